What follows belongs to an exercise in optimizing a design on an open flow for small area; a production flow would make more cautious choices. Only simulation tests tie the RTL to the original design; equivalence was not proved. Runs are listed by start time; runs that overlapped did not see each other's results, and the first one shown may already differ from the original design. Not every run is shown, and edits may drop behaviour that the tests do not exercise. The clock port is modelled as an ideal driver; clocking choices that lean on that would not hold on a real chip.

File: config.mk
export PLATFORM = sky130hd
export DESIGN_NAME = bl0940_block
export DESIGN_NICKNAME = bl0940_block
export VERILOG_FILES = /design/flow/design.v
export SDC_FILE = /design/flow/constraint.sdc
export NUM_CORES = 4
export LEC_CHECK = 0
export CAP_MARGIN = 20
export CORE_MARGIN = 2
export CORE_UTILIZATION = 40
export SLEW_MARGIN = 20
File: constraint.sdc
create_clock -name core_clock -period 10.0 [get_ports {clk}]
set_input_delay 2.0000 -clock core_clock [delete_from_list [all_inputs] [get_ports {clk}]]
set_output_delay 2.0000 -clock core_clock [all_outputs]
set_load 0.01 [all_outputs]
File: design.v
module bl0940_tx (
    input  wire        clk,
    input  wire        rst,
    input  wire        start,
    input  wire [47:0] frame,       
    input  wire        frame_long,  
    output reg         done,        
    output reg         fail,        
    output wire        rx_flush,
    output wire        tx_valid,
    output wire [7:0]  tx_data,
    output wire        tx_last,
    input  wire        tx_ready,
    input  wire        tx_fail
);
    localparam S_IDLE  = 2'd0;
    localparam S_FLUSH = 2'd1;
    localparam S_BYTES = 2'd2;
    reg [1:0]  state;
    reg [47:0] buf_q;
    reg [2:0]  len_q;
    reg [2:0]  idx;
    assign rx_flush = (state == S_FLUSH);
    assign tx_valid = (state == S_BYTES);
    assign tx_data  = buf_q[idx*8 +: 8];
    assign tx_last  = (idx == len_q - 3'd1);
    always @(posedge clk) begin
        if (rst) begin
            state <= S_IDLE;
            buf_q <= 48'd0;
            len_q <= 3'd0;
            idx   <= 3'd0;
            done  <= 1'b0;
            fail  <= 1'b0;
        end else begin
            done <= 1'b0;
            case (state)
                S_IDLE: begin
                    if (start) begin
                        buf_q <= frame;
                        len_q <= frame_long ? 3'd6 : 3'd2;
                        idx   <= 3'd0;
                        state <= S_FLUSH;
                    end
                end
                S_FLUSH: begin
                    state <= S_BYTES;
                end
                S_BYTES: begin
                    if (tx_ready) begin
                        if (tx_last) begin
                            done  <= 1'b1;
                            fail  <= tx_fail;
                            state <= S_IDLE;
                        end else begin
                            idx <= idx + 3'd1;
                        end
                    end
                end
                default: state <= S_IDLE;
            endcase
        end
    end
endmodule
module bl0940_rx (
    input  wire         clk,
    input  wire         rst,
    input  wire         start,
    input  wire         bulk,        
    output reg          done,        
    output reg          full,        
    output reg  [279:0] frame,       
    output wire         rx_active,
    input  wire         rx_valid,
    input  wire [7:0]   rx_data,
    input  wire         rx_timeout
);
    reg       active;
    reg       bulk_q;
    reg [5:0] cnt;
    wire [5:0] need = bulk_q ? 6'd35 : 6'd4;
    wire [5:0] cnt_next = rx_valid ? cnt + 6'd1 : cnt;
    assign rx_active = active;
    always @(posedge clk) begin
        if (rst) begin
            active <= 1'b0;
            bulk_q <= 1'b0;
            cnt    <= 6'd0;
            done   <= 1'b0;
            full   <= 1'b0;
            frame  <= 280'd0;
        end else begin
            done <= 1'b0;
            if (!active) begin
                if (start) begin
                    active <= 1'b1;
                    bulk_q <= bulk;
                    cnt    <= 6'd0;
                    frame  <= 280'd0;
                end
            end else begin
                if (rx_valid)
                    frame[cnt*8 +: 8] <= rx_data;
                cnt <= cnt_next;
                if (cnt_next == need || rx_timeout) begin
                    active <= 1'b0;
                    done   <= 1'b1;
                    full   <= (cnt_next == need);
                end
            end
        end
    end
endmodule
module bl0940_block (
    input  wire        clk,
    input  wire        rst,
    input  wire        csr_we,
    input  wire [7:0]  csr_idx,
    input  wire [63:0] csr_wdata,
    output reg  [63:0] csr_rdata,
    output wire        busy,
    output wire        rx_flush,
    output wire        tx_valid,
    output wire [7:0]  tx_data,
    output wire        tx_last,
    input  wire        tx_ready,
    input  wire        tx_fail,
    output wire        rx_active,
    input  wire        rx_valid,
    input  wire [7:0]  rx_data,
    input  wire        rx_timeout
);
    localparam [7:0] RD_HDR      = 8'h58;
    localparam [7:0] WR_HDR      = 8'hA8;
    localparam [7:0] BULK_SUB    = 8'hAA;
    localparam [7:0] WP_ADDR     = 8'h1A;
    localparam [7:0] UNLOCK_CODE = 8'h55;
    localparam [7:0] LOCK_CODE   = 8'h00;
    localparam [7:0] MODE_ADDR   = 8'h18;
    localparam [7:0] ANGLE_ADDR  = 8'h0C;
    localparam [7:0] IDX_CMD     = 8'h00;
    localparam [7:0] IDX_ERR     = 8'h01;
    localparam [7:0] IDX_STATUS  = 8'h02;
    localparam [7:0] IDX_ARG     = 8'h03;
    localparam [7:0] IDX_RESULT  = 8'h04;
    localparam [7:0] IDX_CFG     = 8'h05;
    localparam [7:0] IDX_CAL_DIV = 8'h06;
    localparam [7:0] IDX_CAL_RSH = 8'h07;
    localparam [2:0] E_NONE     = 3'd0;
    localparam [2:0] E_RDLEN    = 3'd1;
    localparam [2:0] E_RDCKSUM  = 3'd2;
    localparam [2:0] E_WRSEND   = 3'd3;
    localparam [2:0] E_WRVERIFY = 3'd4;
    localparam [7:0] OPC_READ  = 8'h01;
    localparam [7:0] OPC_WRITE = 8'h02;
    localparam [7:0] OPC_APPLY = 8'h03;
    localparam [7:0] OPC_GET   = 8'h04;
    localparam [63:0] F64_ONE = 64'h3FF0000000000000;
    localparam [3:0] Q_IDLE      = 4'd0;
    localparam [3:0] Q_RD_SEND   = 4'd1;
    localparam [3:0] Q_RD_RECV   = 4'd2;
    localparam [3:0] Q_WR_UNLOCK = 4'd3;
    localparam [3:0] Q_WR_WRITE  = 4'd4;
    localparam [3:0] Q_WR_VERIFY = 4'd5;
    localparam [3:0] Q_WR_RELOCK = 4'd6;
    localparam [3:0] Q_GR_SEND   = 4'd9;
    localparam [3:0] Q_GR_RECV   = 4'd10;
    localparam [3:0] Q_GR_ANGLE  = 4'd11;
    localparam [3:0] Q_GR_COMMIT = 4'd12;
    localparam [1:0] RC_HOST   = 2'd0;
    localparam [1:0] RC_VERIFY = 2'd1;
    localparam [1:0] RC_MODE   = 2'd2;
    localparam [1:0] RC_ANGLE  = 2'd3;
    function [7:0] cksum5;
        input [39:0] b;
        reg [15:0] s;
        integer k;
        begin
            s = 16'd0;
            for (k = 0; k < 5; k = k + 1)
                s = s + {8'd0, b[k*8 +: 8]};
            cksum5 = ~s[7:0];
        end
    endfunction
    function [7:0] cksum_bulk;
        input [279:0] f;
        reg [15:0] s;
        integer k;
        begin
            s = {8'd0, RD_HDR};
            for (k = 0; k < 34; k = k + 1)
                s = s + {8'd0, f[k*8 +: 8]};
            cksum_bulk = ~s[7:0];
        end
    endfunction
    function [47:0] enc_wr;
        input [7:0]  a;
        input [23:0] v;
        reg [39:0] f;
        begin
            f = {v, a, WR_HDR};
            enc_wr = {cksum5(f), f};
        end
    endfunction
    reg [15:0]  cmd_q;        
    reg [2:0]   err_q;
    reg         ill_q;
    reg         snap_valid_q;
    reg [23:0]  arg_q;
    reg [23:0]  result_q;
    reg [5:0]   cfg_q;
    reg [63:0]  cal_div_q;
    reg [63:0]  cal_rsh_q;
    reg [23:0]  raw_q [0:7];  
    reg [3:0]   seq;
    reg         launched;     
    reg [1:0]   rd_caller;
    reg [7:0]   rd_addr;      
    reg [7:0]   wr_addr;      
    reg [23:0]  wr_val;
    reg [23:0]  fld [0:6];    
    assign busy = (seq != Q_IDLE);
    reg         snd_start;
    reg [47:0]  snd_frame;
    reg         snd_long;
    wire        snd_done;
    wire        snd_fail;
    bl0940_tx u_tx (
        .clk(clk), .rst(rst),
        .start(snd_start), .frame(snd_frame), .frame_long(snd_long),
        .done(snd_done), .fail(snd_fail),
        .rx_flush(rx_flush), .tx_valid(tx_valid), .tx_data(tx_data),
        .tx_last(tx_last), .tx_ready(tx_ready), .tx_fail(tx_fail)
    );
    reg          rcv_start;
    reg          rcv_bulk;
    wire         rcv_done;
    wire         rcv_full;
    wire [279:0] rcv_frame;
    bl0940_rx u_rx (
        .clk(clk), .rst(rst),
        .start(rcv_start), .bulk(rcv_bulk),
        .done(rcv_done), .full(rcv_full), .frame(rcv_frame),
        .rx_active(rx_active), .rx_valid(rx_valid), .rx_data(rx_data),
        .rx_timeout(rx_timeout)
    );
    wire [23:0] rd_value  = rcv_frame[23:0];
    wire        rd_ck_ok  = (cksum5({rcv_frame[23:0], rd_addr, RD_HDR}) == rcv_frame[31:24]);
    wire        blk_ck_ok = (cksum_bulk(rcv_frame) == rcv_frame[279:272]);
    wire [23:0] mode_new;
    assign mode_new = {rd_value[23:20], cfg_q[3:2], cfg_q[1:0],
                       rd_value[15:10], cfg_q[5], cfg_q[4], rd_value[7:0]};
    wire        host_we  = csr_we && !busy;
    wire [7:0]  w_opc    = csr_wdata[7:0];
    wire [7:0]  w_addr   = csr_wdata[15:8];
    wire        cmd_legal = (w_opc >= OPC_READ) && (w_opc <= OPC_GET) &&
                            (csr_wdata[63:16] == 48'd0) &&
                            !((w_opc == OPC_APPLY || w_opc == OPC_GET) && w_addr != 8'd0);
    wire        cfg_legal = (csr_wdata[1:0] != 2'd3) && (csr_wdata[3:2] != 2'd3);
    wire        cal_legal = !csr_wdata[63] && (csr_wdata[62:52] != 11'h7FF) &&
                            (csr_wdata[62:0] != 63'd0);
    always @(*) begin
        csr_rdata = 64'd0;
        case (csr_idx)
            IDX_CMD:     csr_rdata = {48'd0, cmd_q};
            IDX_ERR:     csr_rdata = {61'd0, err_q};
            IDX_STATUS:  csr_rdata = {62'd0, snap_valid_q, ill_q};
            IDX_ARG:     csr_rdata = {40'd0, arg_q};
            IDX_RESULT:  csr_rdata = {40'd0, result_q};
            IDX_CFG:     csr_rdata = {58'd0, cfg_q};
            IDX_CAL_DIV: csr_rdata = cal_div_q;
            IDX_CAL_RSH: csr_rdata = cal_rsh_q;
            8'h10, 8'h11, 8'h12, 8'h13, 8'h14, 8'h15, 8'h16, 8'h17:
                         csr_rdata = {40'd0, raw_q[csr_idx[2:0]]};
            default:     csr_rdata = 64'd0;
        endcase
    end
    integer i;
    task start_read;
        input [7:0] a;
        input [1:0] c;
        begin
            rd_addr   <= a;
            rd_caller <= c;
            launched  <= 1'b0;
            seq       <= Q_RD_SEND;
        end
    endtask
    task start_write;
        input [7:0]  a;
        input [23:0] v;
        begin
            wr_addr  <= a;
            wr_val   <= v;
            launched <= 1'b0;
            seq      <= (a == WP_ADDR) ? Q_WR_WRITE : Q_WR_UNLOCK;
        end
    endtask
    task finish;
        begin
            launched <= 1'b0;
            seq      <= Q_IDLE;
        end
    endtask
    always @(posedge clk) begin
        if (rst) begin
            cmd_q        <= 16'd0;
            err_q        <= E_NONE;
            ill_q        <= 1'b0;
            snap_valid_q <= 1'b0;
            arg_q        <= 24'd0;
            result_q     <= 24'd0;
            cfg_q        <= 6'd0;
            cal_div_q    <= F64_ONE;
            cal_rsh_q    <= F64_ONE;
            for (i = 0; i < 8; i = i + 1)
                raw_q[i] <= 24'd0;
            for (i = 0; i < 7; i = i + 1)
                fld[i] <= 24'd0;
            seq          <= Q_IDLE;
            launched     <= 1'b0;
            rd_caller    <= RC_HOST;
            rd_addr      <= 8'd0;
            wr_addr      <= 8'd0;
            wr_val       <= 24'd0;
            snd_start    <= 1'b0;
            snd_frame    <= 48'd0;
            snd_long     <= 1'b0;
            rcv_start    <= 1'b0;
            rcv_bulk     <= 1'b0;
        end else begin
            snd_start <= 1'b0;
            rcv_start <= 1'b0;
            case (seq)
                Q_IDLE: begin
                    if (host_we) begin
                        case (csr_idx)
                            IDX_CMD: begin
                                if (cmd_legal) begin
                                    ill_q <= 1'b0;
                                    cmd_q <= csr_wdata[15:0];
                                    err_q <= E_NONE;
                                    case (w_opc)
                                        OPC_READ:  start_read(w_addr, RC_HOST);
                                        OPC_WRITE: start_write(w_addr, arg_q);
                                        OPC_APPLY: start_read(MODE_ADDR, RC_MODE);
                                        default: begin
                                            launched <= 1'b0;
                                            seq      <= Q_GR_SEND;
                                        end
                                    endcase
                                end else begin
                                    ill_q <= 1'b1;
                                end
                            end
                            IDX_ARG: begin
                                arg_q <= csr_wdata[23:0];
                                ill_q <= 1'b0;
                            end
                            IDX_CFG: begin
                                if (cfg_legal) begin
                                    cfg_q <= csr_wdata[5:0];
                                    ill_q <= 1'b0;
                                end else begin
                                    ill_q <= 1'b1;
                                end
                            end
                            IDX_CAL_DIV: begin
                                if (cal_legal) begin
                                    cal_div_q <= csr_wdata;
                                    ill_q     <= 1'b0;
                                end else begin
                                    ill_q <= 1'b1;
                                end
                            end
                            IDX_CAL_RSH: begin
                                if (cal_legal) begin
                                    cal_rsh_q <= csr_wdata;
                                    ill_q     <= 1'b0;
                                end else begin
                                    ill_q <= 1'b1;
                                end
                            end
                            default: ill_q <= 1'b1;
                        endcase
                    end
                end
                Q_RD_SEND: begin
                    if (!launched) begin
                        snd_start <= 1'b1;
                        snd_frame <= {32'd0, rd_addr, RD_HDR};
                        snd_long  <= 1'b0;
                        launched  <= 1'b1;
                    end else if (snd_done) begin
                        launched <= 1'b0;
                        if (snd_fail) begin
                            err_q <= E_WRSEND;
                            if (rd_caller == RC_HOST)
                                result_q <= 24'd0;
                            finish;
                        end else begin
                            seq <= Q_RD_RECV;
                        end
                    end
                end
                Q_RD_RECV: begin
                    if (!launched) begin
                        rcv_start <= 1'b1;
                        rcv_bulk  <= 1'b0;
                        launched  <= 1'b1;
                    end else if (rcv_done) begin
                        launched <= 1'b0;
                        if (!rcv_full || !rd_ck_ok) begin
                            err_q <= !rcv_full ? E_RDLEN : E_RDCKSUM;
                            if (rd_caller == RC_HOST)
                                result_q <= 24'd0;
                            finish;
                        end else begin
                            case (rd_caller)
                                RC_HOST: begin
                                    result_q <= rd_value;
                                    finish;
                                end
                                RC_VERIFY: begin
                                    if (rd_value != wr_val) begin
                                        err_q <= E_WRVERIFY;
                                        finish;
                                    end else begin
                                        seq <= Q_WR_RELOCK;
                                    end
                                end
                                RC_MODE: begin
                                    start_write(MODE_ADDR, mode_new);
                                end
                                default: begin  
                                    raw_q[7] <= rd_value;
                                    seq      <= Q_GR_COMMIT;
                                end
                            endcase
                        end
                    end
                end
                Q_WR_UNLOCK: begin
                    if (!launched) begin
                        snd_start <= 1'b1;
                        snd_frame <= enc_wr(WP_ADDR, {16'd0, UNLOCK_CODE});
                        snd_long  <= 1'b1;
                        launched  <= 1'b1;
                    end else if (snd_done) begin
                        launched <= 1'b0;
                        if (snd_fail) begin
                            err_q <= E_WRSEND;
                            finish;
                        end else begin
                            seq <= Q_WR_WRITE;
                        end
                    end
                end
                Q_WR_WRITE: begin
                    if (!launched) begin
                        snd_start <= 1'b1;
                        snd_frame <= enc_wr(wr_addr, wr_val);
                        snd_long  <= 1'b1;
                        launched  <= 1'b1;
                    end else if (snd_done) begin
                        launched <= 1'b0;
                        if (snd_fail) begin
                            err_q <= E_WRSEND;
                            finish;
                        end else if (wr_addr == WP_ADDR) begin
                            finish;
                        end else begin
                            seq <= Q_WR_VERIFY;
                        end
                    end
                end
                Q_WR_VERIFY: begin
                    start_read(wr_addr, RC_VERIFY);
                end
                Q_WR_RELOCK: begin
                    if (!launched) begin
                        snd_start <= 1'b1;
                        snd_frame <= enc_wr(WP_ADDR, {16'd0, LOCK_CODE});
                        snd_long  <= 1'b1;
                        launched  <= 1'b1;
                    end else if (snd_done) begin
                        finish;
                    end
                end
                Q_GR_SEND: begin
                    if (!launched) begin
                        snd_start <= 1'b1;
                        snd_frame <= {32'd0, BULK_SUB, RD_HDR};
                        snd_long  <= 1'b0;
                        launched  <= 1'b1;
                    end else if (snd_done) begin
                        launched <= 1'b0;
                        if (snd_fail) begin
                            err_q <= E_WRSEND;
                            finish;
                        end else begin
                            seq <= Q_GR_RECV;
                        end
                    end
                end
                Q_GR_RECV: begin
                    if (!launched) begin
                        rcv_start <= 1'b1;
                        rcv_bulk  <= 1'b1;
                        launched  <= 1'b1;
                    end else if (rcv_done) begin
                        launched <= 1'b0;
                        if (!rcv_full || !blk_ck_ok) begin
                            err_q <= !rcv_full ? E_RDLEN : E_RDCKSUM;
                            finish;
                        end else begin
                            fld[0] <= rcv_frame[1*8 +: 24];    
                            fld[1] <= rcv_frame[4*8 +: 24];    
                            fld[2] <= rcv_frame[10*8 +: 24];   
                            fld[3] <= rcv_frame[16*8 +: 24];   
                            fld[4] <= rcv_frame[22*8 +: 24];   
                            fld[5] <= rcv_frame[28*8 +: 24];   
                            fld[6] <= rcv_frame[31*8 +: 24];   
                            seq    <= Q_GR_ANGLE;
                        end
                    end
                end
                Q_GR_ANGLE: begin
                    start_read(ANGLE_ADDR, RC_ANGLE);
                end
                Q_GR_COMMIT: begin
                    for (i = 0; i < 7; i = i + 1)
                        raw_q[i] <= fld[i];
                    snap_valid_q <= 1'b1;
                    finish;
                end
                default: finish;
            endcase
        end
    end
endmodule
File: run.sh
#!/bin/bash
# synth_recipe.tcl (not shown) runs the flow's synth.tcl, then flattens the netlist and writes it again
# the make line also repeats each setting of config.mk as NAME=value (left out here)
make -C /OpenROAD-flow-scripts/flow DESIGN_CONFIG=/design/flow/config.mk WORK_HOME=/design/flow/orfs CLKGATE_MAP_FILE= SYNTH_SCRIPT=/design/flow/synth_recipe.tcl finish
==> impl_metrics.yaml, run 1 <==
global_route:
  track_usage: 0.263
  grt.overflow.total: 0
  antenna_found_initial: 0
  grt_max_degree: 188
  grt_pass1_vias: 36100
  grt_pass1_wl_um: 239000
sta:
  final_hold_viol_count: 0
  max_slew.worst_pin.slew_ns: 1.28
  setup_violations: 0
  timing.slew.headroom: 0.149
  rsz0062_at_grt: "false"
  fmax_mhz: 124
  fin_ws_ns: 1.93
  skew_ns: 0.0319
  finalMaxSlewViolations: 0
  post-route-period-util: 0.807
  fin_tns_setup_ns: 0
  finalCriticalPeriod_ns: 8.07
setup_path:
  cp_max_fo: 91
  crit_slowest_cell: "buf_12"
  cp-start-kind: "register"
  max_stage_delay_ns: 0.63
  worstPathArrival_ns: 8.63
  cp-end-kind: "register"
  timing.critical_path.mode_cell: "fa_1"
  path_cells: "fa_1 -> inv_1 -> fa_1 -> fa_1 -> fa_1 -> fa_1 -> fa_1 -> fa_1 -> inv_1 -> fa_1 -> ha_1 -> inv_1 -> fa_1 -> inv_1 -> a21o_1 -> a21oi_1 -> xnor2_1 -> xnor2_1 -> xnor3_1 -> nor3_2 -> buf_12 -> mux2i_1 -> nor2_1"
  path_buf_inv: 5
  required_ns: 10.56
  cp_top_family: "adder cells"
  worstSetupPathType: "reg -> reg"
cts:
  postCtsSetupRepairBufs: 0
  clk_latency_ns: 0.72
  hold_buffers: 0
  clk_pin_slew_ns: 0.06
  cts_made_buffers: 105
  cts_resized: 0
  cts_sinks: 999
  cts_root_buffer: "clkbuf_16"
  clock_path_buffers: 3
  cts_max_level: 3
  cts_tree: "built"
yosys:
  seq_area_frac_synth: 0.430
  async_reset_ff_frac: 0
  synth_top_area_cell: "dfxtp_1"
  synth_area_um2: 46500
  synth_ff_type: "dfxtp_1"
  synth_area_leaders: "dfxtp_1, fa_1, nand2_1"
  ys_seq_elements: 999
  postSynthAreaPerCell_um2: 8.80
  yosys_warnings: 5
  syn-num-nets: 5652
  synth_cell_types: 68
  netlist_instances: 5286
  yosysTopAreaCellShare: 0.430
  synth_edf_count: 0
finish:
  regArea_um2: 20000
  multi_input_area_um2: 24300
  nets: 5625
  nFillCells: 11300
  drive_gt1_frac: 0.0565
  finalNonFillerCells: 6868
  area.growth.synth_to_final_pct: 13.1
floorplanning:
  rows: 125
  start_util: 0.402
  die_h_um: 345
  io_pins: 164
  core_um2: 116000
  dieArea_um2: 119000
  die_w_um: 345
placed_design:
  hpwl_um: 112000
  routabilityCongestion: 0.946
  place_ws_ns: 2.02
  place_inst: 6676
  portBuffers: 163
detailed_routing:
  drtIter0Drc: 4673
  avgViaCountPerCell: 5.64
  post-route-drc-count: 0
  finalWirelength_um: 161000
  dr.pass1.iters: 6
  antenna_left: 0
  vias: 38800
  drt-wirelength-per-cell_um: 23.5
worst_hold_path:
  worstHoldPathType: "reg -> reg"
run_status:
  status: "complete, no violations"
job:
  maxCapViolations: 0
## layout by cell type (no fill, tap or decap), types with 22 or more instances in the layout
cell type,instances
o21ai_1,36
xor2_1,31
o21ai_0,78
clkbuf_1,22
clkdlybuf4s50_1,151
dfxtp_1,999
a21oi_1,472
nand3b_1,23
xnor2_1,101
ha_1,56
nand2_1,927
nand3_1,78
a22o_1,53
clkbuf_8,28
inv_1,226
nor2_1,702
mux2i_1,269
nor3_1,47
buf_4,54
o22ai_1,23
fa_1,223
a22oi_1,304
clkbuf_16,105
## registers in the layout, summed over array words and instances (netlist names), 2 cells and up
register    flops
cmd_q          16
u_rx.cnt        6
rd_addr         8
rd_caller       2
seq             4
err_q           3
arg_q          24
cfg_q           6
u_tx.len_q      2
wr_val         24
wr_addr         8
result_q       24
u_tx.idx        3
cal_div_q      64
u_tx.state      2
u_tx.buf_q     43
cal_rsh_q      64
snd_frame      43
raw_q         192
u_rx.frame    280
fld           168
## final timing paths
check	from	to	slack, ns	cells past startpoint
worst max-delay path	u_rx.frame[19]$_SDFFE_PP0P_	fld[0][13]$_SDFFE_PP0P_	1.93	23
worst min-delay path	fld[0][9]$_SDFFE_PP0P_	raw_q[0][9]$_SDFFE_PP0N_	0.44	2
worst max register to register	u_rx.frame[19]$_SDFFE_PP0P_	fld[0][13]$_SDFFE_PP0P_	1.93	23
worst min register to register	fld[0][9]$_SDFFE_PP0P_	raw_q[0][9]$_SDFFE_PP0N_	0.44	2
## per-stage QoR
step / hold slack [ns] / util / cell area [um2]
after global placement: 0.439 / 0.424 / 49100
after global routing: 0.467 / 0.455 / 52600
after floorplan: 0.429 / - / 46500
after CTS: 0.435 / 0.454 / 52600
after detailed placement: 0.442 / 0.424 / 49100
final: 0.440 / 0.455 / 52600
## worst reg2reg max path: cells and delay by family (launching register included)
kind / cells / cell delay (ns)
mux: 1 / 0.35
compound gates: 2 / 0.18
buf+inv: 5 / 0.87
flops: 1 / 0.44
simple gates: 2 / 0.44
xor+xnor: 3 / 0.85
fa+ha+maj: 10 / 4.80
## Yosys cell counts (all sizes together), types with 78 or more instances
cell	n
a21oi	472
a22oi	304
dfxtp	999
mux2i	269
nand2	933
o21ai	115
nand3	78
fa	223
inv	226
clkbuf	304
xnor2	102
nor2	704
## cell families (layout without fill, tap and decap cells)
family | after synthesis | in the layout | share of synthesized area
AOI/OAI and AO/OA | 1079 | 1079 | 0.145
xor gates and xnor gates | 134 | 134 | 0.0257
adders and majority gates | 279 | 279 | 0.111
buffers and inverters | 580 | 637 | 0.0501
DFF | 999 | 999 | 0.430
muxes | 308 | 308 | 0.0719
other | 0 | 1 | 0
and+or+nand+nor | 1907 | 1907 | 0.166
## area by class of cell
cell class                 instances  area share
antenna                            1   0.0000476
clock buffer                     155      0.0588
clock inverter                    36     0.00816
inverter                         227      0.0162
multi-input combinational       3707       0.461
sequential                       999       0.380
tap                             1524      0.0362
timing repair buffer             219      0.0391
## routing by layer
| layer | global-route usage | share of wire |
|---|---|---|
| met3 | 0.0422 | 0.080 |
| met4 | 0.0938 | 0.039 |
| met2 | 0.403 | 0.44 |
| met5 | 0 | 0 |
| met1 | 0.373 | 0.44 |
Power of run 1 is not shown: the default activity estimate is doubtful for this run.
==> inputs of run 2 (changes only) <==
==> design.v (replaced) <==
module bl0940_block (
    input  wire        clk,
    input  wire        rst,
    input  wire        csr_we,
    input  wire [7:0]  csr_idx,
    input  wire [63:0] csr_wdata,
    output reg  [63:0] csr_rdata,
    output wire        busy,
    output wire        rx_flush,
    output wire        tx_valid,
    output reg  [7:0]  tx_data,
    output wire        tx_last,
    input  wire        tx_ready,
    input  wire        tx_fail,
    output wire        rx_active,
    input  wire        rx_valid,
    input  wire [7:0]  rx_data,
    input  wire        rx_timeout
);
    localparam [2:0] E_NONE     = 3'd0;
    localparam [2:0] E_RDLEN    = 3'd1;
    localparam [2:0] E_RDCKSUM  = 3'd2;
    localparam [2:0] E_WRSEND   = 3'd3;
    localparam [2:0] E_WRVERIFY = 3'd4;
    localparam [2:0] OPC_READ  = 3'd1;
    localparam [2:0] OPC_WRITE = 3'd2;
    localparam [2:0] OPC_APPLY = 3'd3;
    localparam [2:0] OPC_GET   = 3'd4;
    localparam [1:0] P_IDLE  = 2'd0;
    localparam [1:0] P_FLUSH = 2'd1;
    localparam [1:0] P_TX    = 2'd2;
    localparam [1:0] P_RX    = 2'd3;
    localparam [2:0] S_RD   = 3'd0;   
    localparam [2:0] S_RDV  = 3'd1;   
    localparam [2:0] S_BULK = 3'd2;   
    localparam [2:0] S_UNL  = 3'd4;   
    localparam [2:0] S_WR   = 3'd5;   
    localparam [2:0] S_REL  = 3'd6;   
    reg [2:0]   opc_q;        
    reg [7:0]   addr_q;       
    reg [2:0]   err_q;
    reg         ill_q;
    reg         snap_q;       
    reg [23:0]  arg_q;
    reg         arg_v;
    reg [23:0]  res_q;
    reg         res_v;
    reg [5:0]   cfg_q;
    reg [62:0]  div_q;
    reg         div_v;
    reg [62:0]  rsh_q;
    reg         rsh_v;
    reg [191:0] raw_q;        
    reg [191:0] tmp_q;        
    reg [1:0]   phase;
    reg [2:0]   step;
    reg [5:0]   cnt;          
    reg [7:0]   acc;          
    reg         mism;         
    assign busy      = (phase != P_IDLE);
    assign rx_flush  = (phase == P_FLUSH);
    assign tx_valid  = (phase == P_TX);
    assign rx_active = (phase == P_RX);
    wire is_wr   = step[2];
    wire is_bulk = (step == S_BULK);
    wire op_rd   = (opc_q == OPC_READ);
    wire op_wr   = (opc_q == OPC_WRITE);
    wire op_ap   = (opc_q == OPC_APPLY);
    wire op_get  = (opc_q == OPC_GET);
    wire [7:0] caddr = (op_rd | op_wr) ? addr_q :
                       op_ap ? 8'h18 : 8'h0C;
    wire [23:0] mode_v = {tmp_q[191:188], cfg_q[3:2], cfg_q[1:0],
                          tmp_q[183:178], cfg_q[5], cfg_q[4], tmp_q[175:168]};
    wire [23:0] cval   = op_wr ? (arg_v ? arg_q : 24'd0) : mode_v;
    wire [23:0] wval   = (step == S_UNL) ? 24'h000055 :
                         (step == S_REL) ? 24'h000000 : cval;
    reg [7:0] vbyte;
    always @(*) begin
        case (cnt[1:0])
            2'd2:    vbyte = wval[7:0];
            2'd3:    vbyte = wval[15:8];
            default: vbyte = wval[23:16];
        endcase
    end
    always @(*) begin
        case (cnt[2:0])
            3'd0:    tx_data = is_wr ? 8'hA8 : 8'h58;
            3'd1:    tx_data = is_bulk ? 8'hAA :
                               (step == S_WR) ? caddr :
                               is_wr ? 8'h1A : caddr;
            3'd5:    tx_data = ~acc;
            default: tx_data = vbyte;
        endcase
    end
    assign tx_last = is_wr ? (cnt[2:0] == 3'd5) : (cnt[2:0] == 3'd1);
    wire       tx_hs   = tx_valid && tx_ready;
    wire       rx_take = rx_active && rx_valid;
    wire [7:0] acc_in  = rx_active ? rx_data : tx_data;
    wire [7:0] acc_nx  = acc + acc_in;
    wire [5:0] cnt_nx  = cnt + 6'd1;
    wire       rx_full = rx_take && (cnt_nx == (is_bulk ? 6'd37 : 6'd6));
    wire       rx_end  = rx_active && (rx_timeout || rx_full);
    wire       ck_ok   = (acc_nx == 8'hFF);
    wire       val_b   = (cnt >= 6'd2) && (cnt <= 6'd4);
    wire       fld_b   = (cnt >= 6'd3  && cnt <= 6'd8)  ||
                         (cnt >= 6'd12 && cnt <= 6'd14) ||
                         (cnt >= 6'd18 && cnt <= 6'd20) ||
                         (cnt >= 6'd24 && cnt <= 6'd26) ||
                         (cnt >= 6'd30 && cnt <= 6'd35);
    wire       tmp_sh  = rx_take && (is_bulk ? fld_b : (step == S_RD && val_b));
    wire       res_sh  = rx_take && step == S_RD && op_rd && val_b;
    always @(posedge clk) begin
        if (tmp_sh)
            tmp_q <= {rx_data, tmp_q[191:8]};
        if (res_sh)
            res_q <= {rx_data, res_q[23:8]};
    end
    wire        host_we   = csr_we && !busy;
    wire [7:0]  w_opc     = csr_wdata[7:0];
    wire        cmd_legal = (w_opc >= 8'd1) && (w_opc <= 8'd4) &&
                            (csr_wdata[63:16] == 48'd0) &&
                            !(w_opc[2] | w_opc[1] & w_opc[0] && csr_wdata[15:8] != 8'd0);
    wire        cfg_legal = (csr_wdata[1:0] != 2'd3) && (csr_wdata[3:2] != 2'd3);
    wire        cal_legal = !csr_wdata[63] && (csr_wdata[62:52] != 11'h7FF) &&
                            (csr_wdata[62:0] != 63'd0);
    wire        we_cmd    = host_we && csr_idx == 8'h00 && cmd_legal;
    always @(posedge clk) begin
        if (we_cmd)
            addr_q <= csr_wdata[15:8];
        if (host_we && csr_idx == 8'h03)
            arg_q <= csr_wdata[23:0];
        if (host_we && csr_idx == 8'h06 && cal_legal)
            div_q <= csr_wdata[62:0];
        if (host_we && csr_idx == 8'h07 && cal_legal)
            rsh_q <= csr_wdata[62:0];
        if (phase == P_RX && rx_end && rx_full && ck_ok && step == S_RD && op_get)
            raw_q <= tmp_q;
    end
    always @(*) begin
        csr_rdata = 64'd0;
        case (csr_idx)
            8'h00: csr_rdata = {48'd0, (opc_q != 3'd0) ? addr_q : 8'd0, 5'd0, opc_q};
            8'h01: csr_rdata = {61'd0, err_q};
            8'h02: csr_rdata = {62'd0, snap_q, ill_q};
            8'h03: csr_rdata = {40'd0, arg_v ? arg_q : 24'd0};
            8'h04: csr_rdata = {40'd0, res_v ? res_q : 24'd0};
            8'h05: csr_rdata = {58'd0, cfg_q};
            8'h06: csr_rdata = div_v ? {1'b0, div_q} : 64'h3FF0000000000000;
            8'h07: csr_rdata = rsh_v ? {1'b0, rsh_q} : 64'h3FF0000000000000;
            8'h10, 8'h11, 8'h12, 8'h13, 8'h14, 8'h15, 8'h16, 8'h17:
                   csr_rdata = {40'd0, snap_q ? raw_q[csr_idx[2:0]*24 +: 24] : 24'd0};
            default: csr_rdata = 64'd0;
        endcase
    end
    always @(posedge clk) begin
        if (rst) begin
            opc_q  <= 3'd0;
            err_q  <= E_NONE;
            ill_q  <= 1'b0;
            snap_q <= 1'b0;
            arg_v  <= 1'b0;
            res_v  <= 1'b0;
            cfg_q  <= 6'd0;
            div_v  <= 1'b0;
            rsh_v  <= 1'b0;
            phase  <= P_IDLE;
        end else begin
            case (phase)
                P_IDLE: begin
                    if (host_we) begin
                        ill_q <= 1'b1;
                        case (csr_idx)
                            8'h00: if (cmd_legal) begin
                                ill_q <= 1'b0;
                                opc_q <= w_opc[2:0];
                                err_q <= E_NONE;
                                phase <= P_FLUSH;
                                case (w_opc[2:0])
                                    OPC_WRITE: step <= (csr_wdata[15:8] == 8'h1A) ? S_WR : S_UNL;
                                    OPC_GET:   step <= S_BULK;
                                    default:   step <= S_RD;
                                endcase
                            end
                            8'h03: begin
                                ill_q <= 1'b0;
                                arg_v <= 1'b1;
                            end
                            8'h05: if (cfg_legal) begin
                                ill_q <= 1'b0;
                                cfg_q <= csr_wdata[5:0];
                            end
                            8'h06: if (cal_legal) begin
                                ill_q <= 1'b0;
                                div_v <= 1'b1;
                            end
                            8'h07: if (cal_legal) begin
                                ill_q <= 1'b0;
                                rsh_v <= 1'b1;
                            end
                            default: ;
                        endcase
                    end
                end
                P_FLUSH: begin
                    cnt   <= 6'd0;
                    acc   <= 8'd0;
                    mism  <= 1'b0;
                    phase <= P_TX;
                end
                P_TX: begin
                    if (tx_ready) begin
                        cnt <= cnt_nx;
                        if (!(is_bulk && cnt[0]))
                            acc <= acc_nx;
                        if (tx_last) begin
                            if (tx_fail && step != S_REL) begin
                                err_q <= E_WRSEND;
                                if (step == S_RD && op_rd)
                                    res_v <= 1'b0;
                                phase <= P_IDLE;
                            end else begin
                                case (step)
                                    S_UNL: begin
                                        step  <= S_WR;
                                        phase <= P_FLUSH;
                                    end
                                    S_WR: begin
                                        if (op_wr && addr_q == 8'h1A) begin
                                            phase <= P_IDLE;
                                        end else begin
                                            step  <= S_RDV;
                                            phase <= P_FLUSH;
                                        end
                                    end
                                    S_REL:   phase <= P_IDLE;
                                    default: phase <= P_RX;
                                endcase
                            end
                        end
                    end
                end
                default: begin  
                    if (rx_take) begin
                        cnt <= cnt_nx;
                        acc <= acc_nx;
                        if (val_b && rx_data != vbyte)
                            mism <= 1'b1;
                    end
                    if (rx_end) begin
                        if (!rx_full || !ck_ok) begin
                            err_q <= !rx_full ? E_RDLEN : E_RDCKSUM;
                            if (step == S_RD && op_rd)
                                res_v <= 1'b0;
                            phase <= P_IDLE;
                        end else begin
                            case (step)
                                S_BULK: begin
                                    step  <= S_RD;
                                    phase <= P_FLUSH;
                                end
                                S_RDV: begin
                                    if (mism) begin
                                        err_q <= E_WRVERIFY;
                                        phase <= P_IDLE;
                                    end else begin
                                        step  <= S_REL;
                                        phase <= P_FLUSH;
                                    end
                                end
                                default: begin  
                                    if (op_ap) begin
                                        step  <= S_UNL;
                                        phase <= P_FLUSH;
                                    end else begin
                                        if (op_rd)
                                            res_v <= 1'b1;
                                        if (op_get)
                                            snap_q <= 1'b1;
                                        phase <= P_IDLE;
                                    end
                                end
                            endcase
                        end
                    end
                end
            endcase
        end
    end
endmodule
==> impl_metrics.yaml, run 2 <==
sta:
  final_hold_viol_count: 0
  timing.slew.headroom: 0.230
  fin_ws_ns: 1.80
  fmax_mhz: 122
  rsz0062_at_grt: "false"
  finalCriticalPeriod_ns: 8.20
  finalMaxSlewViolations: 0
  skew_ns: 0.0526
  max_slew.worst_pin.slew_ns: 1.16
  post-route-period-util: 0.820
  fin_tns_setup_ns: 0
  setup_violations: 0
global_route:
  grt_max_degree: 157
  grt_pass1_wl_um: 87500
  grt.met3_usage: 0.0380
  grt_pass1_vias: 13800
  gr-usage-met1: 0.265
  grt.overflow.total: 0
  track_usage: 0.194
  grt.met2_usage: 0.312
  busiest_layer: "met2"
  antenna_found_initial: 3
cts:
  hold_buffers: 0
  cts_tree: "built"
  cts_sinks: 604
  clock_path_buffers: 3
  cts_made_buffers: 60
  clk_pin_slew_ns: 0.07
  cts_resized: 0
  postCtsSetupRepairBufs: 0
  cts_root_buffer: "clkbuf_16"
  clk_latency_ns: 0.66
  cts_max_level: 2
setup_path:
  cp-start-kind: "primary input"
  worstSetupPathType: "in -> out"
  timing.rr.start: "cnt[0]$_SDFFCE_PP0P_"
  cp-end-kind: "primary output"
  crit_end: "csr_rdata[32]"
  cp-startpoint: "csr_idx[3]"
  crit-reg2reg-capture: "raw_q[122]$_DFFE_PP_"
  crit_slowest_cell: "nor2_4"
  path_buf_inv: 3
  worst-path-stages: 8
  r2r_slack_ns: 3.10
  worstPathArrival_ns: 6.20
  cp_top_family: "simple AND/OR/NAND/NOR gates"
  timing.critical_path.mode_cell: "clkdlybuf4s50_1"
  path_cells: "clkdlybuf4s50_1 -> nor4_2 -> and2b_1 -> nand4b_1 -> nor2_4 -> buf_4 -> a22o_1 -> clkdlybuf4s50_1"
  required_ns: 8.00
  r2r_cells: 17
  max_stage_delay_ns: 1.01
  cp_max_fo: 29
finish:
  largestRegisters: "raw_q x192, tmp_q x192"
  final_design_area_no_fill_um2: 28400
  regArea_um2: 17900
  drive_gt1_frac: 0.124
  final_common_cell: "edfxtp_1"
  multi_input_area_um2: 5460
  post-route-util: 0.482
  nFillCells: 4902
  area.growth.synth_to_final_pct: 19.5
  nets: 1680
  layout_common_cells: "edfxtp_1, clkdlybuf4s50_1, nor2_1"
yosys:
  syn-num-nets: 1508
  postSynthAreaPerCell_um2: 16.9
  ys_seq_elements: 604
  synth_area_leaders: "edfxtp_1, mux4_2, dfxtp_1"
  synth_top_area_cell: "edfxtp_1"
  synth_area_um2: 23700
  yosys_warnings: 1
  netlist_instances: 1404
  seq_area_frac_synth: 0.756
  netlist_top_cells_count: "edfxtp_1, nor2_1, nand2_1"
  synth_ff_type: "edfxtp_1"
  async_reset_ff_frac: 0
  synth_edf_count: 584
  synth.most_common_cell: "edfxtp_1"
  synth_cell_types: 79
  yosysTopAreaCellShare: 0.739
run_status:
  status: "complete, no violations"
floorplanning:
  io_pins: 164
  rows: 89
  start_util: 0.404
  die_w_um: 248
  dieArea_um2: 61300
  die_h_um: 248
  core_um2: 58800
detailed_routing:
  avgViaCountPerCell: 5.68
  finalWirelength_um: 59800
  drt-wirelength-per-cell_um: 24.9
  drtIter0Drc: 1619
  dr.pass1.iters: 7
  vias: 13600
  post-route-drc-count: 0
  antenna_left: 0
placed_design:
  place_ws_ns: 1.90
  hpwl_um: 40000
  routabilityCongestion: 0.904
  dpl-instance-area_um2: 26200
  portBuffers: 162
worst_hold_path:
  min-delay-start: "tmp_q[162]$_DFFE_PP_"
  worstHoldPathType: "reg -> reg"
  hold_depth: 0
job:
  maxCapViolations: 0
==> run 2: changes by cell type after synthesis, moves of 91 or more <==
cell	before	now
edfxtp_1	0	584
a22oi_1	304	12
clkbuf_1	303	51
xnor2_1	101	10
fa_1	223	1
mux2i_1	269	23
a21oi_1	472	47
nand2_1	933	73
dfxtp_1	999	20
inv_1	226	24
nor2_1	704	90
==> run 2: logic make-up after synthesis <==
| logic type | synth area share |
|---|---|
| buffers and inverters | 0.0163 |
| muxes | 0.0647 |
| xor gates and xnor gates | 0.00517 |
| other | 0.000158 |
| DFF | 0.756 |
| AOI/OAI and AO/OA | 0.0786 |
| adders and majority gates | 0.00970 |
| and+or+nand+nor | 0.0697 |
==> run 2: metrics by stage <==
stage               instances  hold WS, ns
floorplan                1404        0.400
global placement         2287        0.405
detailed placement       2287        0.405
CTS                      2398        0.421
global route             2400        0.422
finish                   2401        0.418
==> run 2: worst min path at each step <==
| stage | endpoint | slack, ns |
|---|---|---|
| after global routing | raw_q[162]$_DFFE_PP_ | 0.42 |
| after detailed placement | raw_q[2]$_DFFE_PP_ | 0.41 |
| after floorplan | raw_q[0]$_DFFE_PP_ | 0.40 |
| after global placement | raw_q[2]$_DFFE_PP_ | 0.41 |
| after CTS | raw_q[2]$_DFFE_PP_ | 0.42 |
| final | raw_q[162]$_DFFE_PP_ | 0.42 |
==> run 2: worst reg2reg max path: stages (launching register included) <==
cell      delay (ns)
edfxtp_1        0.51
inv_1           0.15
ha_1            0.70
a22o_1          0.34
a22oi_1         0.09
o22ai_1         0.36
nor2_1          0.14
o32ai_1         0.70
mux2_2          0.33
ha_1            0.25
a211oi_1        0.27
nor2_1          0.14
o21ai_0         0.27
xnor2_1         0.17
xnor2_1         0.22
nor3_1          0.38
and4_4          0.69
buf_12          0.66
==> run 2: layout make-up <==
cell class,instances,share of cell area
tap,773,0.0341
multi-input combinational,706,0.193
clock buffer,66,0.0537
inverter,25,0.00331
clock inverter,45,0.0216
timing repair buffer,179,0.0621
antenna,3,0.000265
sequential,604,0.632
==> run 2: layer usage <==
metal | part of all wire | up-vias
met4 | 0.027 | 2
li1 | - | 6033
met5 | 0.00022 | -
met3 | 0.073 | 106
met2 | 0.49 | 573
met1 | 0.41 | 6918
Power of run 2 is not shown: the default activity estimate is doubtful for this run.
==> inputs of run 3 (changes only) <==
--- a/design.v
+++ b/design.v
@@ -138,17 +138,32 @@
     end
+    wire lo0 = (csr_idx[7:3] == 5'd0);
+    wire hi2 = (csr_idx[7:3] == 5'b00010) & snap_q;
+    wire s_cmd = lo0 & (csr_idx[2:0] == 3'd0);
+    wire s_err = lo0 & (csr_idx[2:0] == 3'd1);
+    wire s_st  = lo0 & (csr_idx[2:0] == 3'd2);
+    wire s_arg = lo0 & (csr_idx[2:0] == 3'd3) & arg_v;
+    wire s_res = lo0 & (csr_idx[2:0] == 3'd4) & res_v;
+    wire s_cfg = lo0 & (csr_idx[2:0] == 3'd5);
+    wire s_div = lo0 & (csr_idx[2:0] == 3'd6);
+    wire s_rsh = lo0 & (csr_idx[2:0] == 3'd7);
+    wire s_addr = s_cmd & (opc_q != 3'd0);
+    wire [7:0] s_raw;
+    genvar gi;
+    generate for (gi = 0; gi < 8; gi = gi + 1) begin : g_rs
+        assign s_raw[gi] = hi2 & (csr_idx[2:0] == gi);
+    end endgenerate
+    reg [23:0] raw_rd;
+    integer ri;
     always @(*) begin
-        csr_rdata = 64'd0;
-        case (csr_idx)
-            8'h00: csr_rdata = {48'd0, (opc_q != 3'd0) ? addr_q : 8'd0, 5'd0, opc_q};
-            8'h01: csr_rdata = {61'd0, err_q};
-            8'h02: csr_rdata = {62'd0, snap_q, ill_q};
-            8'h03: csr_rdata = {40'd0, arg_v ? arg_q : 24'd0};
-            8'h04: csr_rdata = {40'd0, res_v ? res_q : 24'd0};
-            8'h05: csr_rdata = {58'd0, cfg_q};
-            8'h06: csr_rdata = div_v ? {1'b0, div_q} : 64'h3FF0000000000000;
-            8'h07: csr_rdata = rsh_v ? {1'b0, rsh_q} : 64'h3FF0000000000000;
-            8'h10, 8'h11, 8'h12, 8'h13, 8'h14, 8'h15, 8'h16, 8'h17:
-                   csr_rdata = {40'd0, snap_q ? raw_q[csr_idx[2:0]*24 +: 24] : 24'd0};
-            default: csr_rdata = 64'd0;
-        endcase
+        raw_rd = 24'd0;
+        for (ri = 0; ri < 8; ri = ri + 1)
+            raw_rd = raw_rd | ({24{s_raw[ri]}} & raw_q[ri*24 +: 24]);
+    end
+    wire [63:0] div_rd = div_v ? {1'b0, div_q} : 64'h3FF0000000000000;
+    wire [63:0] rsh_rd = rsh_v ? {1'b0, rsh_q} : 64'h3FF0000000000000;
+    always @(*) begin
+        csr_rdata = ({64{s_div}} & div_rd) | ({64{s_rsh}} & rsh_rd) |
+                    {40'd0, raw_rd | ({24{s_arg}} & arg_q) | ({24{s_res}} & res_q)} |
+                    {48'd0, {8{s_addr}} & addr_q, 5'd0, {3{s_err}} & err_q | {3{s_cmd}} & opc_q | {1'b0, {2{s_st}} & {snap_q, ill_q}}} |
+                    {58'd0, {6{s_cfg}} & cfg_q};
     end
--- a/config.mk
+++ b/config.mk
@@ -10,2 +10,3 @@
 export CORE_UTILIZATION = 40
+export CTS_BUF_LIST = sky130_fd_sc_hd__clkbuf_4
 export SLEW_MARGIN = 20
==> impl_metrics.yaml, run 3 <==
floorplanning:
  start_util: 0.406
  die_h_um: 243
  rows: 87
  dieArea_um2: 59300
  io_pins: 164
  core_um2: 56500
  die_w_um: 243
detailed_routing:
  drtIter0Drc: 1918
  vias: 14500
  drt-wirelength-per-cell_um: 25.2
  finalWirelength_um: 63500
  m1WireLength_um: 26400
  post-route-drc-count: 0
  top_layer: "met4"
  dr.pass1.iters: 7
  antenna_left: 0
  dr_wl_met2_um: 28300
  met3WireLength_um: 7040
  avgViaCountPerCell: 5.75
yosys:
  yosysTopAreaCellShare: 0.765
  synth_cell_types: 74
  synth_comb_area_leader: "compound AO/OA/AOI/OAI gates"
  syn-num-nets: 1483
  synth-simple-area-share: 0.0702
  seq_area_frac_synth: 0.782
  ys_seq_elements: 604
  netlist_top_cells_count: "edfxtp_1, nor2_1, a22oi_1"
  postSynthAreaPerCell_um2: 16.6
  yosys_warnings: 1
  async_reset_ff_frac: 0
  synth.most_common_cell: "edfxtp_1"
  synth_top_area_cell: "edfxtp_1"
  post_synth_xor_area_fraction: 0.00573
  synth_fa_ha_area_frac: 0.0100
  netlist_instances: 1379
  synth-compound-area-share: 0.107
  synth_area_leaders: "edfxtp_1, a222oi_1, a22oi_1"
  synth_mux_area_frac: 0.00873
  synth_area_um2: 22900
  synth_edf_count: 584
  synth_ff_type: "edfxtp_1"
cts:
  cts_tree: "built"
  cts_made_buffers: 154
  cts_resized: 0
  hold_buffers: 0
  postCtsSetupRepairBufs: 0
  cts_sinks: 604
  cts_root_buffer: "clkbuf_4"
  cts_max_level: 4
  clk_latency_ns: 0.97
  clk_pin_slew_ns: 0.06
  clock_path_buffers: 3
placed_design:
  hpwl_um: 40000
  portBuffers: 162
  place_ws_ns: 1.93
  place_inst: 2251
  routabilityCongestion: 0.873
run_status:
  status: "complete, no violations"
global_route:
  grt_max_degree: 193
  antenna_found_initial: 3
  track_usage: 0.215
  grt_pass1_wl_um: 92700
  grt.overflow.total: 0
  grt_pass1_vias: 14300
finish:
  post-route-util: 0.488
  largestRegisters: "raw_q x192, tmp_q x192"
  nets: 1757
  layout_common_cells: "edfxtp_1, clkbuf_4, clkdlybuf4s50_1"
  area.growth.synth_to_final_pct: 20.3
  final_common_cell: "edfxtp_1"
  drive_gt1_frac: 0.171
  finalNonFillerCells: 2521
setup_path:
  cp_max_fo: 28
  max_stage_delay_ns: 1.00
  timing.critical_path.mode_cell: "clkdlybuf4s50_1"
  crit_slowest_cell: "nor2_4"
  cp-start-kind: "primary input"
  required_ns: 8.00
  worstPathArrival_ns: 6.09
  timing.rr.start: "cnt[0]$_SDFFCE_PP0P_"
  worstSetupPathType: "in -> out"
  r2r_cells: 16
  path_cells: "clkdlybuf4s50_1 -> nor4_2 -> nand2b_1 -> nor2_1 -> nand3_1 -> nor2_4 -> buf_4 -> a22o_1 -> clkdlybuf4s50_1"
  cp-startpoint: "csr_idx[3]"
  cp-end-kind: "primary output"
sta:
  max_slew.worst_pin.slew_ns: 1.06
  skew_ns: 0.0473
  fmax_mhz: 124
  fin_ws_ns: 1.91
  setup_violations: 0
  final_hold_viol_count: 0
  finalMaxSlewViolations: 0
  rsz0062_at_grt: "false"
  finalCriticalPeriod_ns: 8.09
  whs_ns: 0.414
  post-route-period-util: 0.809
  timing.slew.headroom: 0.291
job:
  maxCapViolations: 0
worst_hold_path:
  min-delay-start: "tmp_q[1]$_DFFE_PP_"
  hold_depth: 0
  worstHoldPathType: "reg -> reg"
-- run 3: cell types whose count changed after synthesis, sizes merged, moves of 10 or more --
cell    before  now
a222oi      19   46
a22oi       12   61
mux2        18    8
mux2i       23   11
mux4        49    0
nand2       73   49
nand4        9   20
-- run 3: final timing paths --
check / end / slack (ns)
worst min register to register: raw_q[1]$_DFFE_PP_ / 0.41
worst max register to register: raw_q[57]$_DFFE_PP_ / 3.81
worst min-delay path: raw_q[1]$_DFFE_PP_ / 0.41
worst max-delay path: csr_rdata[44] / 1.91
-- run 3: cell families (layout without fill, tap and decap cells) --
group                    count (synthesis)  in the layout
XOR/XNOR                                15             15
multiplexers                            19             19
flip-flops                             604            604
other                                    1              3
AO/OA/AOI/OAI                          322            322
AND/OR/NAND/NOR                        308            308
adder cells (fa/ha/maj)                 18             18
buffers and inverters                   92            476
-- run 3: layout make-up --
cell class                 count  area [um2]
fill                        4765       28900
sequential                   604       17900
multi-input combinational    683        4800
timing repair buffer         188        1890
clock buffer                 221        1660
tap                          756         946
clock inverter                45         264
inverter                      22        82.6
antenna                        2        5.00
-- run 3: per-layer routing --
layer / global-route usage / vias to the layer above
li1: - / 6310
met1: 0.292 / 7129
met2: 0.316 / 930
met3: 0.0794 / 120
met4: 0.0787 / 0
met5: 0 / -
-- run 3: stage by stage --
step	instance area, um2	setup TNS, ns
2_1_floorplan	23000	-94.70
3_3_place_gp	25600	0
3_5_place_dp	25600	0
4_1_cts	27500	0
5_1_grt	27600	0
6_report	27600	0
-- run 3: critical path: cells and delay by family --
kind	cells	cell delay (ns)
buf+inv	3	1.38
compound gates	1	0.22
simple gates	5	2.46
Power of run 3 is not shown: the default activity estimate is doubtful for this run.
==> inputs of run 4 (changes only) <==
--- a/config.mk
+++ b/config.mk
@@ -9,4 +9,5 @@
 export CORE_MARGIN = 2
-export CORE_UTILIZATION = 40
-export CTS_BUF_LIST = sky130_fd_sc_hd__clkbuf_4
+export CORE_UTILIZATION = 70
+export CTS_BUF_LIST = sky130_fd_sc_hd__clkbuf_8
+export CTS_CLUSTER_SIZE = 30
 export SLEW_MARGIN = 20
==> impl_metrics.yaml, run 4 <==
yosys:
  synth_cell_types: 74
  synth-compound-area-share: 0.107
  synth.most_common_cell: "edfxtp_1"
  async_reset_ff_frac: 0
  netlist_top_cells_count: "edfxtp_1, nor2_1, a22oi_1"
  synth_mux_area_frac: 0.00873
  seq_area_frac_synth: 0.782
  syn-num-nets: 1483
  synth_comb_area_leader: "compound AO/OA/AOI/OAI gates"
  netlist_instances: 1379
  post_synth_xor_area_fraction: 0.00573
  postSynthAreaPerCell_um2: 16.6
  synth_area_leaders: "edfxtp_1, a222oi_1, a22oi_1"
  synth_ff_type: "edfxtp_1"
  synth-simple-area-share: 0.0702
  yosysTopAreaCellShare: 0.765
  synth_area_um2: 22900
  synth_top_area_cell: "edfxtp_1"
  yosys_warnings: 1
  ys_seq_elements: 604
  synth_fa_ha_area_frac: 0.0100
  synth_edf_count: 584
finish:
  diodes: 0
  area.growth.synth_to_final_pct: 17.3
  largestRegisters: "raw_q x192, tmp_q x192"
  post-route-util: 0.831
  layout_common_cells: "edfxtp_1, clkdlybuf4s50_1, clkbuf_8"
  nets: 1692
  nFillCells: 1675
  drive_gt1_frac: 0.104
  final_common_cell: "edfxtp_1"
placed_design:
  place_ws_ns: 2.05
  hpwl_um: 36800
  routabilityCongestion: 0.933
  portBuffers: 162
setup_path:
  timing.rr.start: "step[2]$_DFFE_PP_"
  required_ns: 8.00
  worstSetupPathType: "in -> out"
  path_buf_inv: 3
  worstPathArrival_ns: 6.09
  r2r_cells: 15
  crit_slowest_cell: "nor2_4"
  cp_max_fo: 23
  max_stage_delay_ns: 0.79
  crit-reg2reg-capture: "raw_q[167]$_DFFE_PP_"
  r2r_slack_ns: 3.45
  worst-path-stages: 11
  cp-start-kind: "primary input"
  cp-end-kind: "primary output"
  path_cells: "clkdlybuf4s50_1 -> nor4_2 -> nand2b_1 -> nor2_1 -> nand3_1 -> nor2_4 -> buf_4 -> a222oi_1 -> and3_1 -> nand3_1 -> clkdlybuf4s50_1"
  cp_top_family: "simple AND/OR/NAND/NOR gates"
detailed_routing:
  drt-wirelength-per-cell_um: 28.1
  dr.pass1.iters: 9
  vias: 14600
  finalWirelength_um: 59000
  post-route-drc-count: 0
  drtIter0Drc: 2501
  avgViaCountPerCell: 6.97
  antenna_left: 0
worst_hold_path:
  hold_depth: 0
  min-delay-start: "tmp_q[0]$_DFFE_PP_"
  hold_end: "raw_q[0]$_DFFE_PP_"
  worstHoldPathType: "reg -> reg"
job:
  maxCapViolations: 0
global_route:
  track_usage: 0.349
  grt_max_degree: 122
  grt_pass1_wl_um: 85700
  grt_pass1_vias: 14100
  antenna_found_initial: 1
  grt.overflow.total: 0
sta:
  fin_ws_ns: 1.91
  final_hold_viol_count: 0
  max_slew.worst_pin.slew_ns: 1.24
  skew_ns: 0.0321
  finalCriticalPeriod_ns: 8.09
  finalMaxSlewViolations: 0
  fmax_mhz: 124
  post-route-period-util: 0.809
  timing.slew.headroom: 0.167
  fin_tns_setup_ns: 0
  rsz0062_at_grt: "false"
  setup_violations: 0
cts:
  cts_sinks: 604
  cts_root_buffer: "clkbuf_8"
  postCtsSetupRepairBufs: 0
  cts_resized: 0
  cts_tree: "built"
  clk_latency_ns: 0.66
  clock_path_buffers: 3
  hold_buffers: 0
  clk_pin_slew_ns: 0.06
  cts_max_level: 3
  cts_made_buffers: 90
floorplanning:
  rows: 66
  die_w_um: 185
  die_h_um: 185
  start_util: 0.708
  dieArea_um2: 34200
  core_um2: 32400
  io_pins: 164
run_status:
  status: "complete, no violations"
## run 4: cell counts after synthesis
Identical to the previous run, type by type.
## run 4: worst max-delay path by stage
| stage | start | end | slack, ns |
|---|---|---|---|
| 3_5_place_dp | csr_idx[3] | csr_rdata[10] | 2.05 |
| 5_1_grt | csr_idx[3] | csr_rdata[10] | 1.71 |
| 2_1_floorplan | rx_data[0] | raw_q[0]$_DFFE_PP_ | -0.49 |
| 4_1_cts | csr_idx[3] | csr_rdata[10] | 2.00 |
| 6_report | csr_idx[3] | csr_rdata[10] | 1.91 |
| 3_3_place_gp | csr_idx[3] | csr_rdata[9] | 2.12 |
## run 4: cell type report
type | count | area, um2 | area share
clock buffer | 95 | 1310 | 0.0486
clock inverter | 69 | 400 | 0.0149
inverter | 22 | 82.6 | 0.00307
multi-input combinational | 683 | 4790 | 0.178
sequential | 604 | 17900 | 0.667
tap | 442 | 553 | 0.0206
timing repair buffer | 187 | 1830 | 0.0679
## run 4: kinds of logic (layout without fill, tap and decap cells)
family | count (synthesis) | in the layout
AO/OA/AOI/OAI | 322 | 322
XOR/XNOR | 15 | 15
adder cells (fa/ha/maj) | 18 | 18
buffers and inverters | 92 | 373
flip-flops | 604 | 604
multiplexers | 19 | 19
other | 1 | 1
AND/OR/NAND/NOR | 308 | 308
## run 4: through the flow
stage | cell area (um2) | hold WS [ns] | instances
after global routing | 26900 | 0.433 | 2102
after detailed placement | 25200 | 0.407 | 1937
after floorplan | 23000 | 0.400 | 1379
after global placement | 25200 | 0.403 | 1937
after CTS | 26900 | 0.419 | 2101
final | 26900 | 0.418 | 2102
## run 4: per-layer routing
| layer | vias to the layer above | wire length, um | GRT usage |
|---|---|---|---|
| met5 | - | 12 | 0 |
| met4 | 2 | 2440 | 0.151 |
| met3 | 191 | 8520 | 0.106 |
| met2 | 1253 | 26000 | 0.507 |
| met1 | 7110 | 22100 | 0.500 |
| li1 | 6093 | - | - |
Power of run 4 is not shown: the default activity estimate is doubtful for this run.
==> inputs of run 5 (changes only) <==
==> flow/run.sh (new file) <==
#!/bin/bash
# Standard ORFS layout with smaller port buffers and a coarser clock tree.
set -uo pipefail
bash standard.sh \
  "BUFFER_PORTS_ARGS=-buffer_cell sky130_fd_sc_hd__buf_1" \
  "CTS_ARGS=-sink_clustering_enable -repair_clock_nets -buf_list sky130_fd_sc_hd__clkbuf_16 -sink_clustering_size 30 -sink_clustering_max_diameter 80 -dont_use_dummy_load" \
  finish > orfs_make.log 2>&1
==> standard.sh (new file) <==
#!/bin/bash
# synth_recipe.tcl (not shown) runs the flow's synth.tcl, then flattens the netlist and writes it again
# the make line also repeats each setting of config.mk as NAME=value (left out here)
make -C /OpenROAD-flow-scripts/flow DESIGN_CONFIG=/design/flow/config.mk WORK_HOME=/design/flow/orfs CLKGATE_MAP_FILE= SYNTH_SCRIPT=/design/flow/synth_recipe.tcl "${@:-finish}"
--- a/config.mk
+++ b/config.mk
@@ -10,4 +10,2 @@
 export CORE_UTILIZATION = 70
-export CTS_BUF_LIST = sky130_fd_sc_hd__clkbuf_8
-export CTS_CLUSTER_SIZE = 30
 export SLEW_MARGIN = 20
removed: run.sh
==> impl_metrics.yaml, run 5 <==
floorplanning:
  core_um2: 32400
  io_pins: 164
  start_util: 0.708
  die_w_um: 185
  dieArea_um2: 34200
  die_h_um: 185
  rows: 66
yosys:
  yosysTopAreaCellShare: 0.765
  synth_area_um2: 22900
  synth_ff_type: "edfxtp_1"
  synth_cell_types: 74
  synth.most_common_cell: "edfxtp_1"
  synth_comb_area_leader: "compound AO/OA/AOI/OAI gates"
  synth_edf_count: 584
  netlist_instances: 1379
  synth-simple-area-share: 0.0702
  synth_area_leaders: "edfxtp_1, a222oi_1, a22oi_1"
  seq_area_frac_synth: 0.782
  netlist_top_cells_count: "edfxtp_1, nor2_1, a22oi_1"
  synth_fa_ha_area_frac: 0.0100
  synth_mux_area_frac: 0.00873
  post_synth_xor_area_fraction: 0.00573
  yosys_warnings: 1
  syn-num-nets: 1483
  synth-compound-area-share: 0.107
  synth_top_area_cell: "edfxtp_1"
  ys_seq_elements: 604
  async_reset_ff_frac: 0
  postSynthAreaPerCell_um2: 16.6
cts:
  cts_tree: "built"
  clk_pin_slew_ns: 0.11
  cts_max_level: 1
  clock_path_buffers: 3
  cts_root_buffer: "clkbuf_16"
  cts_sinks: 604
  postCtsSetupRepairBufs: 0
  clk_latency_ns: 0.58
  hold_buffers: 0
  cts_resized: 0
  cts_made_buffers: 24
detailed_routing:
  dr.pass1.iters: 7
  post-route-drc-count: 0
  vias: 13800
  antenna_left: 0
  finalWirelength_um: 56500
  drt-wirelength-per-cell_um: 28.7
  avgViaCountPerCell: 7.03
  drtIter0Drc: 2239
sta:
  skew_ns: 0.0432
  whs_ns: 0.423
  final_hold_viol_count: 0
  finalCriticalPeriod_ns: 7.33
  finalMaxSlewViolations: 0
  fmax_mhz: 136
  timing.slew.headroom: 0.200
  max_slew.worst_pin.slew_ns: 1.19
  post-route-period-util: 0.733
  setup_violations: 0
  rsz0062_at_grt: "false"
global_route:
  grt_pass1_wl_um: 81300
  grt_max_degree: 122
  grt.overflow.total: 0
  grt_pass1_vias: 12900
  track_usage: 0.329
  antenna_found_initial: 3
setup_path:
  cp-end-kind: "primary output"
  worstSetupPathType: "in -> out"
  cp-start-kind: "primary input"
  worstPathArrival_ns: 5.33
  required_ns: 8.00
  cp_max_fo: 35
finish:
  post-route-util: 0.766
  largestRegisters: "raw_q x192, tmp_q x192"
  nets: 1627
  nFillCells: 1891
  area.growth.synth_to_final_pct: 8.17
  layout_common_cells: "edfxtp_1, buf_1, nor2_1"
  multi_input_area_um2: 4800
  regArea_um2: 17900
  drive_gt1_frac: 0.0565
  final_common_cell: "edfxtp_1"
placed_design:
  hpwl_um: 36600
  portBuffers: 162
  routabilityCongestion: 0.920
run_status:
  status: "complete, no violations"
job:
  maxCapViolations: 0
worst_hold_path:
  worstHoldPathType: "reg -> reg"
run 5: cells by family after synthesis:
group / count (synthesis)
AO/OA/AOI/OAI: 322
other: 1
XOR/XNOR: 15
AND/OR/NAND/NOR: 308
multiplexers: 19
adder cells (fa/ha/maj): 18
buffers and inverters: 92
flip-flops: 604
run 5: area by class of cell:
cell class | instances | share of cell area
clock buffers | 24 | 0.0242
well taps | 442 | 0.0223
repair buffers | 188 | 0.0335
multi-input cells | 683 | 0.193
inverters | 22 | 0.00333
flip-flops and latches | 604 | 0.723
diodes | 1 | 0.000101
run 5: layer usage:
| metal | vias up | wire length (um) | GRT usage |
|---|---|---|---|
| met5 | - | 24 | 0 |
| met4 | 4 | 2040 | 0.117 |
| met3 | 119 | 7750 | 0.0757 |
| met2 | 1030 | 24800 | 0.479 |
| met1 | 6779 | 21800 | 0.499 |
| li1 | 5882 | - | - |
run 5: stage by stage:
| step | TNS [ns] | instances | instance area (um2) | setup slack (ns) |
|---|---|---|---|---|
| 6_report | 0 | 1964 | 24800 | 2.67 |
| 3_3_place_gp | 0 | 1936 | 24200 | 2.83 |
| 5_1_grt | 0 | 1963 | 24800 | 2.39 |
| 3_5_place_dp | 0 | 1938 | 24200 | 2.68 |
| 4_1_cts | 0 | 1962 | 24800 | 2.69 |
| 2_1_floorplan | -94.70 | 1379 | 23000 | -0.493 |
run 5: final timing paths:
path	from	end	slack, ns	cells after the start
max	csr_idx[3]	csr_rdata[12]	2.67	11
max reg2reg	step[2]$_DFFE_PP_	raw_q[143]$_DFFE_PP_	3.43	15
min reg2reg	tmp_q[2]$_DFFE_PP_	raw_q[2]$_DFFE_PP_	0.42	0
min	tmp_q[2]$_DFFE_PP_	raw_q[2]$_DFFE_PP_	0.42	0
run 5: critical path, stage by stage:
cell and delay [ns]:
buf_1 0.08, nor4_2 0.44, nand2b_1 0.18, nor2_1 0.23, nand3_1 0.48, nor2_4 0.81
buf_4 0.49, a222oi_1 0.14, and3_1 0.22, nand3_1 0.07, buf_1 0.17
Power of run 5 is not shown: the default activity estimate is doubtful for this run.
==> inputs of run 6 (changes only) <==
==> flow/run.sh (replaced) <==
#!/bin/bash
# Standard ORFS layout with smaller port buffers and a coarser clock tree.
set -uo pipefail
bash standard.sh \
  "BUFFER_PORTS_ARGS=-buffer_cell sky130_fd_sc_hd__buf_1" \
  "CTS_ARGS=-sink_clustering_enable -repair_clock_nets -buf_list sky130_fd_sc_hd__clkbuf_8 -sink_clustering_size 20 -sink_clustering_max_diameter 60 -dont_use_dummy_load" \
  finish > orfs_make.log 2>&1
==> impl_metrics.yaml, run 6 <==
run_status:
  status: "complete, no violations"
setup_path:
  worstSetupPathType: "in -> out"
  cp_max_fo: 35
  cp-end-kind: "primary output"
  crit_slowest_cell: "nor2_4"
  worstPathArrival_ns: 5.37
  cp-start-kind: "primary input"
  path_cells: "buf_1 -> nor4_2 -> nand2b_1 -> nor2_1 -> nand3_1 -> nor2_4 -> buf_4 -> a222oi_1 -> and3_1 -> nand3_1 -> buf_1"
  max_stage_delay_ns: 0.85
  required_ns: 8.00
yosys:
  synth_mux_area_frac: 0.00873
  synth_top_area_cell: "edfxtp_1"
  syn-num-nets: 1483
  netlist_instances: 1379
  yosys_warnings: 1
  synth-compound-area-share: 0.107
  synth-simple-area-share: 0.0702
  synth_cell_types: 74
  synth_edf_count: 584
  async_reset_ff_frac: 0
  ys_seq_elements: 604
  yosysTopAreaCellShare: 0.765
  seq_area_frac_synth: 0.782
  synth_area_um2: 22900
  netlist_top_cells_count: "edfxtp_1, nor2_1, a22oi_1"
  synth_area_leaders: "edfxtp_1, a222oi_1, a22oi_1"
  post_synth_xor_area_fraction: 0.00573
  synth_fa_ha_area_frac: 0.0100
  synth.most_common_cell: "edfxtp_1"
  synth_comb_area_leader: "compound AO/OA/AOI/OAI gates"
  postSynthAreaPerCell_um2: 16.6
  synth_ff_type: "edfxtp_1"
detailed_routing:
  finalWirelength_um: 56100
  vias: 13900
  dr.pass1.iters: 7
  antenna_left: 0
  post-route-drc-count: 0
  avgViaCountPerCell: 7.04
  drtIter0Drc: 2339
  drt-wirelength-per-cell_um: 28.4
placed_design:
  portBuffers: 162
  routabilityCongestion: 0.920
  place_inst: 1938
  hpwl_um: 36600
cts:
  cts_resized: 0
  clk_pin_slew_ns: 0.11
  cts_root_buffer: "clkbuf_8"
  clock_path_buffers: 3
  cts_sinks: 604
  clk_latency_ns: 0.60
  postCtsSetupRepairBufs: 0
  cts_max_level: 2
  hold_buffers: 0
  cts_tree: "built"
  cts_made_buffers: 37
floorplanning:
  rows: 66
  dieArea_um2: 34200
  die_w_um: 185
  start_util: 0.708
  die_h_um: 185
  core_um2: 32400
  io_pins: 164
sta:
  rsz0062_at_grt: "false"
  post-route-period-util: 0.737
  setup_violations: 0
  final_hold_viol_count: 0
  finalMaxSlewViolations: 0
  timing.slew.headroom: 0.199
  skew_ns: 0.0556
  fmax_mhz: 136
  finalCriticalPeriod_ns: 7.37
  max_slew.worst_pin.slew_ns: 1.19
finish:
  drive_gt1_frac: 0.0645
  nFillCells: 1906
  final_common_cell: "edfxtp_1"
  multi_input_area_um2: 4800
  nets: 1640
  area.growth.synth_to_final_pct: 7.80
  layout_common_cells: "edfxtp_1, buf_1, nor2_1"
  largestRegisters: "raw_q x192, tmp_q x192"
  regArea_um2: 17900
  finalNonFillerCells: 1977
global_route:
  grt.overflow.total: 0
  antenna_found_initial: 2
  grt_pass1_wl_um: 81300
  grt_pass1_vias: 13000
  grt_max_degree: 122
  track_usage: 0.330
job:
  maxCapViolations: 0
worst_hold_path:
  worstHoldPathType: "reg -> reg"
[run 6: cell families (layout without fill, tap and decap cells)]
family | after synthesis | count (layout)
simple gates | 308 | 308
mux | 19 | 19
other cells | 1 | 2
compound gates | 322 | 322
xor+xnor | 15 | 15
flops | 604 | 604
buf+inv | 92 | 247
fa+ha+maj | 18 | 18
[run 6: layout make-up]
cell class,instances,area share
flip-flops and latches,604,0.726
inverters,22,0.00334
diodes,1,0.000101
well taps,442,0.0224
repair buffers,188,0.0340
multi-input cells,683,0.194
clock buffers,37,0.0206
[run 6: final timing paths]
check,start,endpoint,slack (ns),depth (start not counted)
worst max register to register,step[2]$_DFFE_PP_,raw_q[151]$_DFFE_PP_,3.47,15
worst max-delay path,csr_idx[3],csr_rdata[12],2.63,11
worst min-delay path,tmp_q[3]$_DFFE_PP_,raw_q[3]$_DFFE_PP_,0.43,0
worst min register to register,tmp_q[3]$_DFFE_PP_,raw_q[3]$_DFFE_PP_,0.43,0
[run 6: layer usage]
layer,up-vias,routed length (um),track usage
li1,5913,-,-
met1,6806,21500,0.497
met2,1062,24400,0.473
met3,134,7910,0.0812
met4,2,2280,0.133
met5,-,13,0
[run 6: metrics by stage]
step	TNS, ns	hold slack (ns)	setup slack, ns	instance area, um2	util
after floorplan	-94.70	0.400	-0.493	23000	-
after global placement	0	0.401	2.83	24200	0.746
after detailed placement	0	0.407	2.68	24200	0.747
after CTS	0	0.431	2.68	24700	0.763
after global routing	0	0.449	2.39	24700	0.764
final	0	0.433	2.63	24700	0.764
[run 6: worst max-delay path: cells and delay by family]
kind	cells	cell delay [ns]
simple gates	7	2.48
compound gates	1	0.14
buf+inv	3	0.74
Power of run 6 is not shown: the default activity estimate is doubtful for this run.
==> inputs of run 7 (changes only) <==
--- a/flow/run.sh
+++ b/flow/run.sh
@@ -1,5 +1,12 @@
 #!/bin/bash
-# Standard ORFS layout with smaller port buffers and a coarser clock tree.
+# The standard ORFS layout (standard.sh) with three changes:
+#  - synthesis maps the logic with an area-oriented abc script (flow/area_synth.tcl);
+#  - every port still gets a buffer, but the smallest one (buf_1);
+#  - a coarser clock tree of clkbuf_8 without dummy loads.
+# make's output goes to orfs_make.log; ORFS's per-step logs are under orfs/logs/.
 set -uo pipefail
+here=$(pwd)
 bash standard.sh \
+  "SYNTH_SCRIPT=$here/flow/area_synth.tcl" \
+  "AREA_ABC_SCRIPT=$here/flow/area.abc" \
   "BUFFER_PORTS_ARGS=-buffer_cell sky130_fd_sc_hd__buf_1" \
==> flow/area.abc (new file) <==
strash
ifraig
scorr
dc2
strash
&get -n
&dch -f
&nf -a
&put
topo
dnsize -c
==> flow/area_synth.tcl (new file) <==
# The standard flow's synthesis script (synth_recipe.tcl) with one change: the abc call that maps the
# logic uses an area-oriented script (flow/area.abc) instead of ORFS's speed script.
proc synth {args} { yosys synth -nofsm -noshare {*}$args }
proc abc {args} {
  set i [lsearch -exact $args -script]
  if { $i >= 0 } { lset args [expr {$i + 1}] $::env(AREA_ABC_SCRIPT) }
  set j [lsearch -exact $args -D]
  if { $j >= 0 } { set args [lreplace $args $j [expr {$j + 1}]] }
  yosys abc {*}$args
}
source $::env(SCRIPTS_DIR)/synth.tcl
# left out here: clear keep_hierarchy, flatten, clean up, hide names made inside functions, write 1_2_yosys.v
==> impl_metrics.yaml, run 7 <==
yosys:
  synth_area_um2: 22300
  yosys_warnings: 1
  async_reset_ff_frac: 0
  postSynthAreaPerCell_um2: 17.4
  ys_seq_elements: 604
  synth.most_common_cell: "edfxtp_1"
  synth_top_area_cell: "edfxtp_1"
  syn-num-nets: 1389
  yosysTopAreaCellShare: 0.785
  netlist_top_cells_count: "edfxtp_1, nor2_1, nand2_1"
  synth_ff_type: "edfxtp_1"
  netlist_instances: 1285
  synth_edf_count: 584
  synth_cell_types: 58
  seq_area_frac_synth: 0.803
  synth_area_leaders: "edfxtp_1, a222oi_1, dfxtp_1"
global_route:
  busiest_layer: "met2"
  grt.overflow.total: 0
  grt_max_degree: 97
  grt.met3_usage: 0.0523
  grt_pass1_vias: 13200
  gr-usage-met1: 0.476
  grt.met2_usage: 0.532
  track_usage: 0.335
  antenna_found_initial: 0
  grt_pass1_wl_um: 81000
setup_path:
  cp-end-kind: "primary output"
  r2r_cells: 22
  timing.rr.start: "cnt[0]$_SDFFCE_PP0P_"
  crit-reg2reg-capture: "raw_q[57]$_DFFE_PP_"
  r2r_slack_ns: 3.33
  worstPathArrival_ns: 5.35
  cp-start-kind: "primary input"
  crit_end: "csr_rdata[14]"
  cp-startpoint: "csr_idx[3]"
  worstSetupPathType: "in -> out"
  cp_max_fo: 38
  required_ns: 8.00
sta:
  skew_ns: 0.104
  timing.slew.headroom: 0.257
  finalCriticalPeriod_ns: 7.35
  fmax_mhz: 136
  rsz0062_at_grt: "false"
  post-route-period-util: 0.735
  fin_ws_ns: 2.65
  finalMaxSlewViolations: 0
  fin_tns_setup_ns: 0
  setup_violations: 0
  final_hold_viol_count: 0
  max_slew.worst_pin.slew_ns: 1.11
finish:
  nFillCells: 1774
  nets: 1627
  drive_gt1_frac: 0.0611
  layout_common_cells: "edfxtp_1, buf_1, nor2_1"
  area.growth.synth_to_final_pct: 9.12
  largestRegisters: "raw_q x192, tmp_q x192"
  final_common_cell: "edfxtp_1"
  post-route-util: 0.774
  final_design_area_no_fill_um2: 24400
cts:
  clock_path_buffers: 3
  cts_resized: 0
  clk_latency_ns: 0.62
  clk_pin_slew_ns: 0.12
  postCtsSetupRepairBufs: 0
  cts_root_buffer: "clkbuf_8"
  cts_max_level: 2
  cts_sinks: 604
  hold_buffers: 0
  cts_made_buffers: 40
  cts_tree: "built"
floorplanning:
  dieArea_um2: 33300
  core_um2: 31500
  rows: 65
  start_util: 0.710
  die_w_um: 183
  io_pins: 164
  die_h_um: 183
job:
  maxCapViolations: 0
placed_design:
  routabilityCongestion: 1.01
  portBuffers: 162
  dpl-instance-area_um2: 23800
  place_ws_ns: 2.72
  hpwl_um: 36700
detailed_routing:
  avgViaCountPerCell: 7.11
  finalWirelength_um: 56300
  drtIter0Drc: 2190
  post-route-drc-count: 0
  dr.pass1.iters: 8
  drt-wirelength-per-cell_um: 29.3
  vias: 13700
  antenna_left: 0
worst_hold_path:
  worstHoldPathType: "reg -> reg"
run_status:
  status: "complete, no violations"
[run 7: cell count changes after synthesis, sizes merged, moves of 12 or more]
cell	change
clkbuf	-57
clkinv	+18
buf	-12
a222oi	+12
nand2	+15
inv	-22
a22oi	-32
[run 7: logic make-up (layout without fill, tap and decap cells)]
logic type / Yosys count / after routing / synth area share
flops: 604 / 604 / 0.803
simple gates: 327 / 327 / 0.0721
compound gates: 293 / 293 / 0.101
buf+inv: 19 / 255 / 0.00336
fa+ha+maj: 17 / 17 / 0.00986
xor+xnor: 15 / 15 / 0.00588
mux: 9 / 9 / 0.00443
other cells: 1 / 2 / 0.000168
[run 7: final cells by class]
| class | instances | area, um2 | share of cell area |
|---|---|---|---|
| diodes | 1 | 2.50 | 0.000103 |
| clock buffers | 40 | 551 | 0.0226 |
| inverters | 18 | 67.6 | 0.00277 |
| multi-input cells | 662 | 4420 | 0.182 |
| flip-flops and latches | 604 | 17900 | 0.736 |
| well taps | 402 | 503 | 0.0206 |
| repair buffers | 197 | 883 | 0.0362 |
[run 7: stage by stage]
step,cells,hold WS (ns)
final,1924,0.400
after floorplan,1285,0.400
after detailed placement,1883,0.406
after global placement,1883,0.401
after global routing,1923,0.420
after CTS,1923,0.404
[run 7: worst min-delay path by stage]
stage,startpoint,to,cells after the start
2_1_floorplan,tmp_q[0]$_DFFE_PP_,raw_q[0]$_DFFE_PP_,0
3_3_place_gp,tmp_q[5]$_DFFE_PP_,raw_q[5]$_DFFE_PP_,0
3_5_place_dp,tmp_q[4]$_DFFE_PP_,raw_q[4]$_DFFE_PP_,0
4_1_cts,tmp_q[187]$_DFFE_PP_,raw_q[187]$_DFFE_PP_,0
5_1_grt,tmp_q[154]$_DFFE_PP_,raw_q[154]$_DFFE_PP_,0
6_report,tmp_q[187]$_DFFE_PP_,raw_q[187]$_DFFE_PP_,0
[run 7: critical path: stages]
cell      delay (ns)
buf_1           0.07
nor4_1          0.47
nand2b_1        0.29
or2_0           0.61
nor2_4          0.68
buf_4           0.54
a222oi_1        0.18
and3_1          0.24
nand3_1         0.08
buf_1           0.16
[run 7: per-layer routing]
layer  part of all wire  vias to the layer above
met3               0.11                      152
met1               0.38                     6781
met2               0.47                      949
li1                   -                     5804
met5                  0                        -
met4              0.042                        0
Power of run 7 is not shown: the default activity estimate is doubtful for this run.
==> inputs of run 8 (changes only) <==
==> flow/area.abc (replaced) <==
strash
ifraig
scorr
dc2
strash
&get -n
&deepsyn -T 20
&nf -a
&put
topo
dnsize -c
==> impl_metrics.yaml, run 8 <==
sta:
  post-route-period-util: 0.724
  timing.slew.headroom: 0.191
  final_hold_viol_count: 0
  skew_ns: 0.0919
  rsz0062_at_grt: "false"
  max_slew.worst_pin.slew_ns: 1.21
  fmax_mhz: 138
  setup_violations: 0
  finalCriticalPeriod_ns: 7.24
  fin_tns_setup_ns: 0
  finalMaxSlewViolations: 0
floorplanning:
  core_um2: 31300
  dieArea_um2: 32900
  io_pins: 164
  rows: 65
  die_w_um: 182
  die_h_um: 182
  start_util: 0.705
detailed_routing:
  vias: 13000
  post-route-drc-count: 0
  dr.pass1.iters: 8
  finalWirelength_um: 54100
  avgViaCountPerCell: 7.17
  antenna_left: 0
  drtIter0Drc: 2133
  drt-wirelength-per-cell_um: 29.8
setup_path:
  timing.critical_path.mode_cell: "buf_1"
  cp_max_fo: 39
  cp-startpoint: "csr_idx[3]"
  cp-start-kind: "primary input"
  cp-end-kind: "primary output"
  timing.rr.start: "cnt[0]$_SDFFCE_PP0P_"
  crit_slowest_cell: "and2_2"
  worstPathArrival_ns: 5.24
  max_stage_delay_ns: 0.90
  path_cells: "buf_1 -> nor4_1 -> nand2_1 -> nor3_2 -> and2_2 -> buf_4 -> a22o_1 -> a221oi_1 -> nand4_1 -> buf_1"
  required_ns: 8.00
  worstSetupPathType: "in -> out"
yosys:
  syn-num-nets: 1292
  yosys_warnings: 1
  netlist_top_cells_count: "edfxtp_1, a222oi_1, a22o_1"
  synth.most_common_cell: "edfxtp_1"
  synth_area_leaders: "edfxtp_1, a222oi_1, a22o_1"
  async_reset_ff_frac: 0
  seq_area_frac_synth: 0.813
  synth_ff_type: "edfxtp_1"
  postSynthAreaPerCell_um2: 18.6
  ys_seq_elements: 604
  netlist_instances: 1188
  synth_edf_count: 584
  yosysTopAreaCellShare: 0.795
  synth_area_um2: 22100
  synth_top_area_cell: "edfxtp_1"
  synth_cell_types: 60
run_status:
  status: "complete, no violations"
global_route:
  track_usage: 0.331
  grt_max_degree: 121
  antenna_found_initial: 1
  grt_pass1_wl_um: 78900
  grt_pass1_vias: 12700
  grt.overflow.total: 0
worst_hold_path:
  worstHoldPathType: "reg -> reg"
  min-delay-start: "tmp_q[46]$_DFFE_PP_"
finish:
  nets: 1518
  multi_input_area_um2: 4180
  diodes: 0
  layout_common_cells: "edfxtp_1, buf_1, a222oi_1, a22o_1, nor2_1"
  area.growth.synth_to_final_pct: 9.01
  drive_gt1_frac: 0.0602
  largestRegisters: "raw_q x192, tmp_q x192"
  final_common_cell: "edfxtp_1"
  nFillCells: 1759
  regArea_um2: 17900
cts:
  cts_sinks: 604
  clk_pin_slew_ns: 0.10
  clk_latency_ns: 0.61
  cts_root_buffer: "clkbuf_8"
  postCtsSetupRepairBufs: 0
  cts_max_level: 2
  cts_resized: 0
  clock_path_buffers: 3
  cts_made_buffers: 40
  hold_buffers: 0
  cts_tree: "built"
placed_design:
  hpwl_um: 35200
  routabilityCongestion: 0.986
  portBuffers: 162
job:
  maxCapViolations: 0
## run 8: cells by family (layout without fill, tap and decap cells)
group,count (synthesis),count (layout),synth area share
DFF,604,604,0.813
AOI/OAI and AO/OA,282,282,0.106
and+or+nand+nor,248,248,0.0586
buffers and inverters,19,243,0.00340
adders and majority gates,17,17,0.00998
muxes,9,9,0.00454
xor gates and xnor gates,8,8,0.00380
other,1,1,0.000170
## run 8: path summary, 6_finish.rpt
| kind | to | slack [ns] | cells after the start |
|---|---|---|---|
| worst min-delay path | tmp_q[38]$_DFFE_PP_ | 0.42 | 0 |
| worst max register to register | raw_q[60]$_DFFE_PP_ | 3.06 | 18 |
| worst min register to register | tmp_q[38]$_DFFE_PP_ | 0.42 | 0 |
| worst max-delay path | csr_rdata[21] | 2.76 | 10 |
## run 8: final cells by class
type	instances	share of cell area
flip-flops and latches	604	0.746
repair buffers	185	0.0338
clock buffers	40	0.0229
well taps	402	0.0209
multi-input cells	565	0.174
inverters	18	0.00281
## run 8: per-layer routing
layer  wire length [um]  up-vias  track usage
li1                   -     5519            -
met1              20200     6494        0.472
met2              26000      883        0.535
met3               6490      103       0.0614
met4               1500        0        0.102
met5                  0        -            0
## run 8: through the flow
step           hold WS [ns]  setup slack (ns)  instances  utilization  area (um2)
6_report              0.422              2.76       1814        0.768       24000
5_1_grt               0.426              2.58       1814        0.768       24000
4_1_cts               0.418              2.45       1813        0.767       24000
3_5_place_dp          0.405              2.45       1773        0.749       23500
3_3_place_gp          0.403              2.61       1773        0.749       23500
2_1_floorplan         0.400             0.861       1188            -       22100
## run 8: critical path: cells and delay by family
family | cells | cell delay (ns)
simple gates | 5 | 2.35
compound gates | 2 | 0.23
buf+inv | 3 | 0.63
Power of run 8 is not shown: the default activity estimate is doubtful for this run.
==> inputs of run 9 (changes only) <==
--- a/config.mk
+++ b/config.mk
@@ -7,5 +7,5 @@
 export LEC_CHECK = 0
-export CAP_MARGIN = 20
+export CAP_MARGIN = 0
 export CORE_MARGIN = 2
 export CORE_UTILIZATION = 70
-export SLEW_MARGIN = 20
+export SLEW_MARGIN = 0
==> impl_metrics.yaml, run 9 <==
run_status:
  status: "complete, no violations"
finish:
  finalNonFillerCells: 1813
  nFillCells: 1770
  final_design_area_no_fill_um2: 24000
  regArea_um2: 17900
  nets: 1517
  diodes: 0
  final_common_cell: "edfxtp_1"
  largestRegisters: "raw_q x192, tmp_q x192"
  area.growth.synth_to_final_pct: 8.84
  drive_gt1_frac: 0.0581
  layout_common_cells: "edfxtp_1, buf_1, a222oi_1, a22o_1, nor2_1"
  multi_input_area_um2: 4170
setup_path:
  cp_max_fo: 39
  cp-end-kind: "primary output"
  required_ns: 8.00
  max_stage_delay_ns: 0.96
  worstSetupPathType: "in -> out"
  path_buf_inv: 3
  timing.critical_path.mode_cell: "buf_1"
  timing.rr.start: "opc_q[1]$_SDFFE_PP0P_"
  cp-startpoint: "csr_idx[3]"
  worstPathArrival_ns: 5.60
  cp-start-kind: "primary input"
  crit_slowest_cell: "nor3_1"
  cp_top_family: "simple AND/OR/NAND/NOR gates"
  path_cells: "buf_1 -> nor4_1 -> nand2_1 -> nor3_1 -> and2_2 -> buf_4 -> a22o_1 -> a221oi_1 -> nand4_1 -> buf_1"
yosys:
  yosysTopAreaCellShare: 0.795
  netlist_top_cells_count: "edfxtp_1, a222oi_1, a22o_1"
  synth.most_common_cell: "edfxtp_1"
  synth_ff_type: "edfxtp_1"
  synth_cell_types: 60
  synth_edf_count: 584
  ys_seq_elements: 604
  synth_top_area_cell: "edfxtp_1"
  synth_fa_ha_area_frac: 0.00998
  postSynthAreaPerCell_um2: 18.6
  seq_area_frac_synth: 0.813
  synth_area_um2: 22100
  synth_area_leaders: "edfxtp_1, a222oi_1, a22o_1"
  synth_comb_area_leader: "compound AO/OA/AOI/OAI gates"
  synth-compound-area-share: 0.106
  async_reset_ff_frac: 0
  yosys_warnings: 1
  post_synth_xor_area_fraction: 0.00380
  netlist_instances: 1188
  syn-num-nets: 1292
  synth-simple-area-share: 0.0586
  synth_mux_area_frac: 0.00454
detailed_routing:
  dr.pass1.iters: 6
  finalWirelength_um: 54300
  drtIter0Drc: 2160
  post-route-drc-count: 0
  avgViaCountPerCell: 7.16
  drt-wirelength-per-cell_um: 29.9
  antenna_left: 0
  vias: 13000
global_route:
  gr-usage-met1: 0.472
  grt.met3_usage: 0.0614
  grt.met2_usage: 0.535
  grt.overflow.total: 0
  grt_pass1_wl_um: 78900
  grt_max_degree: 121
  busiest_layer: "met2"
  antenna_found_initial: 1
  grt_pass1_vias: 12700
  track_usage: 0.331
sta:
  finalMaxSlewViolations: 0
  rsz0062_at_grt: "false"
  final_hold_viol_count: 0
  whs_ns: 0.423
  setup_violations: 0
  fin_tns_setup_ns: 0
  fmax_mhz: 132
  skew_ns: 0.0830
  timing.slew.headroom: 0.179
  post-route-period-util: 0.760
  max_slew.worst_pin.slew_ns: 1.23
  finalCriticalPeriod_ns: 7.60
cts:
  cts_sinks: 604
  cts_resized: 0
  clk_pin_slew_ns: 0.10
  cts_root_buffer: "clkbuf_8"
  cts_made_buffers: 40
  clk_latency_ns: 0.60
  postCtsSetupRepairBufs: 0
  cts_tree: "built"
  clock_path_buffers: 3
  cts_max_level: 2
  hold_buffers: 0
placed_design:
  dpl-instance-area_um2: 23500
  routabilityCongestion: 0.986
  place_inst: 1773
  hpwl_um: 35200
  portBuffers: 162
worst_hold_path:
  min-delay-start: "tmp_q[46]$_DFFE_PP_"
  worstHoldPathType: "reg -> reg"
floorplanning:
  die_h_um: 182
  rows: 65
  die_w_um: 182
  dieArea_um2: 32900
  start_util: 0.705
  io_pins: 164
  core_um2: 31300
job:
  maxCapViolations: 0
## run 9: cell types whose count changed in the layout (fill, tap and decap cells not counted), sizes merged
| cell | before | now |
|---|---|---|
| buf | 185 | 184 |
## run 9: final timing paths
path	cells past startpoint	endpoint	slack, ns
worst max-delay path	10	csr_rdata[21]	2.40
worst min-delay path	0	tmp_q[38]$_DFFE_PP_	0.42
worst max register to register	18	raw_q[60]$_DFFE_PP_	3.08
worst min register to register	0	tmp_q[38]$_DFFE_PP_	0.42
## run 9: per-stage QoR
step	setup slack [ns]	util
final	2.40	0.767
after global routing	2.14	0.767
after CTS	2.45	0.767
after detailed placement	2.45	0.749
after global placement	2.61	0.749
after floorplan	0.861	-
## run 9: cell type report
type,instances,area share
sequential,604,0.747
multi-input combinational,565,0.173
timing repair buffer,184,0.0327
clock buffer,40,0.0229
tap,402,0.0209
inverter,18,0.00281
## run 9: kinds of logic (layout without fill, tap and decap cells)
logic type | count (synthesis) | in the layout
AOI/OAI and AO/OA | 282 | 282
muxes | 9 | 9
buffers and inverters | 19 | 242
other | 1 | 1
and+or+nand+nor | 248 | 248
adders and majority gates | 17 | 17
DFF | 604 | 604
xor gates and xnor gates | 8 | 8
## run 9: per-layer routing
layer / vias to the layer above / routed length (um)
met1: 6542 / 20800
li1: 5519 / -
met4: 0 / 1450
met3: 96 / 5790
met2: 822 / 26200
met5: - / 0
Power of run 9 is not shown: the default activity estimate is doubtful for this run.
==> inputs of run 10 (changes only) <==
--- a/design.v
+++ b/design.v
@@ -58,3 +58,2 @@
     reg [7:0]   acc;          
-    reg         mism;         
     assign busy      = (phase != P_IDLE);
@@ -69,28 +68,29 @@
     wire op_get  = (opc_q == OPC_GET);
-    wire [7:0] caddr = (op_rd | op_wr) ? addr_q :
-                       op_ap ? 8'h18 : 8'h0C;
+    wire c0 = (cnt[2:0] == 3'd0);
+    wire c1 = (cnt[2:0] == 3'd1);
+    wire c2 = (cnt[2:0] == 3'd2);
+    wire c3 = (cnt[2:0] == 3'd3);
+    wire c4 = (cnt[2:0] == 3'd4);
+    wire c5 = (cnt[2:0] == 3'd5);
+    wire [7:0] caddr = addr_q | {3'd0, op_ap, op_ap | op_get, op_get, 2'd0};
     wire [23:0] mode_v = {tmp_q[191:188], cfg_q[3:2], cfg_q[1:0],
                           tmp_q[183:178], cfg_q[5], cfg_q[4], tmp_q[175:168]};
-    wire [23:0] cval   = op_wr ? (arg_v ? arg_q : 24'd0) : mode_v;
-    wire [23:0] wval   = (step == S_UNL) ? 24'h000055 :
-                         (step == S_REL) ? 24'h000000 : cval;
-    reg [7:0] vbyte;
+    wire use_arg  = step[0] & op_wr & arg_v;
+    wire use_mode = step[0] & op_ap;
+    wire use_55   = (step == S_UNL);
+    wire [7:0] vbyte = ({8{c2 & use_arg}}  & arg_q[7:0])   |
+                       ({8{c3 & use_arg}}  & arg_q[15:8])  |
+                       ({8{c4 & use_arg}}  & arg_q[23:16]) |
+                       ({8{c2 & use_mode}} & mode_v[7:0])   |
+                       ({8{c3 & use_mode}} & mode_v[15:8])  |
+                       ({8{c4 & use_mode}} & mode_v[23:16]) |
+                       ({8{c2 & use_55}}   & 8'h55);
+    wire wr_lock = step[2] & !step[0];    
     always @(*) begin
-        case (cnt[1:0])
-            2'd2:    vbyte = wval[7:0];
-            2'd3:    vbyte = wval[15:8];
-            default: vbyte = wval[23:16];
-        endcase
+        tx_data = ({8{c0}} & (is_wr ? 8'hA8 : 8'h58)) |
+                  ({8{c1}} & (is_bulk ? 8'hAA : wr_lock ? 8'h1A : caddr)) |
+                  vbyte |
+                  ({8{c5}} & ~acc);
     end
-    always @(*) begin
-        case (cnt[2:0])
-            3'd0:    tx_data = is_wr ? 8'hA8 : 8'h58;
-            3'd1:    tx_data = is_bulk ? 8'hAA :
-                               (step == S_WR) ? caddr :
-                               is_wr ? 8'h1A : caddr;
-            3'd5:    tx_data = ~acc;
-            default: tx_data = vbyte;
-        endcase
-    end
-    assign tx_last = is_wr ? (cnt[2:0] == 3'd5) : (cnt[2:0] == 3'd1);
+    assign tx_last = is_wr ? c5 : c1;
     wire       tx_hs   = tx_valid && tx_ready;
@@ -103,3 +103,3 @@
     wire       ck_ok   = (acc_nx == 8'hFF);
-    wire       val_b   = (cnt >= 6'd2) && (cnt <= 6'd4);
+    wire       val_b   = c2 | c3 | c4;     
     wire       fld_b   = (cnt >= 6'd3  && cnt <= 6'd8)  ||
@@ -221,3 +221,2 @@
                     acc   <= 8'd0;
-                    mism  <= 1'b0;
                     phase <= P_TX;
@@ -260,4 +259,4 @@
                         acc <= acc_nx;
-                        if (val_b && rx_data != vbyte)
-                            mism <= 1'b1;
+                        if (step == S_RDV && val_b && rx_data != vbyte)
+                            err_q <= E_WRVERIFY;
                     end
@@ -276,4 +275,3 @@
                                 S_RDV: begin
-                                    if (mism) begin
-                                        err_q <= E_WRVERIFY;
+                                    if (err_q[2]) begin    
                                         phase <= P_IDLE;
--- a/flow/run.sh
+++ b/flow/run.sh
@@ -12,3 +12,3 @@
   "BUFFER_PORTS_ARGS=-buffer_cell sky130_fd_sc_hd__buf_1" \
-  "CTS_ARGS=-sink_clustering_enable -repair_clock_nets -buf_list sky130_fd_sc_hd__clkbuf_8 -sink_clustering_size 20 -sink_clustering_max_diameter 60 -dont_use_dummy_load" \
+  "CTS_ARGS=-sink_clustering_enable -repair_clock_nets -buf_list sky130_fd_sc_hd__clkbuf_8 -sink_clustering_size 16 -sink_clustering_max_diameter 60 -dont_use_dummy_load" \
   finish > orfs_make.log 2>&1
==> flow/area.abc (replaced) <==
strash
ifraig
scorr
dc2
strash
&get -n
&deepsyn -T 20
&nf -a -R 500
&put
topo
dnsize -c
--- a/config.mk
+++ b/config.mk
@@ -7,5 +7,5 @@
 export LEC_CHECK = 0
-export CAP_MARGIN = 0
+export CAP_MARGIN = 20
 export CORE_MARGIN = 2
 export CORE_UTILIZATION = 70
-export SLEW_MARGIN = 0
+export SLEW_MARGIN = 20
==> impl_metrics.yaml, run 10 <==
run_status:
  status: "complete, no violations"
setup_path:
  required_ns: 8.00
  max_stage_delay_ns: 0.86
  r2r_slack_ns: 2.95
  path_cells: "buf_1 -> nor4_1 -> nor2b_1 -> nand2b_1 -> nor2_1 -> and2_2 -> buf_4 -> a222oi_1 -> nand4_1 -> buf_1"
  worstSetupPathType: "in -> out"
  crit-reg2reg-capture: "raw_q[22]$_DFFE_PP_"
  crit_slowest_cell: "and2_2"
  timing.rr.start: "step[0]$_DFFE_PP_"
  r2r_cells: 18
  worstPathArrival_ns: 5.51
  cp-start-kind: "primary input"
  cp_max_fo: 32
  timing.critical_path.mode_cell: "buf_1"
  cp-end-kind: "primary output"
job:
  maxCapViolations: 0
finish:
  drive_gt1_frac: 0.0632
  nFillCells: 1724
  finalNonFillerCells: 1791
  area.growth.synth_to_final_pct: 9.07
  largestRegisters: "raw_q x192, tmp_q x192"
  final_common_cell: "edfxtp_1"
  layout_common_cells: "edfxtp_1, buf_1, a22o_1"
  post-route-util: 0.779
  nets: 1500
floorplanning:
  io_pins: 164
  die_h_um: 181
  start_util: 0.714
  die_w_um: 181
  core_um2: 30700
  dieArea_um2: 32700
  rows: 64
placed_design:
  place_inst: 1745
  routabilityCongestion: 0.936
  portBuffers: 162
  place_ws_ns: 2.58
  hpwl_um: 34600
global_route:
  grt_pass1_vias: 12200
  grt_pass1_wl_um: 78200
  grt_max_degree: 138
  grt.overflow.total: 0
  antenna_found_initial: 1
  track_usage: 0.326
yosys:
  synth.most_common_cell: "edfxtp_1"
  synth_cell_types: 58
  synth_fa_ha_area_frac: 0.0106
  yosys_warnings: 1
  netlist_top_cells_count: "edfxtp_1, a22o_1, nor2_1"
  seq_area_frac_synth: 0.818
  ys_seq_elements: 603
  synth_area_um2: 21900
  syn-num-nets: 1268
  synth-simple-area-share: 0.0566
  synth_edf_count: 583
  synth_mux_area_frac: 0.00406
  synth_ff_type: "edfxtp_1"
  synth_area_leaders: "edfxtp_1, a22o_1, a222oi_1"
  synth_top_area_cell: "edfxtp_1"
  synth_comb_area_leader: "compound AO/OA/AOI/OAI gates"
  netlist_instances: 1163
  post_synth_xor_area_fraction: 0.00560
  postSynthAreaPerCell_um2: 18.8
  async_reset_ff_frac: 0
  synth-compound-area-share: 0.102
  yosysTopAreaCellShare: 0.799
worst_hold_path:
  hold_depth: 0
  min-delay-start: "tmp_q[1]$_DFFE_PP_"
  worstHoldPathType: "reg -> reg"
  hold_end: "raw_q[1]$_DFFE_PP_"
cts:
  cts_root_buffer: "clkbuf_8"
  cts_resized: 0
  clk_pin_slew_ns: 0.10
  clk_latency_ns: 0.60
  cts_made_buffers: 44
  clock_path_buffers: 3
  postCtsSetupRepairBufs: 0
  cts_sinks: 603
  hold_buffers: 0
  cts_tree: "built"
  cts_max_level: 2
detailed_routing:
  dr.pass1.iters: 6
  drt-wirelength-per-cell_um: 30.0
  avgViaCountPerCell: 7.17
  antenna_left: 0
  drtIter0Drc: 2111
  finalWirelength_um: 53700
  vias: 12800
  post-route-drc-count: 0
sta:
  fin_tns_setup_ns: 0
  timing.slew.headroom: 0.143
  finalMaxSlewViolations: 0
  rsz0062_at_grt: "false"
  finalCriticalPeriod_ns: 7.51
  skew_ns: 0.0552
  post-route-period-util: 0.751
  max_slew.worst_pin.slew_ns: 1.27
  setup_violations: 0
  fmax_mhz: 133
  final_hold_viol_count: 0
  fin_ws_ns: 2.49
[run 10: cell types whose count changed in the layout (fill, tap and decap cells not counted), moves of 5 or more]
cell,before,now
nor2_4,7,2
o21ai_0,12,6
a21oi_1,29,21
xor2_1,0,6
a222oi_1,66,56
a22oi_1,18,31
o2111ai_1,1,7
[run 10: worst max-delay path, delay by kind of cell]
family	cells	cell delay [ns]
simple gates	6	2.64
buf+inv	3	0.70
compound gates	1	0.17
[run 10: metal layers]
| metal | vias up | GRT usage | share of wire |
|---|---|---|---|
| met4 | 0 | 0.104 | 0.031 |
| met2 | 971 | 0.481 | 0.45 |
| li1 | 5414 | - | - |
| met5 | - | 0 | 0 |
| met3 | 116 | 0.0675 | 0.13 |
| met1 | 6336 | 0.502 | 0.39 |
[run 10: worst max-delay path by stage]
stage          startpoint            endpoint  slack (ns)
4_1_cts        csr_idx[3]       csr_rdata[15]        2.55
2_1_floorplan  rx_data[1]  raw_q[0]$_DFFE_PP_        0.84
6_report       csr_idx[3]       csr_rdata[15]        2.49
3_3_place_gp   csr_idx[3]       csr_rdata[15]        2.70
3_5_place_dp   csr_idx[3]       csr_rdata[15]        2.58
5_1_grt        csr_idx[3]       csr_rdata[14]        2.34
[run 10: cell type report]
class	instances	area, um2	area share
antenna	2	5.00	0.000210
sequential	603	17900	0.750
inverter	16	60.1	0.00251
tap	396	495	0.0207
timing repair buffer	187	808	0.0338
multi-input combinational	543	4000	0.168
clock buffer	44	606	0.0254
[run 10: per-stage QoR]
stage	instance area [um2]	hold WS [ns]
floorplan	21900	0.400
global placement	23300	0.403
detailed placement	23300	0.405
CTS	23900	0.421
global route	23900	0.446
finish	23900	0.414
[run 10: logic make-up after synthesis]
| group | Yosys count |
|---|---|
| buffers and inverters | 17 |
| DFF | 603 |
| other | 1 |
| adders and majority gates | 18 |
| muxes | 8 |
| xor gates and xnor gates | 14 |
| AOI/OAI and AO/OA | 265 |
| and+or+nand+nor | 237 |
Power of run 10 is not shown: the default activity estimate is doubtful for this run.
==> inputs of run 11 (changes only) <==
--- a/flow/run.sh
+++ b/flow/run.sh
@@ -12,3 +12,3 @@
   "BUFFER_PORTS_ARGS=-buffer_cell sky130_fd_sc_hd__buf_1" \
-  "CTS_ARGS=-sink_clustering_enable -repair_clock_nets -buf_list sky130_fd_sc_hd__clkbuf_8 -sink_clustering_size 16 -sink_clustering_max_diameter 60 -dont_use_dummy_load" \
+  "CTS_ARGS=-sink_clustering_enable -repair_clock_nets -buf_list sky130_fd_sc_hd__clkbuf_8 -sink_clustering_size 18 -sink_clustering_max_diameter 70 -dont_use_dummy_load" \
   finish > orfs_make.log 2>&1
--- a/config.mk
+++ b/config.mk
@@ -9,3 +9,3 @@
 export CORE_MARGIN = 2
-export CORE_UTILIZATION = 70
+export CORE_UTILIZATION = 78
 export SLEW_MARGIN = 20
==> impl_metrics.yaml, run 11 <==
sta:
  finalCriticalPeriod_ns: 7.63
  post-route-period-util: 0.763
  fin_tns_setup_ns: 0
  timing.slew.headroom: 0.211
  rsz0062_at_grt: "false"
  whs_ns: 0.407
  setup_violations: 0
  max_slew.worst_pin.slew_ns: 1.17
  finalMaxSlewViolations: 0
  final_hold_viol_count: 0
  skew_ns: 0.0891
  fmax_mhz: 131
yosys:
  synth_edf_count: 583
  seq_area_frac_synth: 0.818
  netlist_top_cells_count: "edfxtp_1, a22o_1, nor2_1"
  yosys_warnings: 1
  synth.most_common_cell: "edfxtp_1"
  yosysTopAreaCellShare: 0.799
  netlist_instances: 1163
  synth_cell_types: 58
  ys_seq_elements: 603
  synth_ff_type: "edfxtp_1"
  postSynthAreaPerCell_um2: 18.8
  async_reset_ff_frac: 0
  synth_area_leaders: "edfxtp_1, a22o_1, a222oi_1"
  synth_top_area_cell: "edfxtp_1"
  syn-num-nets: 1268
  synth_area_um2: 21900
cts:
  postCtsSetupRepairBufs: 0
  cts_tree: "built"
  clock_path_buffers: 3
  clk_pin_slew_ns: 0.12
  hold_buffers: 0
  cts_max_level: 2
  clk_latency_ns: 0.61
  cts_resized: 0
  cts_root_buffer: "clkbuf_8"
  cts_sinks: 603
  cts_made_buffers: 40
detailed_routing:
  avgViaCountPerCell: 7.44
  dr.pass1.iters: 6
  drt-wirelength-per-cell_um: 31.4
  post-route-drc-count: 0
  drtIter0Drc: 2435
  finalWirelength_um: 55500
  vias: 13200
  antenna_left: 0
job:
  maxCapViolations: 0
floorplanning:
  core_um2: 27700
  start_util: 0.790
  io_pins: 164
  rows: 61
  dieArea_um2: 29400
  die_h_um: 172
  die_w_um: 172
finish:
  diodes: 0
  nets: 1498
  final_design_area_no_fill_um2: 23800
  largestRegisters: "raw_q x192, tmp_q x192"
  area.growth.synth_to_final_pct: 8.79
  drive_gt1_frac: 0.0625
  layout_common_cells: "edfxtp_1, buf_1, a22o_1"
  nFillCells: 1224
  final_common_cell: "edfxtp_1"
global_route:
  grt_pass1_vias: 12500
  grt_pass1_wl_um: 79600
  grt_max_degree: 74
  antenna_found_initial: 0
  track_usage: 0.384
  grt.overflow.total: 0
setup_path:
  worstPathArrival_ns: 5.63
  worstSetupPathType: "in -> out"
  cp-start-kind: "primary input"
  required_ns: 8.00
  cp-end-kind: "primary output"
  cp_max_fo: 27
placed_design:
  routabilityCongestion: 1.01
  portBuffers: 162
  hpwl_um: 36000
  dpl-instance-area_um2: 23300
worst_hold_path:
  worstHoldPathType: "reg -> reg"
run_status:
  status: "complete, no violations"
run 11: cell counts after synthesis:
Identical to the previous run, type by type.
run 11: worst paths after layout:
path / startpoint / to / slack (ns) / cells after the start
hold reg to reg: tmp_q[89]$_DFFE_PP_ / raw_q[89]$_DFFE_PP_ / 0.41 / 0
setup / recovery: csr_idx[5] / csr_rdata[12] / 2.37 / 10
setup reg to reg: cnt[2]$_SDFFCE_PP0P_ / raw_q[155]$_DFFE_PP_ / 2.81 / 20
hold / removal: tmp_q[89]$_DFFE_PP_ / raw_q[89]$_DFFE_PP_ / 0.41 / 0
run 11: cell families after synthesis:
family	synth area share
simple gates	0.0566
other cells	0.000171
mux	0.00406
flops	0.818
xor+xnor	0.00560
buf+inv	0.00309
fa+ha+maj	0.0106
compound gates	0.102
run 11: metal layers:
| metal | share of wire | global-route usage | wire, um | up-vias |
|---|---|---|---|---|
| li1 | - | - | - | 5402 |
| met1 | 0.35 | 0.561 | 19400 | 6322 |
| met2 | 0.45 | 0.581 | 25200 | 1281 |
| met3 | 0.15 | 0.0810 | 8450 | 164 |
| met4 | 0.044 | 0.161 | 2450 | 0 |
| met5 | 0 | 0 | 0 | - |
run 11: area by class of cell:
cell class                 count  area, um2  share of cell area
timing repair buffer         189        811              0.0340
sequential                   603      17900               0.752
tap                          378        473              0.0199
clock buffer                  40        551              0.0231
inverter                      16       60.1             0.00252
multi-input combinational    543       4020               0.169
run 11: metrics by stage:
stage / util / worst slack [ns] / cells
finish: 0.860 / 2.37 / 1769
floorplan: - / 0.844 / 1163
CTS: 0.859 / 2.48 / 1769
global route: 0.860 / 2.17 / 1769
detailed placement: 0.840 / 2.50 / 1729
global placement: 0.840 / 2.81 / 1729
run 11: worst max-delay path, cell delays in order:
cell and delay [ns]:
buf_1 0.08, nor4_1 0.46, nor2b_1 0.32, nand2_1 0.22
nor2_1 0.70, and2_2 0.72, buf_4 0.53, a222oi_1 0.19
nand4_1 0.18, buf_1 0.22
Power of run 11 is not shown: the default activity estimate is doubtful for this run.
==> inputs of run 12 (changes only) <==
--- a/config.mk
+++ b/config.mk
@@ -7,5 +7,5 @@
 export LEC_CHECK = 0
-export CAP_MARGIN = 20
+export CAP_MARGIN = 10
 export CORE_MARGIN = 2
 export CORE_UTILIZATION = 78
-export SLEW_MARGIN = 20
+export SLEW_MARGIN = 10
==> impl_metrics.yaml, run 12 <==
run_status:
  status: "complete, no violations"
sta:
  skew_ns: 0.0888
  timing.slew.headroom: 0.141
  rsz0062_at_grt: "false"
  setup_violations: 0
  post-route-period-util: 0.760
  final_hold_viol_count: 0
  fin_tns_setup_ns: 0
  finalMaxSlewViolations: 0
  finalCriticalPeriod_ns: 7.60
  max_slew.worst_pin.slew_ns: 1.28
  fmax_mhz: 132
finish:
  regArea_um2: 17900
  nFillCells: 1228
  area.growth.synth_to_final_pct: 8.74
  layout_common_cells: "edfxtp_1, buf_1, a22o_1"
  final_common_cell: "edfxtp_1"
  drive_gt1_frac: 0.0611
  largestRegisters: "raw_q x192, tmp_q x192"
  nets: 1498
  multi_input_area_um2: 4010
floorplanning:
  rows: 61
  die_w_um: 172
  start_util: 0.790
  core_um2: 27700
  die_h_um: 172
  io_pins: 164
  dieArea_um2: 29400
detailed_routing:
  drtIter0Drc: 2542
  vias: 13300
  antenna_left: 0
  finalWirelength_um: 55500
  post-route-drc-count: 0
  dr.pass1.iters: 6
  drt-wirelength-per-cell_um: 31.4
  avgViaCountPerCell: 7.52
yosys:
  async_reset_ff_frac: 0
  yosysTopAreaCellShare: 0.799
  netlist_instances: 1163
  synth_mux_area_frac: 0.00406
  synth-simple-area-share: 0.0566
  synth_area_um2: 21900
  synth_edf_count: 583
  netlist_top_cells_count: "edfxtp_1, a22o_1, nor2_1"
  synth_fa_ha_area_frac: 0.0106
  syn-num-nets: 1268
  synth_ff_type: "edfxtp_1"
  yosys_warnings: 1
  ys_seq_elements: 603
  seq_area_frac_synth: 0.818
  postSynthAreaPerCell_um2: 18.8
  post_synth_xor_area_fraction: 0.00560
  synth_area_leaders: "edfxtp_1, a22o_1, a222oi_1"
  synth_top_area_cell: "edfxtp_1"
  synth-compound-area-share: 0.102
  synth.most_common_cell: "edfxtp_1"
  synth_comb_area_leader: "compound AO/OA/AOI/OAI gates"
  synth_cell_types: 58
setup_path:
  path_buf_inv: 3
  path_cells: "buf_1 -> nor4_1 -> nor2b_1 -> nand2_1 -> nor2_1 -> and2_2 -> buf_4 -> a222oi_1 -> nand4_1 -> buf_1"
  cp_max_fo: 27
  crit_slowest_cell: "and2_2"
  worstSetupPathType: "in -> out"
  max_stage_delay_ns: 0.72
  cp-start-kind: "primary input"
  required_ns: 8.00
  cp_top_family: "simple AND/OR/NAND/NOR gates"
  worstPathArrival_ns: 5.60
  cp-end-kind: "primary output"
  timing.critical_path.mode_cell: "buf_1"
global_route:
  grt.overflow.total: 0
  grt.met2_usage: 0.581
  grt_max_degree: 74
  grt_pass1_vias: 12500
  grt.met3_usage: 0.0810
  busiest_layer: "met2"
  antenna_found_initial: 0
  gr-usage-met1: 0.561
  grt_pass1_wl_um: 79600
  track_usage: 0.384
cts:
  postCtsSetupRepairBufs: 0
  clk_latency_ns: 0.61
  cts_sinks: 603
  cts_max_level: 2
  hold_buffers: 0
  cts_made_buffers: 40
  cts_tree: "built"
  clock_path_buffers: 3
  cts_root_buffer: "clkbuf_8"
  clk_pin_slew_ns: 0.12
  cts_resized: 0
placed_design:
  portBuffers: 162
  routabilityCongestion: 1.01
  hpwl_um: 36000
worst_hold_path:
  worstHoldPathType: "reg -> reg"
job:
  maxCapViolations: 0
==> run 12: stage by stage <==
stage	setup WS [ns]	cell area, um2	util	instances	hold WS [ns]
global placement	2.81	23300	0.840	1729	0.402
CTS	2.48	23800	0.859	1769	0.406
detailed placement	2.50	23300	0.840	1729	0.405
finish	2.40	23800	0.860	1770	0.408
floorplan	0.844	21900	-	1163	0.400
global route	2.18	23800	0.859	1769	0.414
==> run 12: worst paths after layout <==
| kind | from | end | slack, ns | cells after the start |
|---|---|---|---|---|
| max | csr_idx[5] | csr_rdata[12] | 2.40 | 10 |
| min reg2reg | tmp_q[89]$_DFFE_PP_ | raw_q[89]$_DFFE_PP_ | 0.41 | 0 |
| max reg2reg | cnt[2]$_SDFFCE_PP0P_ | raw_q[155]$_DFFE_PP_ | 2.84 | 20 |
| min | tmp_q[89]$_DFFE_PP_ | raw_q[89]$_DFFE_PP_ | 0.41 | 0 |
==> run 12: cells by family after synthesis <==
family / after synthesis
buffers and inverters: 17
AND/OR/NAND/NOR: 237
adder cells (fa/ha/maj): 18
flip-flops: 603
AO/OA/AOI/OAI: 265
multiplexers: 8
XOR/XNOR: 14
other: 1
==> run 12: final cells by class <==
| cell class | count | share of cell area |
|---|---|---|
| Sequential cell | 603 | 0.752 |
| Multi-Input combinational cell | 543 | 0.168 |
| Timing Repair Buffer | 189 | 0.0340 |
| Clock buffer | 40 | 0.0231 |
| Tap cell | 378 | 0.0199 |
| Inverter | 16 | 0.00252 |
| Antenna cell | 1 | 0.000105 |
==> run 12: routing by layer <==
| layer | up-vias | wire, um |
|---|---|---|
| li1 | 5406 | - |
| met1 | 6442 | 19400 |
| met2 | 1300 | 25200 |
| met3 | 170 | 8470 |
| met4 | 0 | 2450 |
| met5 | - | 0 |
Power of run 12 is not shown: the default activity estimate is doubtful for this run.
==> inputs of run 13 (changes only) <==
--- a/config.mk
+++ b/config.mk
@@ -7,5 +7,5 @@
 export LEC_CHECK = 0
-export CAP_MARGIN = 10
+export CAP_MARGIN = 20
 export CORE_MARGIN = 2
-export CORE_UTILIZATION = 78
-export SLEW_MARGIN = 10
+export CORE_UTILIZATION = 75
+export SLEW_MARGIN = 20
==> impl_metrics.yaml, run 13 <==
setup_path:
  r2r_cells: 21
  crit_slowest_cell: "and2_2"
  timing.rr.start: "cnt[2]$_SDFFCE_PP0P_"
  worstSetupPathType: "in -> out"
  cp_top_family: "simple AND/OR/NAND/NOR gates"
  crit-reg2reg-capture: "raw_q[140]$_DFFE_PP_"
  cp-end-kind: "primary output"
  max_stage_delay_ns: 0.80
  worstPathArrival_ns: 5.58
  path_buf_inv: 3
  required_ns: 8.00
  timing.critical_path.mode_cell: "buf_1"
  r2r_slack_ns: 3.34
  path_cells: "buf_1 -> nor4_1 -> nor2b_1 -> nand2b_1 -> nor2_1 -> and2_2 -> buf_4 -> a222oi_1 -> nand4_1 -> buf_1"
  cp-start-kind: "primary input"
  cp_max_fo: 28
  worst-path-stages: 10
floorplanning:
  start_util: 0.763
  dieArea_um2: 30600
  core_um2: 28700
  io_pins: 164
  rows: 62
  die_h_um: 175
  die_w_um: 175
yosys:
  synth_top_area_cell: "edfxtp_1"
  syn-num-nets: 1268
  netlist_top_cells_count: "edfxtp_1, a22o_1, nor2_1"
  netlist_instances: 1163
  yosysTopAreaCellShare: 0.799
  synth_edf_count: 583
  synth_ff_type: "edfxtp_1"
  synth_area_um2: 21900
  async_reset_ff_frac: 0
  seq_area_frac_synth: 0.818
  synth.most_common_cell: "edfxtp_1"
  ys_seq_elements: 603
  synth_area_leaders: "edfxtp_1, a22o_1, a222oi_1"
  yosys_warnings: 1
  postSynthAreaPerCell_um2: 18.8
  synth_cell_types: 58
sta:
  post-route-period-util: 0.758
  timing.slew.headroom: 0.245
  fin_tns_setup_ns: 0
  finalMaxSlewViolations: 0
  max_slew.worst_pin.slew_ns: 1.12
  fin_ws_ns: 2.42
  rsz0062_at_grt: "false"
  skew_ns: 0.0645
  fmax_mhz: 132
  setup_violations: 0
  finalCriticalPeriod_ns: 7.58
  final_hold_viol_count: 0
cts:
  clk_latency_ns: 0.60
  cts_root_buffer: "clkbuf_8"
  postCtsSetupRepairBufs: 0
  cts_tree: "built"
  cts_sinks: 603
  clock_path_buffers: 3
  cts_made_buffers: 39
  cts_max_level: 2
  hold_buffers: 0
  cts_resized: 0
  clk_pin_slew_ns: 0.11
global_route:
  grt.met3_usage: 0.0653
  grt.overflow.total: 0
  busiest_layer: "met1"
  grt_max_degree: 123
  grt.met2_usage: 0.520
  track_usage: 0.354
  grt_pass1_wl_um: 77900
  grt_pass1_vias: 12300
  antenna_found_initial: 3
  gr-usage-met1: 0.534
placed_design:
  portBuffers: 162
  routabilityCongestion: 0.976
  hpwl_um: 34600
  dpl-instance-area_um2: 23300
  place_ws_ns: 2.56
worst_hold_path:
  min-delay-start: "tmp_q[0]$_DFFE_PP_"
  hold_depth: 0
  worstHoldPathType: "reg -> reg"
  hold_end: "raw_q[0]$_DFFE_PP_"
run_status:
  status: "complete, no violations"
detailed_routing:
  post-route-drc-count: 0
  avgViaCountPerCell: 7.32
  drtIter0Drc: 2484
  dr.pass1.iters: 9
  finalWirelength_um: 53500
  antenna_left: 0
  vias: 13000
  drt-wirelength-per-cell_um: 30.1
finish:
  final_common_cell: "edfxtp_1"
  nFillCells: 1371
  final_design_area_no_fill_um2: 23800
  area.growth.synth_to_final_pct: 8.84
  largestRegisters: "raw_q x192, tmp_q x192"
  drive_gt1_frac: 0.0598
  nets: 1495
  layout_common_cells: "edfxtp_1, buf_1, a22o_1"
job:
  maxCapViolations: 0
-- run 13: per-layer routing --
| layer | wire (um) | up-vias | part of all wire |
|---|---|---|---|
| li1 | - | 5405 | - |
| met3 | 7410 | 183 | 0.14 |
| met2 | 23700 | 1158 | 0.44 |
| met1 | 19700 | 6236 | 0.37 |
| met5 | 13 | - | 0.00024 |
| met4 | 2670 | 2 | 0.050 |
-- run 13: area by class of cell --
type | count | area, um2 | share of cell area
clock buffers | 39 | 537 | 0.0225
repair buffers | 187 | 821 | 0.0344
well taps | 384 | 480 | 0.0202
inverters | 16 | 60.1 | 0.00252
flip-flops and latches | 603 | 17900 | 0.751
multi-input cells | 543 | 4020 | 0.169
diodes | 2 | 5.00 | 0.000210
-- run 13: worst max-delay path by stage --
stage	startpoint	endpoint	slack, ns
after floorplan	rx_data[1]	raw_q[0]$_DFFE_PP_	0.84
after global placement	csr_idx[3]	csr_rdata[13]	2.72
after detailed placement	csr_idx[3]	csr_rdata[13]	2.56
after CTS	csr_idx[3]	csr_rdata[13]	2.56
after global routing	csr_idx[3]	csr_rdata[13]	2.28
final	csr_idx[3]	csr_rdata[13]	2.42
-- run 13: cell families after synthesis --
family,Yosys count,synth area share
mux,8,0.00406
fa+ha+maj,18,0.0106
flops,603,0.818
other cells,1,0.000171
simple gates,237,0.0566
compound gates,265,0.102
buf+inv,17,0.00309
xor+xnor,14,0.00560
-- run 13: worst reg2reg max path, stage by stage, from the launching register on --
cell	delay [ns]
edfxtp_1	0.69
clkinv_1	0.31
nand2_1	0.22
nor2_1	0.18
buf_4	0.21
a22oi_1	0.13
nand2_1	0.08
a221oi_1	0.48
nand2_1	0.16
mux2_1	0.36
ha_1	0.28
a21o_1	0.15
a21oi_1	0.22
o21bai_1	0.09
a21oi_1	0.24
o21bai_1	0.12
a21oi_1	0.19
xnor2_1	0.17
xnor2_1	0.15
nor2b_1	0.46
and4b_4	0.71
buf_12	0.53
-- run 13: through the flow --
stage | util | cells | hold WS (ns)
final | 0.830 | 1774 | 0.418
after global routing | 0.830 | 1773 | 0.434
after floorplan | - | 1163 | 0.400
after global placement | 0.811 | 1732 | 0.402
after detailed placement | 0.811 | 1732 | 0.405
after CTS | 0.829 | 1771 | 0.420
Power of run 13 is not shown: the default activity estimate is doubtful for this run.
==> inputs of run 14 (changes only) <==
--- a/flow/run.sh
+++ b/flow/run.sh
@@ -8,2 +8,6 @@
 here=$(pwd)
+# the platform's don't-use cells, plus the larger plain buffers, so that the resizer's
+# buffering uses buf_1 and buf_2
+dont_use=$(make -s -C "$FLOW_HOME" DESIGN_CONFIG="$here/config.mk" WORK_HOME="$here/orfs" print-DONT_USE_CELLS 2>print_vars.log | sed -n 's/^DONT_USE_CELLS: //p')
+dont_use="$dont_use sky130_fd_sc_hd__buf_4 sky130_fd_sc_hd__buf_6 sky130_fd_sc_hd__buf_8 sky130_fd_sc_hd__buf_12 sky130_fd_sc_hd__buf_16"
 bash standard.sh \
@@ -13,2 +17,3 @@
   "CTS_ARGS=-sink_clustering_enable -repair_clock_nets -buf_list sky130_fd_sc_hd__clkbuf_8 -sink_clustering_size 18 -sink_clustering_max_diameter 70 -dont_use_dummy_load" \
+  "DONT_USE_CELLS=$dont_use" \
   finish > orfs_make.log 2>&1
==> impl_metrics.yaml, run 14 <==
run_status:
  tool.error: "ERROR: TCL interpreter returned an error: The step that buffers pass-through wires placed cells that are on DONT_USE_CELLS: 1 sky130_fd_sc_hd__buf_4 (a module's cells ..."
  status: "stopped before the end"
  stop_stage: "1_2_yosys"
yosys:
  yosys_warnings: 1
==> inputs of run 15 (changes only) <==
--- a/flow/run.sh
+++ b/flow/run.sh
@@ -18,2 +18,3 @@
   "DONT_USE_CELLS=$dont_use" \
+  "MIN_BUF_CELL_AND_PORTS=sky130_fd_sc_hd__buf_2 A X" \
   finish > orfs_make.log 2>&1
==> impl_metrics.yaml, run 15 <==
yosys:
  synth_cell_types: 58
  syn-num-nets: 1268
  postSynthAreaPerCell_um2: 18.8
  netlist_top_cells_count: "edfxtp_1, a22o_1, nor2_1"
  synth_area_leaders: "edfxtp_1, a22o_1, a222oi_1"
  synth_fa_ha_area_frac: 0.0106
  synth_top_area_cell: "edfxtp_1"
  synth_ff_type: "edfxtp_1"
  synth_mux_area_frac: 0.00406
  yosys_warnings: 1
  synth_edf_count: 583
  post_synth_xor_area_fraction: 0.00560
  synth-compound-area-share: 0.102
  synth_comb_area_leader: "compound AO/OA/AOI/OAI gates"
  seq_area_frac_synth: 0.818
  ys_seq_elements: 603
  synth_area_um2: 21900
  synth-simple-area-share: 0.0566
  yosysTopAreaCellShare: 0.800
  async_reset_ff_frac: 0
  synth.most_common_cell: "edfxtp_1"
  netlist_instances: 1163
placed_design:
  routabilityCongestion: 0.984
  hpwl_um: 34800
  dpl-instance-area_um2: 23300
  portBuffers: 162
cts:
  hold_buffers: 0
  cts_made_buffers: 39
  clock_path_buffers: 3
  cts_sinks: 603
  cts_tree: "built"
  clk_latency_ns: 0.59
  cts_root_buffer: "clkbuf_8"
  cts_max_level: 2
  cts_resized: 0
  postCtsSetupRepairBufs: 0
  clk_pin_slew_ns: 0.11
detailed_routing:
  drtIter0Drc: 2306
  drt-wirelength-per-cell_um: 30.5
  avgViaCountPerCell: 7.38
  post-route-drc-count: 0
  finalWirelength_um: 53900
  dr.pass1.iters: 6
  antenna_left: 0
  vias: 13000
global_route:
  grt.overflow.total: 0
  grt_pass1_wl_um: 78400
  grt_max_degree: 129
  antenna_found_initial: 1
  track_usage: 0.356
  grt_pass1_vias: 12500
setup_path:
  max_stage_delay_ns: 1.06
  path_cells: "buf_1 -> nor4_1 -> nor2b_1 -> nand2_1 -> nor2_1 -> and2_2 -> dlygate4sd1_1 -> a22o_1 -> buf_1"
  cp_max_fo: 42
  crit_slowest_cell: "and2_2"
  worstSetupPathType: "in -> out"
  required_ns: 8.00
  cp-end-kind: "primary output"
  worstPathArrival_ns: 5.81
  timing.critical_path.mode_cell: "buf_1"
  cp-start-kind: "primary input"
floorplanning:
  core_um2: 28700
  dieArea_um2: 30600
  rows: 62
  start_util: 0.763
  io_pins: 164
  die_w_um: 175
  die_h_um: 175
finish:
  largestRegisters: "raw_q x192, tmp_q x192"
  regArea_um2: 17900
  nFillCells: 1335
  area.growth.synth_to_final_pct: 8.89
  drive_gt1_frac: 0.0478
  nets: 1489
  post-route-util: 0.831
  final_common_cell: "edfxtp_1"
  layout_common_cells: "edfxtp_1, buf_1, a22o_1"
  multi_input_area_um2: 4040
  final_design_area_no_fill_um2: 23800
sta:
  fmax_mhz: 128
  max_slew.worst_pin.slew_ns: 1.20
  finalCriticalPeriod_ns: 7.81
  post-route-period-util: 0.781
  skew_ns: 0.0474
  rsz0062_at_grt: "false"
  timing.slew.headroom: 0.196
  fin_tns_setup_ns: 0
  finalMaxSlewViolations: 0
  final_hold_viol_count: 0
  setup_violations: 0
worst_hold_path:
  worstHoldPathType: "reg -> reg"
run_status:
  status: "complete, no violations"
job:
  maxCapViolations: 0
[run 15: per-stage QoR]
step / hold WS (ns) / std cells / worst slack (ns)
2_1_floorplan: 0.400 / 1163 / 0.844
3_3_place_gp: 0.404 / 1727 / 2.40
3_5_place_dp: 0.408 / 1727 / 2.18
4_1_cts: 0.431 / 1766 / 2.18
5_1_grt: 0.436 / 1766 / 1.89
6_report: 0.440 / 1767 / 2.19
[run 15: area by class of cell]
cell class | instances | share of cell area
clock buffer | 39 | 0.0225
multi-input combinational | 543 | 0.169
timing repair buffer | 181 | 0.0344
antenna | 1 | 0.000105
inverter | 16 | 0.00252
tap | 384 | 0.0202
sequential | 603 | 0.751
[run 15: per-layer routing]
| metal | wire length, um | part of all wire | global-route usage | vias to the layer above |
|---|---|---|---|---|
| met5 | 0 | 0 | 0 | - |
| met4 | 2120 | 0.039 | 0.133 | 0 |
| met3 | 7530 | 0.14 | 0.0727 | 142 |
| met2 | 24500 | 0.46 | 0.542 | 1116 |
| met1 | 19700 | 0.37 | 0.526 | 6398 |
| li1 | - | - | - | 5391 |
[run 15: final timing paths]
check                                          start                    to  slack [ns]  cells after the start
worst min-delay path              tmp_q[5]$_DFFE_PP_    raw_q[5]$_DFFE_PP_        0.44                      0
worst max register to register  cnt[2]$_SDFFCE_PP0P_  raw_q[107]$_DFFE_PP_        2.39                     22
worst min register to register    tmp_q[5]$_DFFE_PP_    raw_q[5]$_DFFE_PP_        0.44                      0
worst max-delay path                      csr_idx[3]         csr_rdata[24]        2.19                      9
[run 15: critical path: cells and delay by family]
kind,cells,cell delay [ns]
simple gates,5,2.80
buf+inv,3,0.77
compound gates,1,0.22
[run 15: cell families (layout without fill, tap and decap cells)]
kind of cell | Yosys count | after routing
adder cells (fa/ha/maj) | 18 | 18
AO/OA/AOI/OAI | 265 | 265
buffers and inverters | 17 | 236
XOR/XNOR | 14 | 14
other | 1 | 2
AND/OR/NAND/NOR | 237 | 237
multiplexers | 8 | 8
flip-flops | 603 | 603
Power of run 15 is not shown: the default activity estimate is doubtful for this run.

[static timing again, ports no longer ideal]
Ports are ideal in the flow. The routed layouts listed here were re-timed in OpenROAD.
Step 1 assumes that a clkbuf_16 drives the clock port and a buf_2 every other input.
Step 2 adds t to the input delays and takes it off the output delays; t is the mean of the earliest and latest rising clock arrival at the registers after step 1. Input paths then give back, and output paths get back, about the clock's delay inside the block.
Slacks: ideal / step 1 / step 2; pairs: ideal / step 1.
run | t (ns) | setup slack, ns | worst hold slack (ns) | clock arrival spread, ns | slew at the worst register clock pin (ns)
run 1 | 0.782 | 1.931 / 1.931 / 1.931 | 0.440 / 0.440 / 0.440 | 0.035 / 0.035 | 0.07 / 0.07
run 2 | 0.689 | 1.797 / 1.774 / 1.774 | 0.418 / 0.418 / 0.418 | 0.054 / 0.054 | 0.07 / 0.07
run 3 | 1.006 | 1.905 / 1.876 / 1.876 | 0.414 / 0.414 / 0.414 | 0.047 / 0.047 | 0.07 / 0.07
run 4 | 0.699 | 1.908 / 1.882 / 1.882 | 0.418 / 0.418 / 0.418 | 0.032 / 0.033 | 0.07 / 0.07
run 5 | 0.613 | 2.673 / 2.647 / 2.647 | 0.423 / 0.423 / 0.423 | 0.044 / 0.044 | 0.12 / 0.12
run 6 | 0.618 | 2.629 / 2.604 / 2.604 | 0.433 / 0.433 / 0.433 | 0.056 / 0.056 | 0.12 / 0.12
run 7 | 0.621 | 2.655 / 2.626 / 2.626 | 0.400 / 0.400 / 0.400 | 0.104 / 0.104 | 0.12 / 0.12
run 8 | 0.612 | 2.761 / 2.731 / 2.731 | 0.422 / 0.422 / 0.422 | 0.092 / 0.092 | 0.12 / 0.12
run 9 | 0.605 | 2.399 / 2.369 / 2.369 | 0.423 / 0.423 / 0.423 | 0.083 / 0.083 | 0.12 / 0.12
run 10 | 0.619 | 2.488 / 2.463 / 2.463 | 0.414 / 0.414 / 0.414 | 0.055 / 0.055 | 0.11 / 0.11
run 11 | 0.607 | 2.370 / 2.349 / 2.349 | 0.407 / 0.407 / 0.407 | 0.089 / 0.089 | 0.12 / 0.12
run 12 | 0.609 | 2.401 / 2.381 / 2.381 | 0.408 / 0.408 / 0.408 | 0.089 / 0.089 | 0.12 / 0.12
run 13 | 0.617 | 2.421 / 2.392 / 2.392 | 0.418 / 0.418 / 0.418 | 0.066 / 0.067 | 0.11 / 0.11
run 15 | 0.618 | 2.188 / 2.165 / 2.165 | 0.440 / 0.440 / 0.440 | 0.047 / 0.048 | 0.12 / 0.12
After both steps every run listed still meets setup and hold.
